Background: an optimization exercise with open tools, aiming at small area. Do not read the settings as production practice.
At most, simulation tests tie the RTL to the original design; equivalence was not proved.
Order is by start time. A run may have started before the one above it ended, and the first run may already hold edits.
Not every run is shown, and edits may drop behaviour that the tests do not exercise.
The RTL of runs 3 and 4 was laid out without a check of its function.
The clock cells of runs 8 and 9 come from the design's own scripts or RTL, not from TritonCTS.
No driver is modelled on the clock port, so clock power and skew are understated where the tree is cut down; a real chip needs a root buffer or a tree.

$ cat flow/config.mk
export PLATFORM = sky130hd
export DESIGN_NAME = gamepad_sampler
export DESIGN_NICKNAME = gamepad_sampler
export VERILOG_FILES = /design/flow/design.v
export SDC_FILE = /design/flow/constraint.sdc
export NUM_CORES = 4
export LEC_CHECK = 0
export CAP_MARGIN = 20
export CORE_MARGIN = 2
export CORE_UTILIZATION = 40
export SLEW_MARGIN = 20
$ cat flow/constraint.sdc
create_clock -name core_clock -period 10.0 [get_ports {clk}]
set_input_delay 2.0000 -clock core_clock [delete_from_list [all_inputs] [get_ports {clk}]]
set_output_delay 2.0000 -clock core_clock [all_outputs]
set_load 0.01 [all_outputs]
$ cat flow/design.v
module gamepad_sampler #(
    parameter [31:0] BLINK_TICKS        = 32'd1000,   
    parameter [31:0] WATCHDOG_TICKS     = 32'd3000,   
    parameter [31:0] RETRY_DELAY_TICKS  = 32'd100,    
    parameter [1:0]  MAX_FLASH_ATTEMPTS = 2'd2,
    parameter [7:0]  PAT_AWAIT_0        = 8'h01,
    parameter [7:0]  PAT_AWAIT_1        = 8'h02,
    parameter [7:0]  PAT_TEST_0         = 8'h05,
    parameter [7:0]  PAT_TEST_1         = 8'h0A
) (
    input  wire        clk,
    input  wire        rst_n,
    input  wire        bus_clock,
    input  wire        bus_data,
    input  wire        bus_latch,
    input  wire        go_in,
    input  wire        reset_in,
    input  wire        tick,
    input  wire        cmd_valid,
    input  wire [7:0]  cmd,
    input  wire        flash_done,
    input  wire        flash_ok,
    output reg         rsp_valid,
    output reg  [31:0] rsp_data,
    output reg  [1:0]  rsp_err,
    output wire        sampler_en,
    output wire        flash_en,
    output wire [1:0]  pin_sel,
    output reg         flash_start,
    output reg  [7:0]  led,
    output reg         view_valid,
    output reg  [31:0] view_frame,
    output reg         alive,
    output reg         silence_warn,
    output reg         attempt_fail,
    output wire        session_done,
    output wire [1:0]  session_result
);
    localparam [2:0] S_IDLE          = 3'd0;
    localparam [2:0] S_AWAIT_GO      = 3'd1;
    localparam [2:0] S_BURN_FLASH    = 3'd2;
    localparam [2:0] S_BURN_DELAY    = 3'd3;
    localparam [2:0] S_AWAIT_GO_TEST = 3'd4;
    localparam [2:0] S_TESTING       = 3'd5;
    localparam [2:0] S_DONE          = 3'd6;
    localparam [1:0] R_NONE       = 2'd0;
    localparam [1:0] R_SUCCESS    = 2'd1;
    localparam [1:0] R_FLASH_FAIL = 2'd2;
    localparam [1:0] R_ABORTED    = 2'd3;
    localparam [3:0] OP_NOP    = 4'h0;
    localparam [3:0] OP_NEWPKT = 4'h1;
    localparam [3:0] OP_RDCAP  = 4'h2;
    localparam [3:0] OP_RDLAST = 4'h3;
    localparam [3:0] OP_CHG    = 4'h4;
    localparam [3:0] OP_RDGO   = 4'h5;
    localparam [3:0] OP_CLRGO  = 4'h6;
    localparam [3:0] OP_RDRST  = 4'h7;
    localparam [3:0] OP_CLRRST = 4'h8;
    localparam [3:0] OP_SEN    = 4'h9;
    localparam [3:0] OP_SDIS   = 4'hA;
    localparam [3:0] OP_STAT   = 4'hB;
    localparam [3:0] OP_START  = 4'hC;
    localparam [3:0] OP_RDACC  = 4'hD;
    localparam [1:0] E_OK       = 2'd0;
    localparam [1:0] E_RESERVED = 2'd1;
    localparam [1:0] E_BUSY     = 2'd2;
    reg        clk_s0, clk_s1, dat_s0, dat_s1, lat_s0, lat_s1;
    reg        go_s0, go_s1, rst_s0, rst_s1;
    reg        clk_p, lat_p, go_p, rst_p;
    reg [1:0]  arm;
    reg [31:0] acc;
    reg        en;
    reg [31:0] cur;
    reg [31:0] last;
    reg        pending;
    reg        go_l;
    reg        rst_l;
    reg [2:0]  fsm;
    reg [1:0]  result;
    reg [1:0]  attempts;
    reg        cfg_skip_burn;
    reg        cfg_require_go;
    reg [31:0] blink_cnt;
    reg        phase;
    reg [31:0] wd_cnt;
    reg [31:0] dly_cnt;
    wire armed      = (arm == 2'd3);
    wire clk_rise   = armed &  clk_s1 & ~clk_p;
    wire latch_rise = armed &  lat_s1 & ~lat_p;
    wire data_bit   = dat_s1;
    wire go_rise    = armed &  go_s1  & ~go_p;
    wire rst_fall   = armed & ~rst_s1 &  rst_p;
    wire session_active = (fsm == S_AWAIT_GO) | (fsm == S_BURN_FLASH) |
                          (fsm == S_BURN_DELAY) | (fsm == S_AWAIT_GO_TEST) |
                          (fsm == S_TESTING);
    wire changed = (cur != last);
    assign flash_en       = (fsm == S_BURN_FLASH) | (fsm == S_BURN_DELAY);
    assign sampler_en     = en;
    assign pin_sel        = {en, flash_en};
    assign session_done   = (fsm == S_DONE);
    assign session_result = result;
    always @(*) begin
        if (fsm == S_AWAIT_GO || fsm == S_AWAIT_GO_TEST)
            led = phase ? PAT_AWAIT_1 : PAT_AWAIT_0;
        else if (fsm == S_TESTING)
            led = phase ? PAT_TEST_1 : PAT_TEST_0;
        else
            led = 8'h00;
    end
    wire [31:0] status = {led, 7'b0, cfg_require_go, cfg_skip_burn, attempts,
                          result, fsm, 1'b0, session_active, flash_en, en,
                          rst_l, go_l, changed, pending};
    wire [32:0] blink_inc = {1'b0, blink_cnt} + 33'd1;
    wire [32:0] wd_inc    = {1'b0, wd_cnt} + 33'd1;
    wire [32:0] dly_inc   = {1'b0, dly_cnt} + 33'd1;
    wire [3:0] op = cmd[3:0];
    wire reserved = (cmd[7:6] != 2'b00) || (op == 4'hE) || (op == 4'hF) ||
                    ((op != OP_START) && (cmd[5:4] != 2'b00));
    wire mutating = (op == OP_NEWPKT) || (op == OP_CLRGO) || (op == OP_CLRRST) ||
                    (op == OP_SEN) || (op == OP_SDIS) || (op == OP_START);
    wire busy     = mutating & session_active;
    wire cmd_ok   = cmd_valid & ~reserved & ~busy;
    wire do_newpkt = cmd_ok & (op == OP_NEWPKT);
    wire do_clrgo  = cmd_ok & (op == OP_CLRGO);
    wire do_clrrst = cmd_ok & (op == OP_CLRRST);
    wire do_sen    = cmd_ok & (op == OP_SEN);
    wire do_sdis   = cmd_ok & (op == OP_SDIS);
    wire do_start  = cmd_ok & (op == OP_START);
    reg [2:0]  fsm_n;
    reg [1:0]  result_n;
    reg [1:0]  attempts_n;
    reg        cfg_skip_burn_n, cfg_require_go_n;
    reg [31:0] blink_cnt_n;
    reg        phase_n;
    reg [31:0] wd_cnt_n;
    reg [31:0] dly_cnt_n;
    reg        en_n;
    reg        go_clr, rst_clr, pend_clr;
    reg        flash_start_n, view_valid_n, alive_n, silence_warn_n, attempt_fail_n;
    reg [31:0] view_frame_n;
    always @(*) begin
        fsm_n            = fsm;
        result_n         = result;
        attempts_n       = attempts;
        cfg_skip_burn_n  = cfg_skip_burn;
        cfg_require_go_n = cfg_require_go;
        blink_cnt_n      = blink_cnt;
        phase_n          = phase;
        wd_cnt_n         = wd_cnt;
        dly_cnt_n        = dly_cnt;
        en_n             = en;
        go_clr           = 1'b0;
        rst_clr          = 1'b0;
        pend_clr         = 1'b0;
        flash_start_n    = 1'b0;
        view_valid_n     = 1'b0;
        view_frame_n     = view_frame;
        alive_n          = 1'b0;
        silence_warn_n   = 1'b0;
        attempt_fail_n   = 1'b0;
        case (fsm)
            S_IDLE, S_DONE: begin
            end
            S_AWAIT_GO, S_AWAIT_GO_TEST: begin
                if (go_l) begin
                    go_clr  = 1'b1;
                    rst_clr = 1'b1;
                    if (fsm == S_AWAIT_GO && !cfg_skip_burn) begin
                        attempts_n    = 2'd1;
                        fsm_n         = S_BURN_FLASH;
                        flash_start_n = 1'b1;
                    end else begin
                        fsm_n       = S_TESTING;
                        en_n        = 1'b1;
                        wd_cnt_n    = 32'd0;
                        blink_cnt_n = 32'd0;
                        phase_n     = 1'b0;
                    end
                end else if (rst_l && !cfg_require_go) begin
                    rst_clr  = 1'b1;
                    fsm_n    = S_DONE;
                    result_n = R_ABORTED;
                end else if (tick) begin
                    if (blink_inc >= {1'b0, BLINK_TICKS}) begin
                        blink_cnt_n = 32'd0;
                        phase_n     = ~phase;
                    end else begin
                        blink_cnt_n = blink_inc[31:0];
                    end
                end
            end
            S_BURN_FLASH: begin
                if (flash_done) begin
                    attempt_fail_n = ~flash_ok;
                    if (rst_l) begin
                        rst_clr  = 1'b1;
                        fsm_n    = S_DONE;
                        result_n = R_ABORTED;
                    end else if (flash_ok) begin
                        fsm_n       = S_AWAIT_GO_TEST;
                        blink_cnt_n = 32'd0;
                        phase_n     = 1'b0;
                        go_clr      = 1'b1;
                    end else if (attempts < MAX_FLASH_ATTEMPTS) begin
                        fsm_n     = S_BURN_DELAY;
                        dly_cnt_n = 32'd0;
                    end else begin
                        fsm_n    = S_DONE;
                        result_n = R_FLASH_FAIL;
                    end
                end
            end
            S_BURN_DELAY: begin
                if (rst_l) begin
                    rst_clr  = 1'b1;
                    fsm_n    = S_DONE;
                    result_n = R_ABORTED;
                end else if (RETRY_DELAY_TICKS == 32'd0 ||
                             (tick && dly_inc >= {1'b0, RETRY_DELAY_TICKS})) begin
                    attempts_n    = attempts + 2'd1;
                    fsm_n         = S_BURN_FLASH;
                    flash_start_n = 1'b1;
                end else if (tick) begin
                    dly_cnt_n = dly_inc[31:0];
                end
            end
            S_TESTING: begin
                if (rst_l) begin
                    en_n     = 1'b0;
                    rst_clr  = 1'b1;
                    fsm_n    = S_DONE;
                    result_n = R_SUCCESS;
                end else begin
                    pend_clr = 1'b1;
                    if (pending) begin
                        if (changed) begin
                            view_valid_n = 1'b1;
                            view_frame_n = cur;
                        end else begin
                            alive_n = 1'b1;
                        end
                        wd_cnt_n = 32'd0;
                    end else if (tick) begin
                        if (wd_inc >= {1'b0, WATCHDOG_TICKS}) begin
                            silence_warn_n = 1'b1;
                            wd_cnt_n       = 32'd0;
                        end else begin
                            wd_cnt_n = wd_inc[31:0];
                        end
                    end
                    if (tick) begin
                        if (blink_inc >= {1'b0, BLINK_TICKS}) begin
                            blink_cnt_n = 32'd0;
                            phase_n     = ~phase;
                        end else begin
                            blink_cnt_n = blink_inc[31:0];
                        end
                    end
                end
            end
            default: begin
                fsm_n = S_IDLE;
            end
        endcase
        if (do_newpkt) pend_clr = 1'b1;
        if (do_clrgo)  go_clr   = 1'b1;
        if (do_clrrst) rst_clr  = 1'b1;
        if (do_sen)    en_n     = 1'b1;
        if (do_sdis)   en_n     = 1'b0;
        if (do_start) begin
            cfg_skip_burn_n  = cmd[4];
            cfg_require_go_n = cmd[5];
            result_n         = R_NONE;
            attempts_n       = 2'd0;
            wd_cnt_n         = 32'd0;
            dly_cnt_n        = 32'd0;
            go_clr           = 1'b1;
            rst_clr          = 1'b1;
            en_n             = 1'b0;
            fsm_n            = S_AWAIT_GO;
            blink_cnt_n      = 32'd0;
            phase_n          = 1'b0;
        end
    end
    wire        enabling = ~en & en_n;
    wire [31:0] acc_shifted = clk_rise ? {acc[30:0], data_bit} : acc;
    wire        capture = en & latch_rise;
    reg [31:0] acc_n;
    always @(*) begin
        if (enabling)
            acc_n = 32'd0;
        else if (capture)
            acc_n = 32'd0;
        else if (en)
            acc_n = acc_shifted;
        else
            acc_n = acc;
    end
    reg        rsp_valid_n;
    reg [31:0] rsp_data_n;
    reg [1:0]  rsp_err_n;
    always @(*) begin
        rsp_valid_n = cmd_valid;
        rsp_data_n  = 32'd0;
        rsp_err_n   = E_OK;
        if (cmd_valid) begin
            if (reserved) begin
                rsp_err_n = E_RESERVED;
            end else if (busy) begin
                rsp_err_n = E_BUSY;
            end else begin
                case (op)
                    OP_NEWPKT: rsp_data_n = {31'd0, pending};
                    OP_RDCAP:  rsp_data_n = cur;
                    OP_RDLAST: rsp_data_n = last;
                    OP_CHG:    rsp_data_n = {31'd0, changed};
                    OP_RDGO:   rsp_data_n = {31'd0, go_l};
                    OP_RDRST:  rsp_data_n = {31'd0, rst_l};
                    OP_STAT:   rsp_data_n = status;
                    OP_RDACC:  rsp_data_n = acc;
                    default:   rsp_data_n = 32'd0;
                endcase
            end
        end
    end
    always @(posedge clk) begin
        if (!rst_n) begin
            clk_s0 <= 1'b0; clk_s1 <= 1'b0;
            dat_s0 <= 1'b0; dat_s1 <= 1'b0;
            lat_s0 <= 1'b0; lat_s1 <= 1'b0;
            go_s0  <= 1'b0; go_s1  <= 1'b0;
            rst_s0 <= 1'b0; rst_s1 <= 1'b0;
            clk_p  <= 1'b0; lat_p  <= 1'b0;
            go_p   <= 1'b0; rst_p  <= 1'b0;
            arm    <= 2'd0;
            acc     <= 32'd0;
            en      <= 1'b0;
            cur     <= 32'd0;
            last    <= 32'd0;
            pending <= 1'b0;
            go_l    <= 1'b0;
            rst_l   <= 1'b0;
            fsm            <= S_IDLE;
            result         <= R_NONE;
            attempts       <= 2'd0;
            cfg_skip_burn  <= 1'b0;
            cfg_require_go <= 1'b0;
            blink_cnt      <= 32'd0;
            phase          <= 1'b0;
            wd_cnt         <= 32'd0;
            dly_cnt        <= 32'd0;
            flash_start  <= 1'b0;
            view_valid   <= 1'b0;
            view_frame   <= 32'd0;
            alive        <= 1'b0;
            silence_warn <= 1'b0;
            attempt_fail <= 1'b0;
            rsp_valid <= 1'b0;
            rsp_data  <= 32'd0;
            rsp_err   <= 2'd0;
        end else begin
            clk_s0 <= bus_clock; clk_s1 <= clk_s0;
            dat_s0 <= bus_data;  dat_s1 <= dat_s0;
            lat_s0 <= bus_latch; lat_s1 <= lat_s0;
            go_s0  <= go_in;     go_s1  <= go_s0;
            rst_s0 <= reset_in;  rst_s1 <= rst_s0;
            clk_p  <= clk_s1;
            lat_p  <= lat_s1;
            go_p   <= go_s1;
            rst_p  <= rst_s1;
            if (arm != 2'd3)
                arm <= arm + 2'd1;
            acc <= acc_n;
            en  <= en_n;
            if (capture) begin
                last <= cur;
                cur  <= acc_shifted;
            end
            pending <= capture ? 1'b1 : (pend_clr ? 1'b0 : pending);
            go_l  <= go_rise  ? 1'b1 : (go_clr  ? 1'b0 : go_l);
            rst_l <= rst_fall ? 1'b1 : (rst_clr ? 1'b0 : rst_l);
            fsm            <= fsm_n;
            result         <= result_n;
            attempts       <= attempts_n;
            cfg_skip_burn  <= cfg_skip_burn_n;
            cfg_require_go <= cfg_require_go_n;
            blink_cnt      <= blink_cnt_n;
            phase          <= phase_n;
            wd_cnt         <= wd_cnt_n;
            dly_cnt        <= dly_cnt_n;
            flash_start  <= flash_start_n;
            view_valid   <= view_valid_n;
            view_frame   <= view_frame_n;
            alive        <= alive_n;
            silence_warn <= silence_warn_n;
            attempt_fail <= attempt_fail_n;
            rsp_valid <= rsp_valid_n;
            rsp_data  <= rsp_data_n;
            rsp_err   <= rsp_err_n;
        end
    end
endmodule
$ cat flow/run.sh
#!/bin/bash
# synth_recipe.tcl (not shown) runs the flow's synth.tcl, then flattens the netlist and writes it again
# the make line also repeats each setting of config.mk as NAME=value (left out here)
make -C /OpenROAD-flow-scripts/flow DESIGN_CONFIG=/design/flow/config.mk WORK_HOME=/design/flow/orfs CLKGATE_MAP_FILE= SYNTH_SCRIPT=/design/flow/synth_recipe.tcl finish
==> results of run 1 <==
-- synth_stat cells (6+ instances only) --
cell and instances:
a311oi_1 34, nand2_1 295, mux2i_1 52, nand4_1 40, buf_4 6, nor3_1 33, inv_1 18, a21oi_1 112
a22oi_1 28, or3_1 9, nand4b_1 7, a222oi_1 18, o21ai_0 39, a21o_1 10, and2_1 70, or4_1 6
a211oi_1 6, xor2_1 15, clkbuf_1 90, nand2b_1 12, nor4_1 13, a31oi_1 18, nand3_1 51, xnor2_1 44
nor2_1 160, and3_1 19, buf_2 9, o21a_1 10, and4_1 9, dfxtp_1 294, or2_2 8, o31ai_1 7
ha_1 6
-- final timing paths --
kind / from / end / slack [ns]
hold / removal: blink_cnt[30]$_SDFFE_PP0P_ / blink_cnt[30]$_SDFFE_PP0P_ / 0.43
hold reg to reg: blink_cnt[30]$_SDFFE_PP0P_ / blink_cnt[30]$_SDFFE_PP0P_ / 0.43
setup / recovery: fsm[1]$_SDFFE_PP0P_ / flash_en / 4.75
setup reg to reg: blink_cnt[0]$_SDFFE_PP0P_ / blink_cnt[23]$_SDFFE_PP0P_ / 6.02
-- cell type report --
type,count,area share
Inverter,20,0.00481
Sequential cell,294,0.371
Timing Repair Buffer,115,0.0704
Tap cell,448,0.0353
Clock inverter,10,0.00623
Clock buffer,47,0.0624
Multi-Input combinational cell,1218,0.450
-- sequential cells by signal, summed over array words and instances, names as in the netlist, 2 cells and up --
name,cells
last,32
arm,2
view_frame,32
fsm,3
rsp_data,32
dly_cnt,32
rsp_err,2
wd_cnt,32
result,2
attempts,2
cur,32
acc,32
blink_cnt,32
-- cells in the final DEF, fill, tap and decap left out, types with 7 or more instances in the layout --
| cell | count |
|---|---|
| nor4_1 | 11 |
| inv_1 | 18 |
| mux2i_1 | 52 |
| a21o_1 | 10 |
| o21ai_0 | 39 |
| o31ai_1 | 7 |
| nor2_1 | 158 |
| a21oi_1 | 112 |
| dfxtp_1 | 294 |
| a222oi_1 | 18 |
| clkbuf_8 | 9 |
| xnor2_1 | 44 |
| a22oi_1 | 28 |
| nand3_1 | 51 |
| buf_4 | 14 |
| nor3_1 | 32 |
| and3_1 | 18 |
| a311oi_1 | 34 |
| nand4b_1 | 7 |
| and4_1 | 9 |
| clkbuf_16 | 34 |
| or3_1 | 9 |
| xor2_1 | 15 |
| o21a_1 | 10 |
| nand2_1 | 295 |
| nand2b_1 | 12 |
| clkdlybuf4s50_1 | 101 |
| nand4_1 | 40 |
| or2_2 | 8 |
| a31oi_1 | 16 |
| and2_1 | 70 |
-- tightest hold or removal path, delay by kind of cell (launching register included) --
family	cells	cell delay (ns)
and+or+nand+nor	2	0.08
DFF	1	0.31
-- stage by stage --
| step | setup slack [ns] | util | instances | hold slack (ns) |
|---|---|---|---|---|
| floorplan | 6.04 | - | 1645 | 0.410 |
| global placement | 4.85 | 0.442 | 2095 | 0.416 |
| detailed placement | 4.67 | 0.443 | 2095 | 0.426 |
| CTS | 4.79 | 0.475 | 2152 | 0.435 |
| global route | 4.61 | 0.475 | 2152 | 0.454 |
| finish | 4.75 | 0.475 | 2152 | 0.432 |
-- layer usage --
metal	GRT usage	vias up	wire length (um)	share of wire
met3	0.0346	60	2130	0.058
met1	0.281	5588	16800	0.45
met4	0.0657	0	945	0.025
met2	0.337	318	17200	0.46
met5	0	-	0	0
li1	-	5902	-	-
-- cell families (layout without fill, tap and decap cells) --
| kind of cell | Yosys count | in the layout | synth area share |
|---|---|---|---|
| xor gates and xnor gates | 59 | 59 | 0.0383 |
| other | 1 | 4 | 0.000278 |
| buffers and inverters | 133 | 192 | 0.0399 |
| muxes | 54 | 54 | 0.0402 |
| and+or+nand+nor | 759 | 759 | 0.269 |
| DFF | 294 | 294 | 0.436 |
| AOI/OAI and AO/OA | 333 | 333 | 0.168 |
| adders and majority gates | 9 | 9 | 0.00779 |
==> summary.txt, run 1 <==
Status
  • Status: timing/DRC/antenna clean

Drt
  • TritonRoute pass-1 iters: 9
  • DRT antenna net count: 0
  • Mean number of vias per cell: 5.51
  • # DRC: 0
  • Vias post-DR: 11900
  • Initial DRC Count: 936
  • Drt wl/cell: 17.2 um
  • Wirelength, routed: 37100 um

Logic synthesis
  • Synth Warn #: 1
  • Primary FF master, synth: dfxtp_1
  • Synth area leader: dfxtp_1
  • Synth Area per Inst: 8.22 sq um
  • Synth top area share: 0.436
  • Post-synth EDFFs: 0
  • Netlist Area Pre-Place: 13500 sq um
  • Number of synthesized register bits: 294
  • Syn Inst Count: 1642
  • Sequential area share after synthesis: 0.436
  • Asr flop ratio synth: 0
  • Post-synthesis cell type count: 77
  • Synth area leaders: dfxtp_1 44%, nand2_1 8.2%, nor2_1 4.5%

Clocking
  • Clock Sink Count: 294
  • H-tree Lvls: 2
  • Max Root-Sink Buffers: 3
  • CTS tree: done
  • Setup bufs post-CTS: 0
  • CTS Root Buffer Type: clkbuf_16
  • CTS resizes: 0
  • Clk slew on worst S/H paths: 0.06 ns
  • Cts hold-fix bufs: 0
  • Clock latency on the worst-skew pair: 0.52 ns
  • Total CTS buffers: 34

Timing
  • Hold Fails Final Rpt: 0
  • Setup tns final: 0 ns
  • Unrepaired setup endpoints after global routing: no
  • # setup viols final: 0
  • Tcrit/Tclk final: 0.525
  • Slew Viols, Final: 0
  • Worst-Margin Slew: 1.06 ns
  • Final worst clock skew: 0.0145 ns
  • Min Tclk post-route: 5.25 ns
  • Relative slew slack: 0.291
  • Fmax: 0.191 GHz

Die
  • Initial Utilization: 0.404
  • Chip height: 188 um
  • # IOs: 106
  • Core area: 33400 sq um
  • Die area: 35200 sq um
  • Row cnt: 67
  • Die W: 188 um

Place
  • Hpwl dp: 24100 um
  • Placed cell area: 14800 sq um
  • Port buffer count: 101
  • GP Congestion: 0.870

Setup path
  • Top delay family on crit path: buffers and inverters
  • Crit. End Element: output port
  • Crit path cell chain: clkinv_1 > nor2_1 > clkdlybuf4s50_1
  • CP bufs+invs: 2
  • Critical path class: reg2out
  • CP Data Required Time: 8.00 ns
  • Crit-path max cell delay: 0.79 ns
  • Crit. path cell count: 3
  • Slowest CP cell: dfxtp_1
  • CP arrival: 3.25 ns
  • Crit path max fanout: 21
  • Worst Reg-to-Reg Cells: 9
  • Worst setup SP type: flop

Worst hold path
  • Hold Crit Depth: 2
  • HP Class: reg2reg

Cells and area
  • Area occupied by multi-input gates: 7140 sq um
  • Layout Area Growth over Synthesis: 17.6%
  • Post-route cell area: 15900 sq um
  • Nets: 1708
  • Fillers: 3261
  • Layout cell share with drive strength beyond 1: 0.0587
  • Register Area: 5890 sq um
  • # diodes: 0

Global routing
  • GRT Total Usage: 0.207
  • Initial antenna violation count: 0
  • First-pass GRT wire length: 60200 um
  • Vias in the first global route: 11100
  • Pin count of the biggest net entering global routing: 97
  • Overflow after GRT: 0

Run
  • Max Cap Viol: 0
Power of run 1 is not shown: the default activity estimate is doubtful for this run.
==> inputs of run 2 (changes only) <==
==> flow/design.v (replaced) <==
module gamepad_sampler (
    input  wire        clk,
    input  wire        rst_n,
    input  wire        bus_clock,
    input  wire        bus_data,
    input  wire        bus_latch,
    input  wire        go_in,
    input  wire        reset_in,
    input  wire        tick,
    input  wire        cmd_valid,
    input  wire [7:0]  cmd,
    input  wire        flash_done,
    input  wire        flash_ok,
    output wire        rsp_valid,
    output wire [31:0] rsp_data,
    output wire [1:0]  rsp_err,
    output wire        sampler_en,
    output wire        flash_en,
    output wire [1:0]  pin_sel,
    output wire        flash_start,
    output wire [7:0]  led,
    output wire        view_valid,
    output wire [31:0] view_frame,
    output wire        alive,
    output wire        silence_warn,
    output wire        attempt_fail,
    output wire        session_done,
    output wire [1:0]  session_result
);
    localparam [2:0] S_IDLE          = 3'd0;
    localparam [2:0] S_AWAIT_GO      = 3'd1;
    localparam [2:0] S_BURN_FLASH    = 3'd2;
    localparam [2:0] S_BURN_DELAY    = 3'd3;
    localparam [2:0] S_AWAIT_GO_TEST = 3'd4;
    localparam [2:0] S_TESTING       = 3'd5;
    localparam [2:0] S_DONE          = 3'd6;
    localparam [1:0] R_NONE       = 2'd0;
    localparam [1:0] R_SUCCESS    = 2'd1;
    localparam [1:0] R_FLASH_FAIL = 2'd2;
    localparam [1:0] R_ABORTED    = 2'd3;
    localparam [9:0]  BLINK_END  = 10'h2b2;    
    localparam [9:0]  BLINK_MASK = 10'h3ff;
    localparam [11:0] WD_END     = 12'h489;    
    localparam [11:0] WD_MASK    = 12'hded;
    localparam [11:0] DLY_END    = 12'he1c;    
    localparam [11:0] DLY_MASK   = 12'h942;
    wire [3:0] op_in = cmd[3:0];
    wire reserved_in = (cmd[7:6] != 2'b00) || (op_in == 4'hE) || (op_in == 4'hF) ||
                       ((op_in != 4'hC) && (cmd[5:4] != 2'b00));
    wire [4:0] code_in = !cmd_valid      ? 5'h00 :
                         reserved_in     ? 5'h0E :
                         (op_in == 4'hC) ? {3'b100, cmd[5:4]} :
                         (op_in == 4'h0) ? 5'h0C :
                                           {1'b0, op_in};
    reg        rn_q;
    reg [4:0]  code_q;
    reg        tick_q, fd_q, fo_q;
    reg [3:0]  bclk, blat, bgo, brst;    
    reg [2:0]  bdat;
    reg [1:0]  arm_q;
    reg [31:0] acc_q, cur_q, last_q, vf_q;
    reg        en_q, pend_q, go_q, rl_q;
    reg [2:0]  fsm_q;
    reg [1:0]  res_q, att_q;
    reg        skip_q, req_q;
    reg [9:0]  bl_q;
    reg        ph_q;
    reg [11:0] wd_q;
    wire armed      = (arm_q == 2'd3);
    wire clk_rise   = armed &  bclk[2] & ~bclk[3];
    wire latch_rise = armed &  blat[2] & ~blat[3];
    wire data_bit   = bdat[2];
    wire go_rise    = armed &  bgo[2]  & ~bgo[3];
    wire rst_fall   = armed & ~brst[2] &  brst[3];
    wire active_q = (fsm_q == S_AWAIT_GO) | (fsm_q == S_BURN_FLASH) |
                    (fsm_q == S_BURN_DELAY) | (fsm_q == S_AWAIT_GO_TEST) |
                    (fsm_q == S_TESTING);
    wire changed_q = (cur_q != last_q);
    wire flash_en_q = (fsm_q == S_BURN_FLASH) | (fsm_q == S_BURN_DELAY);
    reg [7:0] led_q;
    always @(*) begin
        if (fsm_q == S_AWAIT_GO || fsm_q == S_AWAIT_GO_TEST)
            led_q = ph_q ? 8'h02 : 8'h01;
        else if (fsm_q == S_TESTING)
            led_q = ph_q ? 8'h0A : 8'h05;
        else
            led_q = 8'h00;
    end
    wire        c_valid  = (code_q != 5'h00);
    wire        c_start  = code_q[4];
    wire [3:0]  c_op     = code_q[3:0];
    wire        c_res    = ~c_start & (c_op == 4'hE);
    wire        c_mut    = c_start | (~c_start & ((c_op == 4'h1) | (c_op == 4'h6) |
                           (c_op == 4'h8) | (c_op == 4'h9) | (c_op == 4'hA)));
    wire        c_busy   = c_mut & active_q;
    wire        c_ok     = c_valid & ~c_res & ~c_busy;
    wire        do_newpkt = c_ok & ~c_start & (c_op == 4'h1);
    wire        do_clrgo  = c_ok & ~c_start & (c_op == 4'h6);
    wire        do_clrrst = c_ok & ~c_start & (c_op == 4'h8);
    wire        do_sen    = c_ok & ~c_start & (c_op == 4'h9);
    wire        do_sdis   = c_ok & ~c_start & (c_op == 4'hA);
    wire        do_start  = c_ok & c_start;
    wire bl_end  = ((bl_q ^ BLINK_END) & BLINK_MASK) == 10'd0;
    wire wd_end  = ((wd_q ^ WD_END)    & WD_MASK)    == 12'd0;
    wire dly_end = ((wd_q ^ DLY_END)   & DLY_MASK)   == 12'd0;
    wire [9:0]  bl_step = {bl_q[8:0], ~(bl_q[9] ^ bl_q[6])};
    wire [11:0] wd_step = {wd_q[10:0], ~(wd_q[11] ^ wd_q[10] ^ wd_q[9] ^ wd_q[3])};
    reg [2:0]  fsm_x;
    reg [1:0]  res_x, att_x;
    reg        skip_x, req_x;
    reg [9:0]  bl_x;
    reg        ph_x;
    reg [11:0] wd_x;
    reg        en_x;
    reg        go_clr, rst_clr, pend_clr;
    reg        fs_x, vv_x, al_x, sw_x, af_x;
    always @(*) begin
        fsm_x    = fsm_q;
        res_x    = res_q;
        att_x    = att_q;
        skip_x   = skip_q;
        req_x    = req_q;
        bl_x     = bl_q;
        ph_x     = ph_q;
        wd_x     = wd_q;
        en_x     = en_q;
        go_clr   = 1'b0;
        rst_clr  = 1'b0;
        pend_clr = 1'b0;
        fs_x     = 1'b0;
        vv_x     = 1'b0;
        al_x     = 1'b0;
        sw_x     = 1'b0;
        af_x     = 1'b0;
        case (fsm_q)
            S_AWAIT_GO, S_AWAIT_GO_TEST: begin
                if (go_q) begin
                    go_clr  = 1'b1;
                    rst_clr = 1'b1;
                    if (fsm_q == S_AWAIT_GO && !skip_q) begin
                        att_x = 2'd1;
                        fsm_x = S_BURN_FLASH;
                        fs_x  = 1'b1;
                    end else begin
                        fsm_x = S_TESTING;
                        en_x  = 1'b1;
                        wd_x  = 12'd0;
                        bl_x  = 10'd0;
                        ph_x  = 1'b0;
                    end
                end else if (rl_q && !req_q) begin
                    rst_clr = 1'b1;
                    fsm_x   = S_DONE;
                    res_x   = R_ABORTED;
                end else if (tick_q) begin
                    if (bl_end) begin
                        bl_x = 10'd0;
                        ph_x = ~ph_q;
                    end else begin
                        bl_x = bl_step;
                    end
                end
            end
            S_BURN_FLASH: begin
                if (fd_q) begin
                    af_x = ~fo_q;
                    if (rl_q) begin
                        rst_clr = 1'b1;
                        fsm_x   = S_DONE;
                        res_x   = R_ABORTED;
                    end else if (fo_q) begin
                        fsm_x  = S_AWAIT_GO_TEST;
                        bl_x   = 10'd0;
                        ph_x   = 1'b0;
                        go_clr = 1'b1;
                    end else if (att_q < 2'd2) begin
                        fsm_x = S_BURN_DELAY;
                        wd_x  = 12'd0;
                    end else begin
                        fsm_x = S_DONE;
                        res_x = R_FLASH_FAIL;
                    end
                end
            end
            S_BURN_DELAY: begin
                if (rl_q) begin
                    rst_clr = 1'b1;
                    fsm_x   = S_DONE;
                    res_x   = R_ABORTED;
                end else if (tick_q && dly_end) begin
                    att_x = att_q + 2'd1;
                    fsm_x = S_BURN_FLASH;
                    fs_x  = 1'b1;
                end else if (tick_q) begin
                    wd_x = wd_step;
                end
            end
            S_TESTING: begin
                if (rl_q) begin
                    en_x    = 1'b0;
                    rst_clr = 1'b1;
                    fsm_x   = S_DONE;
                    res_x   = R_SUCCESS;
                end else begin
                    pend_clr = 1'b1;
                    if (pend_q) begin
                        if (changed_q)
                            vv_x = 1'b1;
                        else
                            al_x = 1'b1;
                        wd_x = 12'd0;
                    end else if (tick_q) begin
                        if (wd_end) begin
                            sw_x = 1'b1;
                            wd_x = 12'd0;
                        end else begin
                            wd_x = wd_step;
                        end
                    end
                    if (tick_q) begin
                        if (bl_end) begin
                            bl_x = 10'd0;
                            ph_x = ~ph_q;
                        end else begin
                            bl_x = bl_step;
                        end
                    end
                end
            end
            default: begin
            end
        endcase
        if (do_newpkt) pend_clr = 1'b1;
        if (do_clrgo)  go_clr   = 1'b1;
        if (do_clrrst) rst_clr  = 1'b1;
        if (do_sen)    en_x     = 1'b1;
        if (do_sdis)   en_x     = 1'b0;
        if (do_start) begin
            skip_x  = code_q[0];
            req_x   = code_q[1];
            res_x   = R_NONE;
            att_x   = 2'd0;
            wd_x    = 12'd0;
            go_clr  = 1'b1;
            rst_clr = 1'b1;
            en_x    = 1'b0;
            fsm_x   = S_AWAIT_GO;
            bl_x    = 10'd0;
            ph_x    = 1'b0;
        end
    end
    wire        enabling    = ~en_q & en_x;
    wire [31:0] acc_shifted = clk_rise ? {acc_q[30:0], data_bit} : acc_q;
    wire        capture     = en_q & latch_rise;
    reg [31:0] acc_x;
    always @(*) begin
        if (enabling)
            acc_x = 32'd0;
        else if (capture)
            acc_x = 32'd0;
        else if (en_q)
            acc_x = acc_shifted;
        else
            acc_x = acc_q;
    end
    wire        r = rn_q;
    wire [1:0]  arm_n  = r ? (armed ? 2'd3 : arm_q + 2'd1) : 2'd0;
    wire [31:0] acc_n  = r ? acc_x : 32'd0;
    wire        en_n   = r & en_x;
    wire [31:0] cur_n  = r ? (capture ? acc_shifted : cur_q) : 32'd0;
    wire [31:0] last_n = r ? (capture ? cur_q : last_q) : 32'd0;
    wire        pend_n = r & (capture | (~pend_clr & pend_q));
    wire        go_n   = r & (go_rise | (~go_clr & go_q));
    wire        rl_n   = r & (rst_fall | (~rst_clr & rl_q));
    wire [2:0]  fsm_n  = r ? fsm_x : S_IDLE;
    wire [1:0]  res_n  = r ? res_x : R_NONE;
    wire [1:0]  att_n  = r ? att_x : 2'd0;
    wire        skip_n = r & skip_x;
    wire        req_n  = r & req_x;
    wire [31:0] vf_n   = r ? (vv_x ? cur_q : vf_q) : 32'd0;
    always @(posedge clk) begin
        rn_q   <= rst_n;
        code_q <= code_in;
        tick_q <= tick;
        fd_q   <= flash_done;
        fo_q   <= flash_ok;
        bclk   <= {bclk[2:0], bus_clock};
        blat   <= {blat[2:0], bus_latch};
        bgo    <= {bgo[2:0],  go_in};
        brst   <= {brst[2:0], reset_in};
        bdat   <= {bdat[1:0], bus_data};
        arm_q  <= arm_n;
        acc_q  <= acc_n;
        en_q   <= en_n;
        cur_q  <= cur_n;
        last_q <= last_n;
        pend_q <= pend_n;
        go_q   <= go_n;
        rl_q   <= rl_n;
        fsm_q  <= fsm_n;
        res_q  <= res_n;
        att_q  <= att_n;
        skip_q <= skip_n;
        req_q  <= req_n;
        bl_q   <= bl_x;
        ph_q   <= ph_x;
        wd_q   <= wd_x;
        vf_q   <= vf_n;
    end
    assign flash_en       = (fsm_n == S_BURN_FLASH) | (fsm_n == S_BURN_DELAY);
    assign sampler_en     = en_n;
    assign pin_sel        = {en_n, flash_en};
    assign session_done   = (fsm_n == S_DONE);
    assign session_result = res_n;
    assign led            = ((fsm_n == S_AWAIT_GO) | (fsm_n == S_AWAIT_GO_TEST)) ?
                                (ph_x ? 8'h02 : 8'h01) :
                            (fsm_n == S_TESTING) ? (ph_x ? 8'h0A : 8'h05) : 8'h00;
    assign flash_start  = r & fs_x;
    assign view_valid   = r & vv_x;
    assign alive        = r & al_x;
    assign silence_warn = r & sw_x;
    assign attempt_fail = r & af_x;
    assign view_frame   = vf_n;
    wire [31:0] status = {led_q, 7'b0, req_q, skip_q, att_q, res_q, fsm_q, 1'b0,
                          active_q, flash_en_q, en_q, rl_q, go_q, changed_q, pend_q};
    reg [31:0] data_x;
    always @(*) begin
        data_x = 32'd0;
        if (c_ok & ~c_start) begin
            case (c_op)
                4'h1: data_x = {31'd0, pend_q};
                4'h2: data_x = cur_q;
                4'h3: data_x = last_q;
                4'h4: data_x = {31'd0, changed_q};
                4'h5: data_x = {31'd0, go_q};
                4'h7: data_x = {31'd0, rl_q};
                4'hB: data_x = status;
                4'hD: data_x = acc_q;
                default: data_x = 32'd0;
            endcase
        end
    end
    assign rsp_valid = r & c_valid;
    assign rsp_data  = r ? data_x : 32'd0;
    assign rsp_err   = (r & c_valid) ? (c_res ? 2'd1 : (c_busy ? 2'd2 : 2'd0)) : 2'd0;
endmodule
==> summary.txt, run 2 <==
Clocking
  • H-tree Lvls: 4
  • Clock latency on the worst-skew pair: 0.45 ns
  • Cts hold-fix bufs: 0
  • Setup bufs post-CTS: 0
  • Total CTS buffers: 17
  • Max Root-Sink Buffers: 2
  • Clock Sink Count: 194
  • CTS resizes: 0
  • Clk slew on worst S/H paths: 0.08 ns
  • CTS Root Buffer Type: clkbuf_16
  • CTS tree: done

Setup path
  • Slowest CP cell: dfxtp_1
  • CP Data Required Time: 8.00 ns
  • Crit-path max cell delay: 0.92 ns
  • CP arrival: 3.85 ns
  • Crit. End Element: output port
  • Worst setup SP type: flop
  • Crit path cell chain: and2_1 > o22ai_1 > a221oi_2 > nand3_2 > a21oi_1 > clkdlybuf4s50_1
  • Crit path max fanout: 32
  • Critical path class: reg2out

Die
  • Die area: 24400 sq um
  • Die W: 156 um
  • Core area: 22600 sq um
  • Initial Utilization: 0.409
  • Row cnt: 55
  • # IOs: 106
  • Chip height: 156 um

Logic synthesis
  • Netlist Area Pre-Place: 9250 sq um
  • Synth Warn #: 1
  • Post-synthesis cell type count: 80
  • Commonest cells post-synth: 238 x nand2_1, 194 x dfxtp_1, 87 x mux2i_1
  • Post-synth EDFFs: 0
  • Synth Area per Inst: 8.58 sq um
  • Synth top area share: 0.420
  • Primary FF master, synth: dfxtp_1
  • Top-count cell post-synth: nand2_1
  • Sequential area share after synthesis: 0.420
  • Syn Inst Count: 1079
  • Synth area leaders: dfxtp_1 42%, nand2_1 9.7%, mux2i_1 9.4%
  • Asr flop ratio synth: 0
  • Number of synthesized register bits: 194
  • Synth area leader: dfxtp_1

Place
  • Placed cell area: 10200 sq um
  • Hpwl dp: 16600 um
  • Port buffer count: 101
  • GP Congestion: 0.872

Timing
  • Tcrit/Tclk final: 0.585
  • Final worst clock skew: 0.0161 ns
  • Fmax: 0.171 GHz
  • Min Tclk post-route: 5.85 ns
  • Relative slew slack: 0.268
  • Worst-Margin Slew: 1.09 ns
  • Slew Viols, Final: 0
  • Setup tns final: 0 ns
  • Unrepaired setup endpoints after global routing: no
  • Hold Fails Final Rpt: 0
  • # setup viols final: 0

Status
  • Status: timing/DRC/antenna clean

Cells and area
  • Leading cell type in the layout, fill and taps excluded: nand2_1
  • Post-route cell area: 10900 sq um
  • Nets: 1141
  • Most frequent cells in the layout: 237 x nand2_1, 193 x dfxtp_1, 101 x clkdlybuf4s50_1, 87 x mux2i_1, 74 x nor2_1
  • # diodes: 0
  • Layout Area Growth over Synthesis: 17.3%
  • Layout cell share with drive strength beyond 1: 0.0678

Drt
  • Drt wl/cell: 18.2 um
  • Vias post-DR: 8073
  • # DRC: 0
  • TritonRoute pass-1 iters: 6
  • Wirelength, routed: 25900 um
  • Initial DRC Count: 829
  • Mean number of vias per cell: 5.69
  • DRT antenna net count: 0

Global routing
  • GRT Total Usage: 0.212
  • First-pass GRT wire length: 40800 um
  • Overflow after GRT: 0
  • Pin count of the biggest net entering global routing: 98
  • Vias in the first global route: 7363
  • Initial antenna violation count: 0

Run
  • Max Cap Viol: 0

Worst hold path
  • HP Class: reg2reg
-- run 2: cell type report --
class | instances | area (sq um)
clock buffer | 19 | 443
tap | 285 | 357
sequential | 194 | 3880
clock inverter | 13 | 173
fill | 2166 | 11800
multi-input combinational | 783 | 4850
timing repair buffer | 112 | 1090
inverter | 14 | 52.6
-- run 2: through the flow --
| stage | std cells | hold slack, ns | worst slack, ns | utilization |
|---|---|---|---|---|
| 6_report | 1420 | 0.328 | 4.15 | 0.479 |
| 5_1_grt | 1420 | 0.328 | 3.88 | 0.479 |
| 4_1_cts | 1420 | 0.327 | 4.18 | 0.479 |
| 3_5_place_dp | 1388 | 0.313 | 4.66 | 0.452 |
| 3_3_place_gp | 1388 | 0.312 | 4.75 | 0.452 |
| 2_1_floorplan | 1082 | 0.310 | 6.22 | - |
-- run 2: logic make-up after synthesis --
kind of cell	synth area share
AO/OA/AOI/OAI	0.166
XOR/XNOR	0.0379
adder cells (fa/ha/maj)	0.00108
buffers and inverters	0.0599
flip-flops	0.420
multiplexers	0.0953
other	0.000405
AND/OR/NAND/NOR	0.220
-- run 2: final timing paths --
kind,cells after the start,slack [ns],end,startpoint
worst max-delay path,6,4.15,rsp_data[11],fsm_q[2]$_DFF_P_
worst min-delay path,0,0.33,brst[2]$_DFF_P_,brst[1]$_DFF_P_
worst max register to register,4,7.10,vf_q[8]$_DFF_P_,fsm_q[2]$_DFF_P_
worst min register to register,0,0.33,brst[2]$_DFF_P_,brst[1]$_DFF_P_
-- run 2: metal layers --
layer | wire [um] | global-route usage | vias to the layer above | share of wire
met2 | 11700 | 0.326 | 293 | 0.45
li1 | - | - | 3895 | -
met5 | 0 | 0 | - | 0
met1 | 12100 | 0.306 | 3861 | 0.47
met4 | 357 | 0.0511 | 0 | 0.014
met3 | 1730 | 0.0403 | 24 | 0.067
-- run 2: worst max-delay path: cells and delay by family (launching register included) --
| family | cells | cell delay [ns] |
|---|---|---|
| compound gates | 3 | 0.89 |
| buf+inv | 1 | 0.61 |
| flops | 1 | 0.92 |
| simple gates | 2 | 0.96 |
Power of run 2 is not shown: the default activity estimate is doubtful for this run.
==> inputs of run 3 (changes only) <==
--- a/flow/design.v
+++ b/flow/design.v
@@ -251,22 +251,22 @@
     end
-    wire        enabling    = ~en_q & en_x;
-    wire [31:0] acc_shifted = clk_rise ? {acc_q[30:0], data_bit} : acc_q;
-    wire        capture     = en_q & latch_rise;
-    reg [31:0] acc_x;
-    always @(*) begin
-        if (enabling)
-            acc_x = 32'd0;
-        else if (capture)
-            acc_x = 32'd0;
-        else if (en_q)
-            acc_x = acc_shifted;
-        else
-            acc_x = acc_q;
-    end
-    wire        r = rn_q;
+    wire r        = rn_q;
+    wire enabling = ~en_q & en_x;
+    wire capture  = en_q & latch_rise;
+    wire sh       = en_q & clk_rise;
+    wire a_keep   = r & ~enabling & ~capture;
+    wire a_sh     = a_keep & sh;
+    wire a_hold   = a_keep & ~sh;
+    wire c_sh     = r & capture & clk_rise;
+    wire c_ns     = r & capture & ~clk_rise;
+    wire c_hold   = r & ~capture;
+    wire l_ld     = r & capture;
+    wire v_ld     = r & vv_x;
+    wire v_hold   = r & ~vv_x;
+    wire [31:0] acc_up = {acc_q[30:0], data_bit};
     wire [1:0]  arm_n  = r ? (armed ? 2'd3 : arm_q + 2'd1) : 2'd0;
-    wire [31:0] acc_n  = r ? acc_x : 32'd0;
+    wire [31:0] acc_n  = ({32{a_sh}} & acc_up) | ({32{a_hold}} & acc_q);
     wire        en_n   = r & en_x;
-    wire [31:0] cur_n  = r ? (capture ? acc_shifted : cur_q) : 32'd0;
-    wire [31:0] last_n = r ? (capture ? cur_q : last_q) : 32'd0;
+    wire [31:0] cur_n  = ({32{c_sh}} & acc_up) | ({32{c_ns}} & acc_q) |
+                         ({32{c_hold}} & cur_q);
+    wire [31:0] last_n = ({32{l_ld}} & cur_q) | ({32{c_hold}} & last_q);
     wire        pend_n = r & (capture | (~pend_clr & pend_q));
@@ -279,3 +279,3 @@
     wire        req_n  = r & req_x;
-    wire [31:0] vf_n   = r ? (vv_x ? cur_q : vf_q) : 32'd0;
+    wire [31:0] vf_n   = ({32{v_ld}} & cur_q) | ({32{v_hold}} & vf_q);
     always @(posedge clk) begin
@@ -325,21 +325,17 @@
                           active_q, flash_en_q, en_q, rl_q, go_q, changed_q, pend_q};
-    reg [31:0] data_x;
-    always @(*) begin
-        data_x = 32'd0;
-        if (c_ok & ~c_start) begin
-            case (c_op)
-                4'h1: data_x = {31'd0, pend_q};
-                4'h2: data_x = cur_q;
-                4'h3: data_x = last_q;
-                4'h4: data_x = {31'd0, changed_q};
-                4'h5: data_x = {31'd0, go_q};
-                4'h7: data_x = {31'd0, rl_q};
-                4'hB: data_x = status;
-                4'hD: data_x = acc_q;
-                default: data_x = 32'd0;
-            endcase
-        end
-    end
+    wire c_rd  = r & c_ok & ~c_start;
+    wire s_pnd = c_rd & (c_op == 4'h1);
+    wire s_cur = c_rd & (c_op == 4'h2);
+    wire s_lst = c_rd & (c_op == 4'h3);
+    wire s_chg = c_rd & (c_op == 4'h4);
+    wire s_go  = c_rd & (c_op == 4'h5);
+    wire s_rl  = c_rd & (c_op == 4'h7);
+    wire s_st  = c_rd & (c_op == 4'hB);
+    wire s_acc = c_rd & (c_op == 4'hD);
+    wire [31:0] data_x = ({32{s_cur}} & cur_q) | ({32{s_lst}} & last_q) |
+                         ({32{s_acc}} & acc_q) | ({32{s_st}} & status) |
+                         {31'd0, (s_pnd & pend_q) | (s_chg & changed_q) |
+                                 (s_go & go_q) | (s_rl & rl_q)};
     assign rsp_valid = r & c_valid;
-    assign rsp_data  = r ? data_x : 32'd0;
+    assign rsp_data  = data_x;
     assign rsp_err   = (r & c_valid) ? (c_res ? 2'd1 : (c_busy ? 2'd2 : 2'd0)) : 2'd0;
--- a/flow/config.mk
+++ b/flow/config.mk
@@ -7,5 +7,6 @@
 export LEC_CHECK = 0
+export ABC_AREA = 1
 export CAP_MARGIN = 20
 export CORE_MARGIN = 2
-export CORE_UTILIZATION = 40
+export CORE_UTILIZATION = 55
 export SLEW_MARGIN = 20
==> summary.txt, run 3 <==
Logic synthesis
  • Number of synthesized register bits: 194
  • Post-synthesis cell type count: 40
  • Top-count cell post-synth: nand2_1
  • Asr flop ratio synth: 0
  • Synth top area share: 0.448
  • Synth area leaders: dfxtp_1 45%, nand2_1 17%, nand3_1 9.1%
  • Netlist Area Pre-Place: 8670 sq um
  • Synth area leader: dfxtp_1
  • Syn Inst Count: 1223
  • Primary FF master, synth: dfxtp_1
  • Post-synth EDFFs: 0
  • Synth Warn #: 1
  • Synth Area per Inst: 7.09 sq um
  • Sequential area share after synthesis: 0.448
  • Commonest cells post-synth: 381 x nand2_1, 194 x dfxtp_1, 158 x nand3_1

Setup path
  • Worst setup SP type: flop
  • Crit. End Element: output port
  • CP arrival: 3.51 ns
  • CP Data Required Time: 8.00 ns
  • Worst Reg-to-Reg Cells: 10
  • R2R Path End: acc_q[20]$_DFF_P_
  • Crit path max fanout: 25
  • Critical path class: reg2out
  • Reg2Reg Setup Slack: 7.23 ns
  • R2r startpoint: rn_q$_DFF_P_

Timing
  • Worst-Margin Slew: 0.890 ns
  • Hold Fails Final Rpt: 0
  • Tcrit/Tclk final: 0.551
  • # setup viols final: 0
  • Min Tclk post-route: 5.51 ns
  • Relative slew slack: 0.405
  • Unrepaired setup endpoints after global routing: no
  • Slew Viols, Final: 0
  • Final worst clock skew: 0.0113 ns
  • Fmax: 0.182 GHz
  • Setup tns final: 0 ns

Clocking
  • Clk slew on worst S/H paths: 0.07 ns
  • CTS Root Buffer Type: clkbuf_16
  • Total CTS buffers: 17
  • Clock latency on the worst-skew pair: 0.44 ns
  • CTS resizes: 0
  • Cts hold-fix bufs: 0
  • H-tree Lvls: 4
  • CTS tree: done
  • Clock Sink Count: 194
  • Max Root-Sink Buffers: 2
  • Setup bufs post-CTS: 0

Drt
  • DRT antenna net count: 0
  • TritonRoute pass-1 iters: 6
  • Vias post-DR: 8377
  • Mean number of vias per cell: 5.51
  • # DRC: 0
  • Drt wl/cell: 15.9 um
  • Wirelength, routed: 24200 um
  • Initial DRC Count: 772

Die
  • Chip height: 130 um
  • Initial Utilization: 0.566
  • Row cnt: 45
  • Die area: 16800 sq um
  • Die W: 130 um
  • Core area: 15300 sq um
  • # IOs: 106

Global routing
  • Overflow after GRT: 0
  • Vias in the first global route: 7625
  • Pin count of the biggest net entering global routing: 56
  • Initial antenna violation count: 1
  • First-pass GRT wire length: 38300 um
  • GRT Total Usage: 0.291

Place
  • Port buffer count: 101
  • Placed cell area: 9780 sq um
  • GP Congestion: 0.957
  • Hpwl dp: 16000 um

Cells and area
  • # diodes: 0
  • Leading cell type in the layout, fill and taps excluded: nand2_1
  • Nets: 1315
  • Layout Area Growth over Synthesis: 20.2%
  • Layout cell share with drive strength beyond 1: 0.0573
  • Most frequent cells in the layout: 381 x nand2_1, 194 x dfxtp_1, 158 x nand3_1, 104 x inv_1, 101 x clkdlybuf4s50_1
  • Post-route cell area: 10400 sq um

Status
  • Status: timing/DRC/antenna clean

Run
  • Max Cap Viol: 0

Worst hold path
  • Hold Path Sink: blat[2]$_DFF_P_
  • Hold Path Origin: blat[1]$_DFF_P_
  • HP Class: reg2reg
  • Hold Crit Depth: 0
run 3: worst max-delay path by stage:
stage                    startpoint           end
2_1_floorplan      fsm_q[0]$_DFF_P_  rsp_data[17]
3_3_place_gp       fsm_q[0]$_DFF_P_        led[3]
3_5_place_dp   code_q[1]$_SDFF_PN0_        led[3]
4_1_cts        code_q[1]$_SDFF_PN0_        led[3]
5_1_grt        code_q[1]$_SDFF_PN0_        led[2]
6_report       code_q[1]$_SDFF_PN0_        led[2]
run 3: routing by layer:
metal	global-route usage	vias to the layer above	wire (um)
li1	-	4148	-
met1	0.409	3852	11400
met2	0.453	332	10600
met3	0.0665	43	1790
met4	0.0791	2	400
met5	0	-	13
run 3: final cells by class:
| class | count | area, sq um |
|---|---|---|
| fillers | 1397 | 4900 |
| multi-input cells | 858 | 4110 |
| flip-flops and latches | 194 | 3880 |
| repair buffers | 113 | 1100 |
| clock buffers | 20 | 467 |
| inverters | 112 | 425 |
| well taps | 211 | 264 |
| clock inverters | 12 | 169 |
run 3: metrics by stage:
step                      worst slack (ns)  utilization  hold slack, ns  cells
after floorplan                       6.29            -           0.310   1226
after global placement                5.16        0.638           0.312   1488
after detailed placement              5.08        0.638           0.312   1488
after CTS                             4.60        0.680           0.332   1520
after global routing                  4.27        0.680           0.342   1520
final                                 4.49        0.680           0.330   1520
run 3: cells by family after synthesis:
kind of cell | Yosys count | share of synthesized area
simple gates | 694 | 0.347
flops | 194 | 0.448
buf+inv | 174 | 0.0836
compound gates | 138 | 0.0982
xor+xnor | 22 | 0.0222
other cells | 1 | 0.000433
run 3: critical path, cell delays in order (launching register included):
cell and delay (ns):
dfxtp_1 0.48, nand2_1 0.14, nand3_1 0.10, nand2_1 0.09, o21ai_4 0.24, nand3_1 0.68, a31oi_1 0.56, nand2_1 0.13
nor2_1 0.10, clkdlybuf4s50_1 0.55
Power of run 3 is not shown: the default activity estimate is doubtful for this run.
==> inputs of run 4 (changes only) <==
==> flow/design.v (replaced) <==
module gamepad_sampler (
    input  wire        clk,
    input  wire        rst_n,
    input  wire        bus_clock,
    input  wire        bus_data,
    input  wire        bus_latch,
    input  wire        go_in,
    input  wire        reset_in,
    input  wire        tick,
    input  wire        cmd_valid,
    input  wire [7:0]  cmd,
    input  wire        flash_done,
    input  wire        flash_ok,
    output wire        rsp_valid,
    output wire [31:0] rsp_data,
    output wire [1:0]  rsp_err,
    output wire        sampler_en,
    output wire        flash_en,
    output wire [1:0]  pin_sel,
    output wire        flash_start,
    output wire [7:0]  led,
    output wire        view_valid,
    output wire [31:0] view_frame,
    output wire        alive,
    output wire        silence_warn,
    output wire        attempt_fail,
    output wire        session_done,
    output wire [1:0]  session_result
);
    localparam [2:0] S_IDLE          = 3'd0;
    localparam [2:0] S_AWAIT_GO      = 3'd1;
    localparam [2:0] S_BURN_FLASH    = 3'd2;
    localparam [2:0] S_BURN_DELAY    = 3'd3;
    localparam [2:0] S_AWAIT_GO_TEST = 3'd4;
    localparam [2:0] S_TESTING       = 3'd5;
    localparam [2:0] S_DONE          = 3'd6;
    localparam [9:0]  BLINK_END  = 10'h2b2;    
    localparam [9:0]  BLINK_MASK = 10'h3ff;
    localparam [11:0] WD_END     = 12'h489;    
    localparam [11:0] WD_MASK    = 12'hded;
    localparam [11:0] DLY_END    = 12'he1c;    
    localparam [11:0] DLY_MASK   = 12'h942;
    wire [3:0] op_in = cmd[3:0];
    wire reserved_in = (cmd[7:6] != 2'b00) || (op_in == 4'hE) || (op_in == 4'hF) ||
                       ((op_in != 4'hC) && (cmd[5:4] != 2'b00));
    wire [4:0] code_in = !cmd_valid      ? 5'h00 :
                         reserved_in     ? 5'h0E :
                         (op_in == 4'hC) ? {3'b100, cmd[5:4]} :
                         (op_in == 4'h0) ? 5'h0C :
                                           {1'b0, op_in};
    reg        rn_q;
    reg [4:0]  code_q;
    reg        tick_q, fd_q, fo_q;
    reg [3:0]  bclk, blat, bgo, brst;    
    reg [2:0]  bdat;
    reg [1:0]  arm_q;
    reg [31:0] acc_q, cur_q, last_q, vf_q;
    reg        en_q, pend_q, go_q, rl_q;
    reg [2:0]  fsm_q;
    reg [1:0]  res_q, att_q;
    reg        skip_q, req_q;
    reg [9:0]  bl_q;
    reg        ph_q;
    reg [11:0] wd_q;
    wire r = rn_q;
    wire armed      = (arm_q == 2'd3);
    wire clk_rise   = armed &  bclk[2] & ~bclk[3];
    wire latch_rise = armed &  blat[2] & ~blat[3];
    wire data_bit   = bdat[2];
    wire go_rise    = armed &  bgo[2]  & ~bgo[3];
    wire rst_fall   = armed & ~brst[2] &  brst[3];
    wire st_idle  = (fsm_q == S_IDLE);
    wire st_ag    = (fsm_q == S_AWAIT_GO);
    wire st_bf    = (fsm_q == S_BURN_FLASH);
    wire st_bd    = (fsm_q == S_BURN_DELAY);
    wire st_agt   = (fsm_q == S_AWAIT_GO_TEST);
    wire st_t     = (fsm_q == S_TESTING);
    wire st_done  = (fsm_q == S_DONE);
    wire st_await = st_ag | st_agt;
    wire active_q = st_await | st_bf | st_bd | st_t;
    wire changed_q = (cur_q != last_q);
    wire        c_valid  = (code_q != 5'h00);
    wire        c_start  = code_q[4];
    wire [3:0]  c_op     = code_q[3:0];
    wire        c_res    = ~c_start & (c_op == 4'hE);
    wire        c_mut    = c_start | (~c_start & ((c_op == 4'h1) | (c_op == 4'h6) |
                           (c_op == 4'h8) | (c_op == 4'h9) | (c_op == 4'hA)));
    wire        c_busy   = c_mut & active_q;
    wire        c_ok     = c_valid & ~c_res & ~c_busy;
    wire        idle_cmd  = ~active_q & ~c_start;
    wire        do_newpkt = idle_cmd & (c_op == 4'h1);
    wire        do_clrgo  = idle_cmd & (c_op == 4'h6);
    wire        do_clrrst = idle_cmd & (c_op == 4'h8);
    wire        do_sen    = idle_cmd & (c_op == 4'h9);
    wire        do_sdis   = idle_cmd & (c_op == 4'hA);
    wire        do_start  = ~active_q & c_start;
    wire bl_end  = ((bl_q ^ BLINK_END) & BLINK_MASK) == 10'd0;
    wire wd_end  = ((wd_q ^ WD_END)    & WD_MASK)    == 12'd0;
    wire dly_end = ((wd_q ^ DLY_END)   & DLY_MASK)   == 12'd0;
    wire [9:0]  bl_step = {bl_q[8:0], ~(bl_q[9] ^ bl_q[6])};
    wire [11:0] wd_step = {wd_q[10:0], ~(wd_q[11] ^ wd_q[10] ^ wd_q[9] ^ wd_q[3])};
    wire aw_go     = st_await & go_q;                        
    wire aw_burn   = st_ag & go_q & ~skip_q;                 
    wire aw_test   = aw_go & ~aw_burn;                       
    wire aw_abort  = st_await & ~go_q & rl_q & ~req_q;       
    wire bf_done   = st_bf & fd_q;
    wire bf_abort  = bf_done & rl_q;
    wire bf_ok     = bf_done & ~rl_q & fo_q;                 
    wire bf_retry  = bf_done & ~rl_q & ~fo_q & ~att_q[1];    
    wire bf_fail   = bf_done & ~rl_q & ~fo_q & att_q[1];     
    wire bd_abort  = st_bd & rl_q;
    wire bd_again  = st_bd & ~rl_q & tick_q & dly_end;       
    wire t_end     = st_t & rl_q;                            
    wire t_run     = st_t & ~rl_q;
    wire abort     = aw_abort | bf_abort | bd_abort;
    reg [2:0] fsm_x;
    always @(*) begin
        fsm_x = fsm_q;
        if (do_start)                    fsm_x = S_AWAIT_GO;
        if (aw_burn | bd_again)          fsm_x = S_BURN_FLASH;
        if (aw_test)                     fsm_x = S_TESTING;
        if (bf_ok)                       fsm_x = S_AWAIT_GO_TEST;
        if (bf_retry)                    fsm_x = S_BURN_DELAY;
        if (abort | bf_fail | t_end)     fsm_x = S_DONE;
    end
    wire [1:0] res_x = do_start ? 2'd0 :
                       abort    ? 2'd3 :
                       bf_fail  ? 2'd2 :
                       t_end    ? 2'd1 : res_q;
    wire [1:0] att_x = do_start ? 2'd0 :
                       aw_burn  ? 2'd1 :
                       bd_again ? 2'd2 : att_q;
    wire skip_x = do_start ? code_q[0] : skip_q;
    wire req_x  = do_start ? code_q[1] : req_q;
    wire en_x   = (en_q & ~do_sdis & ~do_start & ~t_end) | do_sen | aw_test;
    wire go_clr   = st_await | bf_ok | do_clrgo | do_start;
    wire rst_clr  = (st_await & (go_q | ~req_q)) | bf_done | st_bd | st_t |
                    do_clrrst | do_start;
    wire pend_clr = t_run | do_newpkt;
    wire bl_adv  = tick_q & ((st_await & ~go_q) | st_t);
    wire bl_term = bl_adv & bl_end;
    wire bl_zero = ~(st_await | st_t) | aw_go;
    wire bl_clr  = bl_zero | bl_term;
    wire [9:0] bl_x = ({10{~bl_clr & bl_adv}} & bl_step) |
                      ({10{~bl_clr & ~bl_adv}} & bl_q);
    wire ph_x = ~bl_zero & (ph_q ^ bl_term);
    wire wd_clr = ~(st_bd | st_t) | (st_t & (pend_q | (tick_q & wd_end)));
    wire [11:0] wd_x = ({12{~wd_clr & tick_q}} & wd_step) |
                       ({12{~wd_clr & ~tick_q}} & wd_q);
    wire fs_x = aw_burn | bd_again;
    wire af_x = bf_done & ~fo_q;
    wire vv_x = t_run & pend_q & changed_q;
    wire al_x = t_run & pend_q & ~changed_q;
    wire sw_x = t_run & ~pend_q & tick_q & wd_end;
    wire enabling = ~en_q & en_x;
    wire capture  = en_q & latch_rise;
    wire sh       = en_q & clk_rise;
    wire a_keep   = r & ~enabling & ~capture;
    wire a_sh     = a_keep & sh;
    wire a_hold   = a_keep & ~sh;
    wire c_sh     = r & capture & clk_rise;
    wire c_ns     = r & capture & ~clk_rise;
    wire c_hold   = r & ~capture;
    wire l_ld     = r & capture;
    wire v_ld     = r & vv_x;
    wire v_hold   = r & ~vv_x;
    wire [31:0] acc_up = {acc_q[30:0], data_bit};
    wire [1:0]  arm_n  = r ? (armed ? 2'd3 : arm_q + 2'd1) : 2'd0;
    wire [31:0] acc_n  = ({32{a_sh}} & acc_up) | ({32{a_hold}} & acc_q);
    wire        en_n   = r & en_x;
    wire [31:0] cur_n  = ({32{c_sh}} & acc_up) | ({32{c_ns}} & acc_q) |
                         ({32{c_hold}} & cur_q);
    wire [31:0] last_n = ({32{l_ld}} & cur_q) | ({32{c_hold}} & last_q);
    wire        pend_n = r & (capture | (~pend_clr & pend_q));
    wire        go_n   = r & (go_rise | (~go_clr & go_q));
    wire        rl_n   = r & (rst_fall | (~rst_clr & rl_q));
    wire [2:0]  fsm_n  = r ? fsm_x : S_IDLE;
    wire [1:0]  res_n  = r ? res_x : 2'd0;
    wire [1:0]  att_n  = r ? att_x : 2'd0;
    wire        skip_n = r & skip_x;
    wire        req_n  = r & req_x;
    wire [31:0] vf_n   = ({32{v_ld}} & cur_q) | ({32{v_hold}} & vf_q);
    always @(posedge clk) begin
        rn_q   <= rst_n;
        code_q <= code_in;
        tick_q <= tick;
        fd_q   <= flash_done;
        fo_q   <= flash_ok;
        bclk   <= {bclk[2:0], bus_clock};
        blat   <= {blat[2:0], bus_latch};
        bgo    <= {bgo[2:0],  go_in};
        brst   <= {brst[2:0], reset_in};
        bdat   <= {bdat[1:0], bus_data};
        arm_q  <= arm_n;
        acc_q  <= acc_n;
        en_q   <= en_n;
        cur_q  <= cur_n;
        last_q <= last_n;
        pend_q <= pend_n;
        go_q   <= go_n;
        rl_q   <= rl_n;
        fsm_q  <= fsm_n;
        res_q  <= res_n;
        att_q  <= att_n;
        skip_q <= skip_n;
        req_q  <= req_n;
        bl_q   <= bl_x;
        ph_q   <= ph_x;
        wd_q   <= wd_x;
        vf_q   <= vf_n;
    end
    wire await_n = (fsm_n == S_AWAIT_GO) | (fsm_n == S_AWAIT_GO_TEST);
    wire test_n  = (fsm_n == S_TESTING);
    assign flash_en       = (fsm_n == S_BURN_FLASH) | (fsm_n == S_BURN_DELAY);
    assign sampler_en     = en_n;
    assign pin_sel        = {en_n, flash_en};
    assign session_done   = (fsm_n == S_DONE);
    assign session_result = res_n;
    assign led            = {4'h0, test_n & ph_x, test_n & ~ph_x,
                             (await_n | test_n) & ph_x, (await_n | test_n) & ~ph_x};
    assign flash_start  = r & fs_x;
    assign view_valid   = r & vv_x;
    assign alive        = r & al_x;
    assign silence_warn = r & sw_x;
    assign attempt_fail = r & af_x;
    assign view_frame   = vf_n;
    wire [7:0] led_q = {4'h0, st_t & ph_q, st_t & ~ph_q,
                        (st_await | st_t) & ph_q, (st_await | st_t) & ~ph_q};
    wire flash_en_q = st_bf | st_bd;
    wire [31:0] status = {led_q, 7'b0, req_q, skip_q, att_q, res_q, fsm_q, 1'b0,
                          active_q, flash_en_q, en_q, rl_q, go_q, changed_q, pend_q};
    wire c_rd  = r & c_ok & ~c_start;
    wire s_pnd = c_rd & (c_op == 4'h1);
    wire s_cur = c_rd & (c_op == 4'h2);
    wire s_lst = c_rd & (c_op == 4'h3);
    wire s_chg = c_rd & (c_op == 4'h4);
    wire s_go  = c_rd & (c_op == 4'h5);
    wire s_rl  = c_rd & (c_op == 4'h7);
    wire s_st  = c_rd & (c_op == 4'hB);
    wire s_acc = c_rd & (c_op == 4'hD);
    assign rsp_data = ({32{s_cur}} & cur_q) | ({32{s_lst}} & last_q) |
                      ({32{s_acc}} & acc_q) | ({32{s_st}} & status) |
                      {31'd0, (s_pnd & pend_q) | (s_chg & changed_q) |
                              (s_go & go_q) | (s_rl & rl_q)};
    assign rsp_valid = r & c_valid;
    assign rsp_err   = (r & c_valid) ? (c_res ? 2'd1 : (c_busy ? 2'd2 : 2'd0)) : 2'd0;
endmodule
==> flow/flow/run.sh (new file) <==
#!/bin/bash
# Layout flow: the standard layout (standard.sh: ORFS synthesis with
# the standard flow's synthesis script, floorplan, power grid, tap cells, placement, CTS,
# routing), with these changes:
# - synthesis maps the logic with an area-oriented ABC script
#   (flow/abc_area.script, used in place of ORFS's scripts/abc_area.script
#   through a copy of ORFS's scripts folder); the flip-flops and the passes
#   before ABC are unchanged, so the registers keep their names and cells;
# - the port buffers that global placement inserts on every input and output
#   are sky130_fd_sc_hd__buf_1;
# - clock tree synthesis uses small clock buffers and inserts no dummy loads.
set -euo pipefail
rm -rf scripts_area
cp -r "$FLOW_HOME/scripts" scripts_area
cp flow/abc_area.script scripts_area/abc_area.script
export SCRIPTS_DIR="$PWD/scripts_area"
export BUFFER_PORTS_ARGS="-buffer_cell sky130_fd_sc_hd__buf_1"
export CTS_ARGS="-sink_clustering_enable -repair_clock_nets -dont_use_dummy_load -buf_list {sky130_fd_sc_hd__clkbuf_8}"
bash standard.sh > standard.log 2>&1
==> flow/flow/abc_area.script (new file) <==
strash
&get -n
&fraig -x
&put
dc2
strash
&get -n
&dch -f
&nf -R 1000 -p
&put
==> flow/standard.sh (new file) <==
#!/bin/bash
# synth_recipe.tcl (not shown) runs the flow's synth.tcl, then flattens the netlist and writes it again
# the make line also repeats each setting of config.mk as NAME=value (left out here)
make -C /OpenROAD-flow-scripts/flow DESIGN_CONFIG=/design/flow/config.mk WORK_HOME=/design/flow/orfs CLKGATE_MAP_FILE= SYNTH_SCRIPT=/design/flow/synth_recipe.tcl "${@:-finish}"
removed: flow/run.sh
==> summary.txt, run 4 <==
Clocking
  • CTS Root Buffer Type: clkbuf_8
  • CTS tree: done
  • Clk slew on worst S/H paths: 0.09 ns
  • Clock Sink Count: 194
  • Setup bufs post-CTS: 0
  • Total CTS buffers: 17
  • Max Root-Sink Buffers: 2
  • Cts hold-fix bufs: 0
  • Clock latency on the worst-skew pair: 0.46 ns
  • H-tree Lvls: 4
  • CTS resizes: 0

Global routing
  • First-pass GRT wire length: 30600 um
  • Pin count of the biggest net entering global routing: 67
  • Met2 Resource Use GR: 0.442
  • Initial antenna violation count: 0
  • Met1 Use GR: 0.362
  • Met3 usage: 0.0623
  • GRT Total Usage: 0.272
  • Overflow after GRT: 0
  • Vias in the first global route: 5883
  • GR peak layer: met2

Logic synthesis
  • Synth area leaders: dfxtp_1 53%, a22o_1 14%, a222oi_1 8.3%
  • Area share of fa/ha/maj cells after synthesis: 0
  • Primary FF master, synth: dfxtp_1
  • Post-synthesis cell type count: 46
  • Synth area leader: dfxtp_1
  • Netlist Area Pre-Place: 7270 sq um
  • Xor-xnor portion of the synthesized cell area: 0.0422
  • Post-synth EDFFs: 0
  • Sequential area share after synthesis: 0.534
  • Number of synthesized register bits: 194
  • Asr flop ratio synth: 0
  • Synth Warn #: 1
  • Top-count cell post-synth: dfxtp_1
  • Compound-Gate Fraction of Synth Area: 0.279
  • Multiplexer share of the synthesized area: 0
  • Synth Area per Inst: 10.6 sq um
  • Synth top area share: 0.534
  • Syn Inst Count: 688
  • Main combinational cell family by area after synthesis: compound AO/OA/AOI/OAI gates
  • Commonest cells post-synth: 194 x dfxtp_1, 117 x a22o_1, 60 x a222oi_1
  • Simple-gate area share of the yosys netlist: 0.109

Timing
  • Tcrit/Tclk final: 0.588
  • Worst-Margin Slew: 0.948 ns
  • Min Tclk post-route: 5.88 ns
  • Slew Viols, Final: 0
  • # setup viols final: 0
  • Setup tns final: 0 ns
  • Relative slew slack: 0.366
  • Fmax: 0.170 GHz
  • Hold Fails Final Rpt: 0
  • Final worst clock skew: 0.0240 ns
  • Unrepaired setup endpoints after global routing: no

Place
  • Hpwl dp: 12200 um
  • Port buffer count: 101
  • GP Congestion: 0.907

Drt
  • TritonRoute pass-1 iters: 9
  • Wirelength, routed: 19000 um
  • Drt wl/cell: 19.2 um
  • # DRC: 0
  • Vias post-DR: 6247
  • Mean number of vias per cell: 6.31
  • DRT antenna net count: 0
  • Initial DRC Count: 896

Run
  • Max Cap Viol: 0

Setup path
  • Crit-path max cell delay: 0.63 ns
  • Crit path cell chain: clkinv_1 > o21ai_0 > or2_0 > nor2_1 > o21ai_0 > nor4_2 > buf_4 > a222oi_1 > a21boi_0 > o21ai_0 > buf_1
  • Slowest CP cell: o21ai_0
  • CP arrival: 3.88 ns
  • Critical path class: reg2out
  • Worst setup SP type: flop
  • CP Data Required Time: 8.00 ns
  • Most used cell, CP: o21ai_0
  • Crit path max fanout: 32
  • Crit. End Element: output port

Die
  • Die W: 119 um
  • Initial Utilization: 0.556
  • Die area: 14200 sq um
  • Row cnt: 42
  • Core area: 13100 sq um
  • Chip height: 119 um
  • # IOs: 106

Cells and area
  • Nets: 835
  • Layout Area Growth over Synthesis: 12.8%
  • Layout cell share with drive strength beyond 1: 0.0467
  • Leading cell type in the layout, fill and taps excluded: dfxtp_1
  • Most frequent cells in the layout: 194 x dfxtp_1, 117 x a22o_1, 101 x buf_1, 60 x a222oi_1
  • # diodes: 0

Worst hold path
  • HP Class: reg2reg

Status
  • Status: timing/DRC/antenna clean
## run 4: cell count changes after synthesis, sizes merged, moves of 19 or more
cell	before	now
a222oi	0	60
o22ai	19	0
a22o	10	117
inv	110	0
clkbuf	34	0
o21ai	46	17
buf	28	6
nand2	384	56
nand4	36	5
nand3	159	8
nor2	88	22
xor2	1	21
o211ai	27	2
clkinv	2	56
## run 4: cells by family after synthesis
logic type	Yosys count
compound gates	240
flops	194
simple gates	156
buf+inv	62
xor+xnor	35
other cells	1
## run 4: final timing paths
| path | startpoint | slack (ns) | depth (start not counted) | endpoint |
|---|---|---|---|---|
| min | brst[0]$_DFF_P_ | 0.32 | 0 | brst[1]$_DFF_P_ |
| min reg2reg | brst[0]$_DFF_P_ | 0.32 | 0 | brst[1]$_DFF_P_ |
| max reg2reg | fsm_q[1]$_DFF_P_ | 6.70 | 9 | acc_q[31]$_DFF_P_ |
| max | fsm_q[0]$_DFF_P_ | 4.12 | 11 | rsp_data[0] |
## run 4: final cells by class
| type | count | area, sq um |
|---|---|---|
| sequential | 194 | 3880 |
| multi-input combinational | 435 | 3190 |
| tap | 176 | 220 |
| fill | 1112 | 4880 |
| timing repair buffer | 112 | 462 |
| inverter | 56 | 210 |
| clock buffer | 17 | 234 |
## run 4: critical path, delay by kind of cell, from the launching register on
family,cells,cell delay [ns]
buffers and inverters,3,0.64
DFF,1,0.48
and+or+nand+nor,3,0.49
AOI/OAI and AO/OA,5,1.81
## run 4: per-stage QoR
step | util | hold slack, ns | instances | setup slack (ns) | area, sq um
global placement | 0.609 | 0.310 | 973 | 4.88 | 7970
CTS | 0.627 | 0.320 | 990 | 4.15 | 8200
floorplan | - | 0.310 | 691 | 3.68 | 7280
finish | 0.627 | 0.316 | 990 | 4.12 | 8200
global route | 0.627 | 0.313 | 990 | 3.84 | 8200
detailed placement | 0.609 | 0.312 | 973 | 4.64 | 7970
## run 4: metal layers
metal	share of wire	routed length, um	up-vias
met5	0	0	-
met4	0.013	249	0
met3	0.080	1530	23
met2	0.47	8970	310
met1	0.44	8280	3001
li1	-	-	2913
Power of run 4 is not shown: the default activity estimate is doubtful for this run.
==> inputs of run 5 (changes only) <==
--- a/flow/design.v
+++ b/flow/design.v
@@ -55,3 +55,2 @@
     reg [2:0]  bdat;
-    reg [1:0]  arm_q;
     reg [31:0] acc_q, cur_q, last_q, vf_q;
@@ -65,8 +64,7 @@
     wire r = rn_q;
-    wire armed      = (arm_q == 2'd3);
-    wire clk_rise   = armed &  bclk[2] & ~bclk[3];
-    wire latch_rise = armed &  blat[2] & ~blat[3];
+    wire clk_rise   =  bclk[2] & ~bclk[3];
+    wire latch_rise =  blat[2] & ~blat[3];
     wire data_bit   = bdat[2];
-    wire go_rise    = armed &  bgo[2]  & ~bgo[3];
-    wire rst_fall   = armed & ~brst[2] &  brst[3];
+    wire go_rise    =  bgo[2]  & ~bgo[3];
+    wire rst_fall   = ~brst[2] &  brst[3];
     wire st_idle  = (fsm_q == S_IDLE);
@@ -167,3 +165,2 @@
     wire [31:0] acc_up = {acc_q[30:0], data_bit};
-    wire [1:0]  arm_n  = r ? (armed ? 2'd3 : arm_q + 2'd1) : 2'd0;
     wire [31:0] acc_n  = ({32{a_sh}} & acc_up) | ({32{a_hold}} & acc_q);
@@ -188,8 +185,7 @@
         fo_q   <= flash_ok;
-        bclk   <= {bclk[2:0], bus_clock};
-        blat   <= {blat[2:0], bus_latch};
-        bgo    <= {bgo[2:0],  go_in};
-        brst   <= {brst[2:0], reset_in};
+        bclk   <= {bclk[2:0] | {3{~r}}, bus_clock};
+        blat   <= {blat[2:0] | {3{~r}}, bus_latch};
+        bgo    <= {bgo[2:0]  | {3{~r}}, go_in};
+        brst   <= {brst[2:0] & {3{r}},  reset_in};
         bdat   <= {bdat[1:0], bus_data};
-        arm_q  <= arm_n;
         acc_q  <= acc_n;
==> summary.txt, run 5 <==
Timing
  • Final worst clock skew: 0.0304 ns
  • Worst-Margin Slew: 1.07 ns
  • Fmax: 0.169 GHz
  • Slew Viols, Final: 0
  • Tcrit/Tclk final: 0.591
  • # setup viols final: 0
  • Unrepaired setup endpoints after global routing: no
  • Relative slew slack: 0.287
  • Hold Fails Final Rpt: 0
  • Setup tns final: 0 ns
  • Min Tclk post-route: 5.91 ns

Clocking
  • Setup bufs post-CTS: 0
  • Cts hold-fix bufs: 0
  • CTS resizes: 0
  • CTS Root Buffer Type: clkbuf_8
  • H-tree Lvls: 4
  • Max Root-Sink Buffers: 2
  • Total CTS buffers: 17
  • Clock latency on the worst-skew pair: 0.46 ns
  • Clk slew on worst S/H paths: 0.09 ns
  • CTS tree: done
  • Clock Sink Count: 192

Die
  • Core area: 12800 sq um
  • Die area: 14100 sq um
  • Die W: 119 um
  • # IOs: 106
  • Chip height: 119 um
  • Initial Utilization: 0.568
  • Row cnt: 41

Global routing
  • GR peak layer: met2
  • Initial antenna violation count: 0
  • Vias in the first global route: 5950
  • GRT Total Usage: 0.272
  • Met2 Resource Use GR: 0.432
  • First-pass GRT wire length: 30800 um
  • Met3 usage: 0.0603
  • Pin count of the biggest net entering global routing: 67
  • Overflow after GRT: 0
  • Met1 Use GR: 0.361

Setup path
  • Crit path max fanout: 32
  • Worst setup SP type: flop
  • Critical path class: reg2out
  • Crit. End Element: output port
  • CP arrival: 3.91 ns
  • CP Data Required Time: 8.00 ns

Drt
  • Vias post-DR: 6273
  • Initial DRC Count: 691
  • TritonRoute pass-1 iters: 12
  • Drt wl/cell: 19.7 um
  • Mean number of vias per cell: 6.36
  • DRT antenna net count: 0
  • # DRC: 0
  • Wirelength, routed: 19400 um

Logic synthesis
  • Syn Inst Count: 688
  • Top-count cell post-synth: dfxtp_1
  • Primary FF master, synth: dfxtp_1
  • Synth area leader: dfxtp_1
  • Synth top area share: 0.530
  • Synth Area per Inst: 10.5 sq um
  • Synth Warn #: 1
  • Post-synthesis cell type count: 48
  • Synth area leaders: dfxtp_1 53%, a22o_1 14%, a222oi_1 8.4%
  • Netlist Area Pre-Place: 7260 sq um
  • Post-synth EDFFs: 0
  • Commonest cells post-synth: 192 x dfxtp_1, 116 x a22o_1, 61 x a222oi_1
  • Number of synthesized register bits: 192
  • Asr flop ratio synth: 0
  • Sequential area share after synthesis: 0.530

Cells and area
  • Layout Area Growth over Synthesis: 12.8%
  • Nets: 835
  • Leading cell type in the layout, fill and taps excluded: dfxtp_1
  • Layout cell share with drive strength beyond 1: 0.0455
  • Most frequent cells in the layout: 192 x dfxtp_1, 116 x a22o_1, 101 x buf_1, 61 x a222oi_1, 56 x clkinv_1

Place
  • GP Congestion: 0.914
  • Hpwl dp: 12500 um
  • Port buffer count: 101

Run
  • Max Cap Viol: 0

Worst hold path
  • HP Class: reg2reg

Status
  • Status: timing/DRC/antenna clean
## run 5: cell count changes in the layout (fill, tap and decap cells not counted), sizes merged, moves of 2 or more
cell / delta
a21oi: -4
a21boi: -2
nor2b: -5
nand2: -2
o21ai: +2
nand3b: +2
dfxtp: -2
and2: +7
nor2: -4
nor4: +2
nand2b: +11
## run 5: per-layer routing
| metal | vias up | share of wire |
|---|---|---|
| met5 | - | 0 |
| li1 | 2908 | - |
| met2 | 270 | 0.47 |
| met1 | 3055 | 0.44 |
| met4 | 0 | 0.023 |
| met3 | 40 | 0.074 |
## run 5: cell type report
type                    count  area [sq um]
multi-input cells         437          3220
inverters                  56           210
well taps                 172           215
diodes                      1          2.50
fillers                  1130          4590
flip-flops and latches    192          3840
repair buffers            112           462
clock buffers              17           234
## run 5: worst paths after layout
| path | from | to | slack [ns] | depth (start not counted) |
|---|---|---|---|---|
| max | fsm_q[0]$_DFF_P_ | rsp_data[0] | 4.09 | 11 |
| min | bdat[1]$_DFF_P_ | bdat[2]$_DFF_P_ | 0.33 | 0 |
| max reg2reg | fsm_q[1]$_DFF_P_ | acc_q[27]$_DFF_P_ | 6.36 | 10 |
| min reg2reg | bdat[1]$_DFF_P_ | bdat[2]$_DFF_P_ | 0.33 | 0 |
## run 5: through the flow
step	area, sq um	utilization	cells	hold slack [ns]	setup WS [ns]
2_1_floorplan	7270	-	691	0.310	3.09
3_3_place_gp	7950	0.622	969	0.312	4.60
3_5_place_dp	7950	0.622	969	0.316	4.57
4_1_cts	8180	0.641	986	0.332	4.07
5_1_grt	8180	0.641	986	0.334	3.77
6_report	8190	0.641	987	0.327	4.09
## run 5: logic make-up (layout without fill, tap and decap cells)
family	Yosys count	after routing	synth area share
AOI/OAI and AO/OA	234	234	0.274
and+or+nand+nor	164	164	0.119
buffers and inverters	62	185	0.0352
other	1	5	0.000517
DFF	192	192	0.530
xor gates and xnor gates	35	35	0.0422
## run 5: critical path: stages, from the launching register on
cell	delay, ns
dfxtp_1	0.56
clkinv_1	0.22
o21ai_0	0.62
nor2_1	0.16
a31oi_1	0.24
or4b_1	0.28
nor4b_2	0.07
buf_4	0.27
a222oi_1	0.35
a21boi_0	0.33
o21ai_0	0.18
buf_1	0.16
Power of run 5 is not shown: the default activity estimate is doubtful for this run.
==> inputs of run 6 (changes only) <==
--- a/flow/flow/run.sh
+++ b/flow/flow/run.sh
@@ -17,3 +17,3 @@
 export BUFFER_PORTS_ARGS="-buffer_cell sky130_fd_sc_hd__buf_1"
-export CTS_ARGS="-sink_clustering_enable -repair_clock_nets -dont_use_dummy_load -buf_list {sky130_fd_sc_hd__clkbuf_8}"
+export CTS_ARGS="-sink_clustering_enable -repair_clock_nets -dont_use_dummy_load -root_buf sky130_fd_sc_hd__clkbuf_4 -buf_list {sky130_fd_sc_hd__clkbuf_8}"
 bash standard.sh > standard.log 2>&1
--- a/flow/config.mk
+++ b/flow/config.mk
@@ -10,3 +10,3 @@
 export CORE_MARGIN = 2
-export CORE_UTILIZATION = 55
+export CORE_UTILIZATION = 62
 export SLEW_MARGIN = 20
==> summary.txt, run 6 <==
Status
  • Status: timing/DRC/antenna clean

Setup path
  • Reg2Reg Setup Slack: 6.44 ns
  • Crit-path max cell delay: 0.54 ns
  • Critical path class: reg2out
  • Most used cell, CP: o21ai_0
  • Worst setup SP type: flop
  • CP Data Required Time: 8.00 ns
  • R2r startpoint: fsm_q[1]$_DFF_P_
  • Crit path cell chain: clkinv_1 > o21ai_0 > nor2_1 > a31oi_1 > or4b_1 > nor4b_2 > buf_4 > a222oi_1 > a21boi_0 > o21ai_0 > buf_1
  • CP arrival: 3.98 ns
  • Crit. End Element: output port
  • Worst Reg-to-Reg Cells: 10
  • Crit path max fanout: 32
  • Slowest CP cell: o21ai_0
  • R2R Path End: acc_q[25]$_DFF_P_

Clocking
  • Cts hold-fix bufs: 0
  • CTS Root Buffer Type: clkbuf_4
  • Max Root-Sink Buffers: 2
  • CTS tree: done
  • Clock Sink Count: 192
  • CTS resizes: 0
  • Clock latency on the worst-skew pair: 0.61 ns
  • Clk slew on worst S/H paths: 0.09 ns
  • Total CTS buffers: 17
  • H-tree Lvls: 4
  • Setup bufs post-CTS: 0

Die
  • Die W: 112 um
  • Chip height: 112 um
  • Core area: 11400 sq um
  • Initial Utilization: 0.636
  • Die area: 12600 sq um
  • Row cnt: 39
  • # IOs: 106

Drt
  • Wirelength, routed: 19100 um
  • TritonRoute pass-1 iters: 9
  • Vias post-DR: 6304
  • Mean number of vias per cell: 6.59
  • Drt wl/cell: 19.9 um
  • Initial DRC Count: 973
  • DRT antenna net count: 0
  • # DRC: 0

Logic synthesis
  • Synth Warn #: 1
  • Post-synthesis cell type count: 48
  • Commonest cells post-synth: 192 x dfxtp_1, 116 x a22o_1, 61 x a222oi_1
  • Asr flop ratio synth: 0
  • Post-synth EDFFs: 0
  • Sequential area share after synthesis: 0.530
  • Syn Inst Count: 688
  • Synth top area share: 0.530
  • Synth area leaders: dfxtp_1 53%, a22o_1 14%, a222oi_1 8.4%
  • Synth area leader: dfxtp_1
  • Top-count cell post-synth: dfxtp_1
  • Netlist Area Pre-Place: 7260 sq um
  • Primary FF master, synth: dfxtp_1
  • Synth Area per Inst: 10.5 sq um
  • Number of synthesized register bits: 192

Timing
  • Tcrit/Tclk final: 0.598
  • Worst-Margin Slew: 0.993 ns
  • Unrepaired setup endpoints after global routing: no
  • Min Tclk post-route: 5.98 ns
  • Fmax: 0.167 GHz
  • Final worst clock skew: 0.0157 ns
  • Slew Viols, Final: 0
  • Setup tns final: 0 ns
  • Hold Fails Final Rpt: 0
  • Relative slew slack: 0.336
  • # setup viols final: 0

Worst hold path
  • Hold Path Sink: bdat[2]$_DFF_P_
  • Hold Crit Depth: 0
  • Hold Path Origin: bdat[1]$_DFF_P_
  • HP Class: reg2reg

Cells and area
  • Most frequent cells in the layout: 192 x dfxtp_1, 116 x a22o_1, 101 x buf_1, 61 x a222oi_1, 56 x clkinv_1
  • Layout cell share with drive strength beyond 1: 0.0467
  • Layout Area Growth over Synthesis: 12.2%
  • Fillers: 913
  • Finished Core Util: 0.713
  • Leading cell type in the layout, fill and taps excluded: dfxtp_1
  • # diodes: 0
  • Nets: 835
  • Post-Layout Cell Count: 957

Place
  • Hpwl dp: 12200 um
  • Dpl cells: 940
  • Port buffer count: 101
  • GP Congestion: 0.931

Global routing
  • Vias in the first global route: 6040
  • GRT Total Usage: 0.302
  • Pin count of the biggest net entering global routing: 67
  • First-pass GRT wire length: 30700 um
  • Initial antenna violation count: 0
  • Overflow after GRT: 0

Run
  • Max Cap Viol: 0
==> run 6: area by class of cell <==
class	count	area [sq um]	area share
clock buffers	17	228	0.0280
flip-flops and latches	192	3840	0.472
multi-input cells	437	3220	0.396
inverters	56	210	0.0258
well taps	143	179	0.0220
repair buffers	112	462	0.0567
==> run 6: kinds of logic after synthesis <==
kind of cell / Yosys count / share of synthesized area
flops: 192 / 0.530
simple gates: 164 / 0.119
other cells: 1 / 0.000517
compound gates: 234 / 0.274
xor+xnor: 35 / 0.0422
buf+inv: 62 / 0.0352
==> run 6: how the worst max path moves through the flow <==
stage	depth (start not counted)	endpoint	slack (ns)	from
after floorplan	6	rsp_data[0]	3.09	rn_q$_DFF_P_
after global placement	11	rsp_data[0]	4.66	fsm_q[0]$_DFF_P_
after detailed placement	11	rsp_data[0]	4.66	fsm_q[0]$_DFF_P_
after CTS	11	rsp_data[0]	4.00	fsm_q[0]$_DFF_P_
after global routing	11	rsp_data[0]	3.80	fsm_q[0]$_DFF_P_
final	11	rsp_data[0]	4.02	fsm_q[0]$_DFF_P_
==> run 6: per-stage QoR <==
step	setup slack, ns	cell area [sq um]	hold WS, ns
6_report	4.02	8150	0.326
5_1_grt	3.80	8150	0.337
4_1_cts	4.00	8140	0.330
3_5_place_dp	4.66	7910	0.313
3_3_place_gp	4.66	7910	0.312
2_1_floorplan	3.09	7270	0.310
==> run 6: critical path, delay by kind of cell, from the launching register on <==
| family | cells | cell delay [ns] |
|---|---|---|
| AO/OA/AOI/OAI | 5 | 1.69 |
| buffers and inverters | 3 | 0.64 |
| flip-flops | 1 | 0.53 |
| AND/OR/NAND/NOR | 3 | 0.51 |
==> run 6: per-layer routing <==
layer / share of wire / up-vias / GRT usage
met5: 0 / - / 0
met4: 0.020 / 0 / 0.106
met3: 0.081 / 35 / 0.0664
met2: 0.47 / 331 / 0.479
met1: 0.43 / 3023 / 0.413
li1: - / 2915 / -
Power of run 6 is not shown: the default activity estimate is doubtful for this run.
==> inputs of run 7 (changes only) <==
--- a/flow/config.mk
+++ b/flow/config.mk
@@ -8,5 +8,5 @@
 export ABC_AREA = 1
-export CAP_MARGIN = 20
+export CAP_MARGIN = 5
 export CORE_MARGIN = 2
-export CORE_UTILIZATION = 62
-export SLEW_MARGIN = 20
+export CORE_UTILIZATION = 55
+export SLEW_MARGIN = 5
==> summary.txt, run 7 <==
Global routing
  • Overflow after GRT: 0
  • Pin count of the biggest net entering global routing: 67
  • Vias in the first global route: 5916
  • GRT Total Usage: 0.273
  • First-pass GRT wire length: 30800 um
  • Initial antenna violation count: 0

Die
  • Die W: 119 um
  • # IOs: 106
  • Die area: 14100 sq um
  • Initial Utilization: 0.568
  • Core area: 12800 sq um
  • Chip height: 119 um
  • Row cnt: 41

Cells and area
  • Most frequent cells in the layout: 192 x dfxtp_1, 116 x a22o_1, 101 x buf_1, 61 x a222oi_1, 56 x clkinv_1
  • Layout Area Growth over Synthesis: 12.7%
  • Nets: 835
  • Leading cell type in the layout, fill and taps excluded: dfxtp_1
  • # diodes: 0
  • Finished Core Util: 0.640
  • Fillers: 1129
  • Layout cell share with drive strength beyond 1: 0.0455

Clocking
  • Clk slew on worst S/H paths: 0.09 ns
  • CTS resizes: 0
  • CTS tree: done
  • Setup bufs post-CTS: 0
  • Total CTS buffers: 17
  • Clock Sink Count: 192
  • CTS Root Buffer Type: clkbuf_4
  • Max Root-Sink Buffers: 2
  • Cts hold-fix bufs: 0
  • H-tree Lvls: 4
  • Clock latency on the worst-skew pair: 0.61 ns

Logic synthesis
  • Syn Inst Count: 688
  • Post-synth EDFFs: 0
  • Synth area leaders: dfxtp_1 53%, a22o_1 14%, a222oi_1 8.4%
  • Top-count cell post-synth: dfxtp_1
  • Commonest cells post-synth: 192 x dfxtp_1, 116 x a22o_1, 61 x a222oi_1
  • Asr flop ratio synth: 0
  • Synth Warn #: 1
  • Netlist Area Pre-Place: 7260 sq um
  • Synth top area share: 0.530
  • Post-synthesis cell type count: 48
  • Synth Area per Inst: 10.5 sq um
  • Primary FF master, synth: dfxtp_1
  • Synth area leader: dfxtp_1
  • Sequential area share after synthesis: 0.530
  • Number of synthesized register bits: 192

Run
  • Max Cap Viol: 0

Drt
  • Wirelength, routed: 19500 um
  • Mean number of vias per cell: 6.34
  • Vias post-DR: 6253
  • TritonRoute pass-1 iters: 8
  • Initial DRC Count: 697
  • # DRC: 0
  • Drt wl/cell: 19.8 um
  • DRT antenna net count: 0

Timing
  • Worst-Margin Slew: 1.05 ns
  • Tcrit/Tclk final: 0.601
  • Final worst clock skew: 0.0320 ns
  • Slew Viols, Final: 0
  • Fmax: 0.166 GHz
  • Relative slew slack: 0.299
  • Unrepaired setup endpoints after global routing: no
  • Min Tclk post-route: 6.01 ns
  • # setup viols final: 0
  • Hold Fails Final Rpt: 0
  • Setup tns final: 0 ns

Setup path
  • Worst Reg-to-Reg Cells: 10
  • R2R Path End: acc_q[27]$_DFF_P_
  • Crit path max fanout: 32
  • Reg2Reg Setup Slack: 6.42 ns
  • R2r startpoint: fsm_q[1]$_DFF_P_
  • CP Data Required Time: 8.00 ns
  • Worst setup SP type: flop
  • Critical path class: reg2out
  • Crit. End Element: output port
  • CP arrival: 4.01 ns

Place
  • GP Congestion: 0.914
  • Hpwl dp: 12500 um
  • Port buffer count: 101

Status
  • Status: timing/DRC/antenna clean

Worst hold path
  • Hold Crit Depth: 0
  • Hold Path Sink: bdat[2]$_DFF_P_
  • HP Class: reg2reg
  • Hold Path Origin: bdat[1]$_DFF_P_
[run 7: metrics by stage]
step | cell area, sq um | instances | worst slack (ns) | hold WS [ns]
6_report | 8180 | 986 | 3.99 | 0.328
2_1_floorplan | 7270 | 691 | 3.09 | 0.310
4_1_cts | 8180 | 986 | 3.91 | 0.333
3_3_place_gp | 7950 | 969 | 4.60 | 0.312
3_5_place_dp | 7950 | 969 | 4.57 | 0.316
5_1_grt | 8180 | 986 | 3.62 | 0.335
[run 7: how the worst max path moves through the flow]
stage	from	endpoint	slack (ns)	cells after the start
finish	fsm_q[0]$_DFF_P_	rsp_data[0]	3.99	11
global route	fsm_q[0]$_DFF_P_	rsp_data[0]	3.62	11
CTS	fsm_q[0]$_DFF_P_	rsp_data[0]	3.91	11
detailed placement	fsm_q[0]$_DFF_P_	rsp_data[0]	4.57	11
global placement	fsm_q[0]$_DFF_P_	rsp_data[0]	4.60	11
floorplan	rn_q$_DFF_P_	rsp_data[0]	3.09	6
[run 7: cell families after synthesis]
group / after synthesis / synth area share
xor+xnor: 35 / 0.0422
buf+inv: 62 / 0.0352
flops: 192 / 0.530
simple gates: 164 / 0.119
other cells: 1 / 0.000517
compound gates: 234 / 0.274
[run 7: worst max-delay path, cell delays in order, from the launching register on]
cell and delay [ns]:
dfxtp_1 0.55, clkinv_1 0.22, o21ai_0 0.57, nor2_1 0.15, a31oi_1 0.24, or4b_1 0.27
nor4b_2 0.07, buf_4 0.28, a222oi_1 0.35, a21boi_0 0.35, o21ai_0 0.18, buf_1 0.16
[run 7: routing by layer]
layer,part of all wire,vias up,routed length [um],track usage
li1,-,2906,-,-
met1,0.44,3040,8660,0.365
met2,0.47,273,9150,0.439
met3,0.067,34,1310,0.0580
met4,0.019,0,368,0.0908
met5,0,-,0,0
[run 7: area by class of cell]
cell class	count	area (sq um)	share of cell area
clock buffer	17	228	0.0278
inverter	56	210	0.0257
multi-input combinational	437	3220	0.394
sequential	192	3840	0.470
tap	172	215	0.0263
timing repair buffer	112	462	0.0565
Power of run 7 is not shown: the default activity estimate is doubtful for this run.
==> inputs of run 8 (changes only) <==
--- a/flow/flow/run.sh
+++ b/flow/flow/run.sh
@@ -10,3 +10,2 @@
 #   are sky130_fd_sc_hd__buf_1;
-# - clock tree synthesis uses small clock buffers and inserts no dummy loads.
 set -euo pipefail
@@ -17,3 +16,9 @@
 export BUFFER_PORTS_ARGS="-buffer_cell sky130_fd_sc_hd__buf_1"
-export CTS_ARGS="-sink_clustering_enable -repair_clock_nets -dont_use_dummy_load -root_buf sky130_fd_sc_hd__clkbuf_4 -buf_list {sky130_fd_sc_hd__clkbuf_8}"
+export CTS_ARGS="-sink_clustering_enable -repair_clock_nets -dont_use_dummy_load -buf_list {sky130_fd_sc_hd__clkbuf_8}"
+bash standard.sh cts > standard_cts.log 2>&1
+TRIM_RESULTS="$PWD/orfs/results/sky130hd/gamepad_sampler/base" TRIM_WRITE=1 \
+  CLK_NX=3 CLK_NY=4 CLK_NR=4 CLK_LIMIT=0.110 \
+  CLK_LEAF=sky130_fd_sc_hd__clkbuf_8 CLK_ROOT=sky130_fd_sc_hd__clkbuf_4 \
+  CLK_LEAF_SMALL=sky130_fd_sc_hd__clkbuf_4 CLK_ROOT_SMALL=sky130_fd_sc_hd__clkbuf_2 \
+  openroad -no_init -exit flow/clk_tree.tcl > clk_tree.log 2>&1
 bash standard.sh > standard.log 2>&1
==> flow/flow/clk_tree.tcl (new file) <==
set res $::env(TRIM_RESULTS)
set platform $::env(FLOW_HOME)/platforms/sky130hd
read_lef $platform/lef/sky130_fd_sc_hd.tlef
read_lef $platform/lef/sky130_fd_sc_hd_merged.lef
read_liberty $platform/lib/sky130_fd_sc_hd__tt_025C_1v80.lib
read_db $res/4_cts.odb
read_sdc $res/4_cts.sdc
source $platform/setRC.tcl

set db [ord::get_db]
set block [ord::get_db_block]
set clk [$block findNet clk]

# the clock tree: buffers and inverters reached from the clock port
set tree_insts {}
set tree_nets {}
set frontier [list $clk]
set sinks {}
while {[llength $frontier] > 0} {
  set net [lindex $frontier 0]
  set frontier [lrange $frontier 1 end]
  foreach it [$net getITerms] {
    if {![$it isInputSignal]} { continue }
    set inst [$it getInst]
    set mname [[$inst getMaster] getName]
    if {[string match "*df*" $mname]} {
      lappend sinks $it
    } else {
      lappend tree_insts $inst
      foreach o [$inst getITerms] {
        if {[$o isOutputSignal] && [$o getNet] ne "NULL"} {
          lappend tree_nets [$o getNet]
          lappend frontier [$o getNet]
        }
      }
    }
  }
}
puts "clock tree: [llength $tree_insts] cells, [llength $tree_nets] nets, [llength $sinks] sinks"
foreach inst $tree_insts { puts "  removing [$inst getName] [[$inst getMaster] getName]" }

# sink positions
set pts {}
foreach it $sinks {
  set b [[$it getInst] getBBox]
  lappend pts [list [expr {([$b xMin] + [$b xMax]) / 2}] [expr {([$b yMin] + [$b yMax]) / 2}] $it]
}
# disconnect sinks and remove the old tree
foreach it $sinks { $it disconnect }
foreach inst $tree_insts { odb::dbInst_destroy $inst }
foreach net $tree_nets { odb::dbNet_destroy $net }

# leaf groups: NX strips by x, each split into NY parts by y, with one leaf
# buffer per group; NR root buffers (0: the clock port drives the leaves)
set nx $::env(CLK_NX); set ny $::env(CLK_NY); set nr $::env(CLK_NR)
set leafm [$db findMaster $::env(CLK_LEAF)]
set rootm [$db findMaster $::env(CLK_ROOT)]
proc split_n {lst n idx} {
  set s [lsort -integer -index $idx $lst]
  set len [llength $s]
  set out {}
  for {set i 0} {$i < $n} {incr i} {
    lappend out [lrange $s [expr {$i * $len / $n}] [expr {($i + 1) * $len / $n - 1}]]
  }
  return $out
}
set groups {}
foreach strip [split_n $pts $nx 0] {
  foreach g [split_n $strip $ny 1] { lappend groups $g }
}
set leaves {}
set k 0
foreach g $groups {
  set sx 0; set sy 0
  foreach p $g { incr sx [lindex $p 0]; incr sy [lindex $p 1] }
  set cx [expr {$sx / [llength $g]}]
  set cy [expr {$sy / [llength $g]}]
  set inst [odb::dbInst_create $block $leafm "clkbuf_leaf_$k"]
  $inst setLocation $cx $cy
  $inst setPlacementStatus PLACED
  set net [odb::dbNet_create $block "clknet_leaf_$k"]
  $net setSigType CLOCK
  [$inst findITerm X] connect $net
  foreach p $g { [lindex $p 2] connect $net }
  lappend leaves [list $inst $cx $cy]
  puts "leaf $k: [llength $g] sinks at ($cx, $cy)"
  incr k
}
if {$nr == 0} {
  foreach l $leaves { [[lindex $l 0] findITerm A] connect $clk }
} else {
  set n [llength $leaves]
  for {set r 0} {$r < $nr} {incr r} {
    set mine [lrange $leaves [expr {$r * $n / $nr}] [expr {($r + 1) * $n / $nr - 1}]]
    set sx 0; set sy 0
    foreach l $mine { incr sx [lindex $l 1]; incr sy [lindex $l 2] }
    set inst [odb::dbInst_create $block $rootm "clkbuf_root_$r"]
    $inst setLocation [expr {$sx / [llength $mine]}] [expr {$sy / [llength $mine]}]
    $inst setPlacementStatus PLACED
    set net [odb::dbNet_create $block "clknet_root_$r"]
    $net setSigType CLOCK
    [$inst findITerm A] connect $clk
    [$inst findITerm X] connect $net
    foreach l $mine { [[lindex $l 0] findITerm A] connect $net }
  }
}

detailed_placement
estimate_parasitics -placement

proc worst_clk_slew {} {
  set worst 0.0
  foreach p [get_pins -hier */CLK] {
    set s [get_property $p slew_max]
    if {$s > $worst} { set worst $s }
  }
  return $worst
}
puts "worst flip-flop clock slew: [worst_clk_slew]"

# downsize buffers while every flip-flop clock pin keeps a slew under the limit
set limit $::env(CLK_LIMIT)
foreach {prefix small} [list clkbuf_leaf_ $::env(CLK_LEAF_SMALL) clkbuf_root_ $::env(CLK_ROOT_SMALL)] {
  foreach inst [$block getInsts] {
    if {![string match "${prefix}*" [$inst getName]]} { continue }
    set big [[$inst getMaster] getName]
    if {$big eq $small} { continue }
    set name [$inst getName]
    replace_cell [get_cells $name] $small
    estimate_parasitics -placement
    if {[worst_clk_slew] > $limit} {
      replace_cell [get_cells $name] $big
      estimate_parasitics -placement
      puts "keep $name $big"
    } else {
      puts "downsize $name to $small"
    }
  }
}
detailed_placement
check_placement -verbose
estimate_parasitics -placement
set area 0.0
foreach inst [$block getInsts] {
  if {[string match "clkbuf_leaf_*" [$inst getName]] || [string match "clkbuf_root_*" [$inst getName]]} {
    set m [$inst getMaster]
    set area [expr {$area + [$m getWidth] * [$m getHeight] / 1e6}]
  }
}
puts "clock buffer area: $area"
puts "final worst flip-flop clock slew: [worst_clk_slew]"
report_clock_skew
report_checks -path_delay min -format end -group_path_count 3
if {[info exists ::env(TRIM_WRITE)]} { write_db $res/4_cts.odb }
--- a/flow/config.mk
+++ b/flow/config.mk
@@ -8,5 +8,5 @@
 export ABC_AREA = 1
-export CAP_MARGIN = 5
+export CAP_MARGIN = 20
 export CORE_MARGIN = 2
 export CORE_UTILIZATION = 55
-export SLEW_MARGIN = 5
+export SLEW_MARGIN = 20
==> summary.txt, run 8 <==
Setup path
  • Worst setup SP type: flop
  • R2r startpoint: fsm_q[1]$_DFF_P_
  • Crit path max fanout: 32
  • Critical path class: reg2out
  • Crit. End Element: output port
  • CP arrival: 3.81 ns
  • CP Data Required Time: 8.00 ns
  • Start point of the critical path: fsm_q[0]$_DFF_P_

Timing
  • Worst-Margin Slew: 1.06 ns
  • Slew Viols, Final: 0
  • Min Tclk post-route: 5.81 ns
  • Final worst clock skew: 0.0567 ns
  • Hold_ws: 0.334 ns
  • # setup viols final: 0
  • Hold Fails Final Rpt: 0
  • Unrepaired setup endpoints after global routing: no
  • Relative slew slack: 0.293
  • Tcrit/Tclk final: 0.581
  • Setup tns final: 0 ns
  • Fmax: 0.172 GHz

Drt
  • # DRC: 0
  • TritonRoute pass-1 iters: 6
  • Initial DRC Count: 686
  • Wirelength, routed: 19700 um
  • Mean number of vias per cell: 6.37
  • DRT antenna net count: 0
  • Vias post-DR: 6274
  • Drt wl/cell: 20.0 um

Cells and area
  • Area occupied by multi-input gates: 3220 sq um
  • # diodes: 0
  • Layout Area Growth over Synthesis: 12.1%
  • Fillers: 1133
  • Nets: 834
  • Post-route cell area: 8130 sq um
  • Register Area: 3840 sq um
  • Most frequent cells in the layout: 192 x dfxtp_1, 116 x a22o_1, 101 x buf_1, 61 x a222oi_1, 56 x clkinv_1
  • Leading cell type in the layout, fill and taps excluded: dfxtp_1
  • Layout cell share with drive strength beyond 1: 0.0443

Die
  • # IOs: 106
  • Die area: 14100 sq um
  • Chip height: 119 um
  • Core area: 12800 sq um
  • Die W: 119 um
  • Initial Utilization: 0.568
  • Row cnt: 41

Logic synthesis
  • Synth area leaders: dfxtp_1 53%, a22o_1 14%, a222oi_1 8.4%
  • Asr flop ratio synth: 0
  • Number of synthesized register bits: 192
  • Sequential area share after synthesis: 0.530
  • Post-synth EDFFs: 0
  • Syn Inst Count: 688
  • Synth area leader: dfxtp_1
  • Primary FF master, synth: dfxtp_1
  • Synth top area share: 0.530
  • Post-synthesis cell type count: 48
  • Synth Area per Inst: 10.5 sq um
  • Top-count cell post-synth: dfxtp_1
  • Netlist Area Pre-Place: 7260 sq um
  • Commonest cells post-synth: 192 x dfxtp_1, 116 x a22o_1, 61 x a222oi_1
  • Synth Warn #: 1

Global routing
  • Initial antenna violation count: 0
  • Vias in the first global route: 6006
  • GRT Total Usage: 0.270
  • First-pass GRT wire length: 31200 um
  • Pin count of the biggest net entering global routing: 67
  • Overflow after GRT: 0

Run
  • Max Cap Viol: 0

Worst hold path
  • HP Class: reg2reg
  • Hold Path Origin: bdat[0]$_DFF_P_

Place
  • Port buffer count: 101
  • Hpwl dp: 12500 um
  • GP Congestion: 0.914
  • Placed cell area: 7950 sq um

Clocking
  • Cts hold-fix bufs: 0
  • Clock Sink Count: 192
  • Clock latency on the worst-skew pair: 0.41 ns
  • Clk slew on worst S/H paths: 0.09 ns
  • Setup bufs post-CTS: 0
  • CTS resizes: 0

Status
  • Status: timing/DRC/antenna clean
[run 8: metrics by stage]
step,utilization,cells,setup WS (ns)
after floorplan,-,691,3.09
after global placement,0.622,969,4.60
after detailed placement,0.622,969,4.57
after CTS,0.641,986,4.07
after global routing,0.637,985,3.87
final,0.637,985,4.19
[run 8: cell families after synthesis]
logic type,synth area share
AO/OA/AOI/OAI,0.274
flip-flops,0.530
AND/OR/NAND/NOR,0.119
buffers and inverters,0.0352
XOR/XNOR,0.0422
other,0.000517
[run 8: worst max-delay path, cell delays in order, from the launching register on]
cell and delay, ns:
dfxtp_1 0.55, clkinv_1 0.22, o21ai_0 0.63, nor2_1 0.16, a31oi_1 0.24, or4b_1 0.27
nor4b_2 0.07, buf_4 0.27, a222oi_1 0.35, a21boi_0 0.33, o21ai_0 0.18, buf_1 0.16
[run 8: metal layers]
layer	up-vias	GRT usage	wire [um]
met5	-	0	0
met4	0	0.112	626
met3	43	0.0330	1280
met2	274	0.434	9080
met1	3053	0.370	8690
li1	2904	-	-
[run 8: path summary, 6_finish.rpt]
check	endpoint	slack (ns)	cells past startpoint
setup / recovery	rsp_data[0]	4.19	11
hold / removal	bdat[1]$_DFF_P_	0.33	0
setup reg to reg	acc_q[22]$_DFF_P_	6.42	10
hold reg to reg	bdat[1]$_DFF_P_	0.33	0
[run 8: area by class of cell]
| type | instances | area share |
|---|---|---|
| plain buffers | 16 | 0.0228 |
| inverters | 56 | 0.0258 |
| multi-input cells | 437 | 0.396 |
| flip-flops and latches | 192 | 0.473 |
| well taps | 172 | 0.0265 |
| repair buffers | 112 | 0.0568 |
Power of run 8 is not shown: the default activity estimate is doubtful for this run.
==> inputs of run 9 (changes only) <==
--- a/flow/flow/run.sh
+++ b/flow/flow/run.sh
@@ -19,3 +19,3 @@
 TRIM_RESULTS="$PWD/orfs/results/sky130hd/gamepad_sampler/base" TRIM_WRITE=1 \
-  CLK_NX=3 CLK_NY=4 CLK_NR=4 CLK_LIMIT=0.110 \
+  CLK_NX=3 CLK_NY=4 CLK_NR=1 CLK_LIMIT=0.112 \
   CLK_LEAF=sky130_fd_sc_hd__clkbuf_8 CLK_ROOT=sky130_fd_sc_hd__clkbuf_4 \
==> summary.txt, run 9 <==
Status
  • Status: timing/DRC/antenna clean

Timing
  • # setup viols final: 0
  • Unrepaired setup endpoints after global routing: no
  • Fmax: 0.161 GHz
  • Final worst clock skew: 0.00956 ns
  • Hold Fails Final Rpt: 0
  • Tcrit/Tclk final: 0.621
  • Hold_ws: 0.336 ns
  • Min Tclk post-route: 6.21 ns
  • Setup tns final: 0 ns
  • Worst-Margin Slew: 1.05 ns
  • Slew Viols, Final: 0
  • Relative slew slack: 0.301

Logic synthesis
  • Post-synthesis cell type count: 48
  • Primary FF master, synth: dfxtp_1
  • Number of synthesized register bits: 192
  • Post-synth EDFFs: 0
  • Asr flop ratio synth: 0
  • Synth Warn #: 1
  • Synth top area share: 0.530
  • Sequential area share after synthesis: 0.530
  • Syn Inst Count: 688
  • Synth Area per Inst: 10.5 sq um
  • Netlist Area Pre-Place: 7260 sq um
  • Top-count cell post-synth: dfxtp_1
  • Commonest cells post-synth: 192 x dfxtp_1, 116 x a22o_1, 61 x a222oi_1
  • Synth area leader: dfxtp_1
  • Synth area leaders: dfxtp_1 53%, a22o_1 14%, a222oi_1 8.4%

Worst hold path
  • HP Class: reg2reg
  • Hold Path Origin: bdat[0]$_DFF_P_
  • Hold Crit Depth: 0
  • Hold Path Sink: bdat[1]$_DFF_P_

Cells and area
  • Fillers: 1134
  • Leading cell type in the layout, fill and taps excluded: dfxtp_1
  • Layout cell share with drive strength beyond 1: 0.0407
  • Nets: 831
  • Layout Area Growth over Synthesis: 11.9%
  • Finished Core Util: 0.636
  • Most frequent cells in the layout: 192 x dfxtp_1, 116 x a22o_1, 101 x buf_1, 61 x a222oi_1, 56 x clkinv_1
  • # diodes: 0

Setup path
  • Critical path class: reg2out
  • Crit path max fanout: 32
  • R2R Path End: acc_q[12]$_DFF_P_
  • Reg2Reg Setup Slack: 6.41 ns
  • CP Data Required Time: 8.00 ns
  • CP arrival: 4.21 ns
  • R2r startpoint: fsm_q[1]$_DFF_P_
  • Worst setup SP type: flop
  • Start point of the critical path: fsm_q[0]$_DFF_P_
  • Crit. End Element: output port
  • Worst Reg-to-Reg Cells: 10

Die
  • # IOs: 106
  • Initial Utilization: 0.568
  • Die area: 14100 sq um
  • Row cnt: 41
  • Chip height: 119 um
  • Die W: 119 um
  • Core area: 12800 sq um

Clocking
  • Cts hold-fix bufs: 0
  • Setup bufs post-CTS: 0
  • CTS resizes: 0
  • Clk slew on worst S/H paths: 0.10 ns
  • Clock Sink Count: 192
  • Clock latency on the worst-skew pair: 0.78 ns

Global routing
  • GRT Total Usage: 0.267
  • First-pass GRT wire length: 31200 um
  • Overflow after GRT: 0
  • Pin count of the biggest net entering global routing: 67
  • Initial antenna violation count: 0
  • Vias in the first global route: 5968

Drt
  • # DRC: 0
  • Wirelength, routed: 19600 um
  • Vias post-DR: 6278
  • TritonRoute pass-1 iters: 9
  • DRT antenna net count: 0
  • Drt wl/cell: 19.9 um
  • Mean number of vias per cell: 6.39
  • Initial DRC Count: 787

Place
  • Port buffer count: 101
  • GP Congestion: 0.914
  • Hpwl dp: 12500 um

Run
  • Max Cap Viol: 0
-- run 9: layer usage --
metal | GRT usage | wire length, um | vias up
met5 | 0 | 0 | -
met3 | 0.0287 | 1430 | 28
met2 | 0.440 | 9260 | 284
met1 | 0.372 | 8520 | 3066
met4 | 0.0811 | 354 | 0
li1 | - | - | 2900
-- run 9: critical path, stage by stage (launching register included) --
cell      delay, ns
dfxtp_1        0.56
clkinv_1       0.22
o21ai_0        0.59
nor2_1         0.15
a31oi_1        0.24
or4b_1         0.27
nor4b_2        0.07
buf_4          0.27
a222oi_1       0.36
a21boi_0       0.34
o21ai_0        0.18
buf_1          0.16
-- run 9: worst max path at each step --
stage,to,slack [ns]
floorplan,rsp_data[0],3.09
global placement,rsp_data[0],4.60
detailed placement,rsp_data[0],4.57
CTS,rsp_data[0],4.07
global route,rsp_data[0],3.43
finish,rsp_data[0],3.79
-- run 9: kinds of logic after synthesis --
logic type      count (synthesis)  share of synthesized area
compound gates                234                      0.274
xor+xnor                       35                     0.0422
buf+inv                        62                     0.0352
flops                         192                      0.530
other cells                     1                   0.000517
simple gates                  164                      0.119
-- run 9: layout make-up --
type	count	area [sq um]	share of cell area
timing repair buffer	112	462	0.0569
inverter	56	210	0.0259
buffer	13	170	0.0210
multi-input combinational	437	3220	0.396
sequential	192	3840	0.473
tap	172	215	0.0265
-- run 9: metrics by stage --
stage | cells | setup WS [ns] | instance area [sq um]
2_1_floorplan | 691 | 3.09 | 7270
3_3_place_gp | 969 | 4.60 | 7950
3_5_place_dp | 969 | 4.57 | 7950
4_1_cts | 986 | 4.07 | 8180
5_1_grt | 982 | 3.43 | 8120
6_report | 982 | 3.79 | 8120
Power of run 9 is not shown: the default activity estimate is doubtful for this run.

## separate check: timing with driven ports
The results above use ideal ports. As a check the final layouts listed here were re-extracted and re-timed, cells and wires unchanged. Step 1 sets driving cells, clkbuf_16 on the clock port and buf_2 on the other inputs (assumed; they add their load-dependent delay and slew). Step 2, shift: input delay + t, output delay - t, t = (earliest + latest rising clock arrival at the registers) / 2. This alone moves slack from input paths to output paths. Three values: ideal ports, drivers, drivers and shift; two values: the first two.
| run | t (ns) | setup slack, ns | hold slack, ns | worst setup path after step 2 | cell pins on the clock port's net |
|---|---|---|---|---|---|
| run 1 | 0.561 | 4.754 / 4.701 / 4.620 | 0.432 / 0.432 / 0.432 | input to register | 1 |
| run 2 | 0.486 | 4.154 / 4.105 / 4.592 | 0.328 / 0.328 / 0.328 | register to output | 1 |
| run 3 | 0.478 | 4.491 / 4.448 / 4.926 | 0.330 / 0.330 / 0.330 | register to output | 1 |
| run 4 | 0.486 | 4.123 / 4.084 / 4.570 | 0.316 / 0.316 / 0.316 | register to output | 1 |
| run 5 | 0.481 | 4.091 / 4.056 / 4.537 | 0.327 / 0.327 / 0.327 | register to output | 1 |
| run 6 | 0.634 | 4.023 / 3.988 / 4.622 | 0.326 / 0.326 / 0.326 | register to output | 1 |
| run 7 | 0.628 | 3.992 / 3.956 / 4.584 | 0.328 / 0.328 / 0.328 | register to output | 1 |
| run 8 | 0.440 | 4.189 / 4.134 / 4.574 | 0.334 / 0.334 / 0.334 | register to output | 4 |
| run 9 | 0.804 | 3.787 / 3.754 / 4.559 | 0.336 / 0.336 / 0.336 | register to output | 1 |
After both steps setup and hold are still met in every run listed. For run 1, which loses most, drivers alone change the setup slack by -0.053 ns; drivers and shift together by -0.134 ns.
